This design comes from an exercise in tuning for small area on the open sky130 flow, not from production work. Function was checked by simulation only, so behaviour that the tests miss may differ from the original. The runs stand in the order in which they began. Some may have run side by side, so a run need not build on the results above it, and the first need not be the original design. Not every run is shown, and edits may drop behaviour that the tests do not exercise. In runs 8 to 15 the design's own scripts or RTL, not TritonCTS, make the clock network. The clock port is modelled as an ideal driver, which makes a skipped or thinned clock tree look cheaper than it is; a real chip needs a root buffer or a tree.

### flow/run.sh
#!/bin/bash
# synth_recipe.tcl (not shown) runs the flow's synth.tcl, then flattens the netlist and writes it again
# the make line also repeats each setting of config.mk as NAME=value (left out here)
make -C /OpenROAD-flow-scripts/flow DESIGN_CONFIG=/design/flow/config.mk WORK_HOME=/design/flow/orfs CLKGATE_MAP_FILE= SYNTH_SCRIPT=/design/flow/synth_recipe.tcl finish
### flow/config.mk
export PLATFORM = sky130hd
export DESIGN_NAME = dr1363_validator
export DESIGN_NICKNAME = dr1363_validator
export VERILOG_FILES = /design/flow/design.v
export SDC_FILE = /design/flow/constraint.sdc
export NUM_CORES = 4
export LEC_CHECK = 0
export CAP_MARGIN = 20
export CORE_MARGIN = 2
export CORE_UTILIZATION = 40
export PLACE_DENSITY = 0.6
export SLEW_MARGIN = 20
### flow/constraint.sdc
create_clock -name core_clock -period 8.0 [get_ports {clk}]
set_input_delay 1.6000 -clock core_clock [delete_from_list [all_inputs] [get_ports {clk}]]
set_output_delay 1.6000 -clock core_clock [all_outputs]
set_load 0.01 [all_outputs]
### flow/design.v
module dr1363_validator (
    input  wire        clk,
    input  wire        rst,         
    input  wire        in_valid,
    input  wire [7:0]  in_data,
    input  wire        in_last,
    output reg         pay_valid,
    output reg  [7:0]  pay_data,
    output reg         res_valid,
    output reg  [7:0]  res_code,
    output reg  [7:0]  res_info,
    output reg  [11:0] res_len
);
    localparam [7:0] RES_OK          = 8'h00;
    localparam [7:0] RES_TOO_SHORT   = 8'h41;
    localparam [7:0] RES_BAD_MARKER  = 8'h42;
    localparam [7:0] RES_STATUS_REJ  = 8'h43;
    localparam [7:0] RES_LEN_CHK     = 8'h44;
    localparam [7:0] RES_PKT_CHK     = 8'h45;
    localparam [7:0] RES_LEN_MISMATCH= 8'h46;
    localparam [7:0] RES_FIELD_DEC   = 8'h48;
    localparam [7:0] RES_BAD_IN_LEN  = 8'h82;
    localparam [12:0] IN_CAP  = 13'd4113;
    localparam [12:0] CNT_SAT = 13'd4114;
    function is_hex;
        input [7:0] c;
        begin
            is_hex = (c >= 8'h30 && c <= 8'h39) ||
                     (c >= 8'h41 && c <= 8'h46) ||
                     (c >= 8'h61 && c <= 8'h66);
        end
    endfunction
    function [3:0] hex_val;
        input [7:0] c;
        begin
            if (c >= 8'h30 && c <= 8'h39)
                hex_val = c[3:0];
            else if (c >= 8'h41 && c <= 8'h46)
                hex_val = c[3:0] + 4'd9;
            else if (c >= 8'h61 && c <= 8'h66)
                hex_val = c[3:0] + 4'd9;
            else
                hex_val = 4'd0;
        end
    endfunction
    reg [12:0] cnt;           
    reg [15:0] sum;           
    reg [7:0]  dly0, dly1, dly2, dly3;    
    reg [7:0]  ch_marker;     
    reg [7:0]  ch_st_hi, ch_st_lo;       
    reg [7:0]  ch_len3, ch_len2, ch_len1, ch_len0;  
    wire       acc    = in_valid && !rst;
    wire       is_cr  = (in_data == 8'h0D);
    wire       retire = (cnt >= 13'd4) && !(in_last && is_cr);
    wire       add_to_sum = retire && (cnt >= 13'd5);
    wire       emit   = retire && (cnt >= 13'd17);
    wire [15:0] sum_next = add_to_sum ? (sum + {8'd0, dly3}) : sum;
    wire        over    = (cnt >= IN_CAP);             
    wire [12:0] body    = cnt + 13'd1 - {12'd0, is_cr};
    wire        st_hex  = is_hex(ch_st_hi) && is_hex(ch_st_lo);
    wire [7:0]  st_val  = {hex_val(ch_st_hi), hex_val(ch_st_lo)};
    wire        len_hex = is_hex(ch_len3) && is_hex(ch_len2) &&
                          is_hex(ch_len1) && is_hex(ch_len0);
    wire [15:0] len_val = {hex_val(ch_len3), hex_val(ch_len2),
                           hex_val(ch_len1), hex_val(ch_len0)};
    wire [11:0] lenid   = len_val[11:0];
    wire [3:0]  len_s   = lenid[3:0] + lenid[7:4] + lenid[11:8];
    wire [3:0]  len_nib = 4'd0 - len_s;
    wire        len_ok  = len_hex && (len_val[15:12] == len_nib);
    wire [7:0]  k3 = is_cr ? dly3 : dly2;
    wire [7:0]  k2 = is_cr ? dly2 : dly1;
    wire [7:0]  k1 = is_cr ? dly1 : dly0;
    wire [7:0]  k0 = is_cr ? dly0 : in_data;
    wire        chk_hex = is_hex(k3) && is_hex(k2) && is_hex(k1) && is_hex(k0);
    wire [15:0] chk_val = {hex_val(k3), hex_val(k2), hex_val(k1), hex_val(k0)};
    wire [15:0] chk_exp = 16'd0 - sum_next;
    wire        chk_ok  = chk_hex && (chk_val == chk_exp);
    reg  [7:0]  r_code;
    reg  [7:0]  r_info;
    reg  [11:0] r_len;
    always @(*) begin
        r_code = RES_OK;
        r_info = 8'd0;
        r_len  = 12'd0;
        if (over)
            r_code = RES_BAD_IN_LEN;
        else if (body < 13'd17)
            r_code = RES_TOO_SHORT;
        else if (ch_marker != 8'h7E)
            r_code = RES_BAD_MARKER;
        else if (!st_hex)
            r_code = RES_FIELD_DEC;
        else if (st_val != 8'd0) begin
            r_code = RES_STATUS_REJ;
            r_info = st_val;
        end
        else if (!len_ok)
            r_code = RES_LEN_CHK;
        else if (!chk_ok)
            r_code = RES_PKT_CHK;
        else if ({1'b0, lenid} != body - 13'd17)
            r_code = RES_LEN_MISMATCH;
        else
            r_len = lenid;
    end
    always @(posedge clk) begin
        if (rst) begin
            cnt       <= 13'd0;
            sum       <= 16'd0;
            pay_valid <= 1'b0;
            res_valid <= 1'b0;
        end else begin
            pay_valid <= acc && emit;
            res_valid <= acc && in_last;
            if (acc) begin
                if (in_last) begin
                    cnt <= 13'd0;
                    sum <= 16'd0;
                end else begin
                    cnt <= (cnt == CNT_SAT) ? CNT_SAT : cnt + 13'd1;
                    sum <= sum_next;
                end
            end
        end
    end
    always @(posedge clk) begin
        if (acc) begin
            dly3 <= dly2;
            dly2 <= dly1;
            dly1 <= dly0;
            dly0 <= in_data;
            pay_data <= dly3;
            case (cnt)
                13'd0:  ch_marker <= in_data;
                13'd7:  ch_st_hi  <= in_data;
                13'd8:  ch_st_lo  <= in_data;
                13'd9:  ch_len3   <= in_data;
                13'd10: ch_len2   <= in_data;
                13'd11: ch_len1   <= in_data;
                13'd12: ch_len0   <= in_data;
                default: ;
            endcase
            if (in_last) begin
                res_code <= r_code;
                res_info <= r_info;
                res_len  <= r_len;
            end
        end
    end
endmodule
==> results.txt, run 1 <==
f_max ~0.14 GHz; Max clock buf depth 2; path category of the worst min-delay check reg -> reg; initial antenna violation count 0; CTS tree built; main flop type after synthesis edfxtp_1; FF-to-FF path depth 16; Synth Warn # 1; DRT Pass-1 Iters 5; Core Region ~26000 µm²; Crit path arrival time around 7100 ps; final hold vios 0; GRT Residual Overflow 0; Gate Count Post-Synth about 1100; Synth cell types 86; placed cell count 1455; Synth Cell Area ~11000 µm²; Multi-input gate area around 6000 µm²; share of cells above drive strength 1 about 7.4%; ANT nets after route 0; post-route insts no fill 1487; Total GRT Usage between 15 and 20%; highest routed layer met4; drt first-iter violations 731; worst slew pin tran roughly 850 ps; Worst R2R End res_code[6]$_SDFFCE_PP0P_; Final Max Slew Viols 0; most area-hungry cell type in the Yosys netlist edfxtp_1; post-CTS resize count 0; share of the synthesized area in the top cell type 34.7%; H-tree Lvls 4; GP Congestion between 0.9 and 1; Critical Path End Type register; post-layout minimum cycle time about 7000 ps; DRC 0; Clock Latency Late Sink ~440 ps; Critical R2R Launch cnt[1]$_SDFFE_PP0P_; routed length on met1 between 10 and 15 mm; Final nets approximately 1200; outcome timing/DRC/antenna clean; number of synthesized flops with an enable pin between 100 and 150; Synth Register Bits between 150 and 200; Final period util between 80% and 90%; final hold slack ~480 ps; reg-to-reg setup timing slack between 2000 and 2500 ps; top cells by area, synth edfxtp_1, ha_1, dfxtp_1; I/O Buffers between 40 and 50; Post-CTS Repair Setup Buffers 0; Initial Utilization between 40% and 50%; Fillers approximately 2500; clock sink count 153; Setup TNS 0 ps; via-per-instance ratio approximately 5.8; Setup Viol. Count Final 0; # IOs 50; register area between 4000 and 5000 µm²; Worst setup SP type input pin; hpwl dp 19.6 mm; largest net degree at the start of global routing a little over 40; Seq/Total Area, Yosys 40.6%; Post-synth ARST share 0%; Max Cap Violations 0; Clock Skew ~16 ps; clock buffer count from CTS 17; crit path capture res_code[6]$_SDFFCE_PP0P_; clk slew on worst S/H paths about 80 ps; Detailed Route WL approximately 27 mm; Die Ht ~170 µm; Critical Path RT 8160 ps; CP max FO 12; hold buffer count at cts 0; average size of a mapped cell between 9 and 10 µm²; WS Path Type in -> reg; Rel. slew slack 42.6%; routed length on met2 12.8 mm; first-pass GRT wire length around 43 mm; Worst Setup SP in_data[7]; die area about 28000 µm²; Vias roughly 8600; P&R area growth vs syn 14.0%; DR WL/cell about 18 µm; Diodes inserted 0; CTS root buffer clkbuf_16; vias in the first global route approximately 8300; Die Width roughly 170 µm; met3 routed WL about 1.0 mm; final core occ about 46%; Rows 59; RSZ-0062 raised after global routing no
[layout make-up]
class	instances	area share, %
Clock buffer	17	3.54
Inverter	58	1.81
Tap cell	335	3.49
Sequential cell	153	35.6
Timing Repair Buffer	63	4.87
Clock inverter	15	1.72
Multi-Input combinational cell	846	48.9
[sequential cells by signal (all words and copies together), names as in the netlist]
register and flops:
ch_len0 8, ch_len1 8, ch_len2 8, ch_len3 8
ch_marker 8, ch_st_hi 8, ch_st_lo 8, cnt 13
dly0 8, dly1 8, dly2 8, dly3 8
pay_data 8, pay_valid 1, res_code 6, res_info 8
res_len 12, res_valid 1, sum 16
[worst min-delay path by stage]
| stage | startpoint | to | slack, ps | depth (start not counted) |
|---|---|---|---|---|
| 2_1_floorplan | dly2[2]$_DFFE_PP_ | dly3[2]$_DFFE_PP_ | 420 | 0 |
| 3_3_place_gp | dly1[4]$_DFFE_PP_ | dly2[4]$_DFFE_PP_ | 470 | 0 |
| 3_5_place_dp | dly1[4]$_DFFE_PP_ | dly2[4]$_DFFE_PP_ | 460 | 0 |
| 4_1_cts | dly1[4]$_DFFE_PP_ | dly2[4]$_DFFE_PP_ | 470 | 0 |
| 5_1_grt | dly1[4]$_DFFE_PP_ | dly2[4]$_DFFE_PP_ | 500 | 0 |
| 6_report | dly1[4]$_DFFE_PP_ | dly2[4]$_DFFE_PP_ | 480 | 0 |
[worst max-delay path, cell delays in order]
cell and delay (ps):
clkdlybuf4s50_1 650, or4_1 770, nor3_4 540, nor2_2 150
mux2i_1 410, ha_1 300, nor2b_1 180, nor4b_1 390
o21bai_1 230, or4b_1 520, o21ai_0 140, o211ai_1 150
or4_4 570, nor3b_1 310, a41oi_1 150
[layer usage]
| layer | vias up | track usage [%] |
|---|---|---|
| li1 | 4255 | - |
| met1 | 4125 | 26.1 |
| met2 | 217 | 32.1 |
| met3 | 37 | 3.19 |
| met4 | 0 | 6.18 |
| met5 | - | 0 |
[logic make-up (layout without fill, tap and decap cells)]
group / Yosys count / after routing / synth area share, %
AOI/OAI and AO/OA: 273 / 273 / 17.5
adders and majority gates: 59 / 59 / 7.29
xor gates and xnor gates: 69 / 69 / 6.38
other: 1 / 2 / 0.0356
buffers and inverters: 97 / 153 / 3.64
muxes: 30 / 30 / 2.90
and+or+nand+nor: 413 / 413 / 21.6
DFF: 153 / 153 / 40.6
[through the flow]
step | worst slack, ps | instance area (µm²)
floorplan | 1980 | 10500
global placement | 906 | 11400
detailed placement | 721 | 11400
CTS | 1150 | 12000
global route | 609 | 12000
finish | 1090 | 12000
[Yosys cell counts, types with 13 or more instances]
cell,number
ha_1,55
nor3_1,43
nor4b_1,13
o21bai_1,15
dfxtp_1,31
xor2_1,26
inv_1,58
and3_1,15
edfxtp_1,122
nand2b_1,13
clkbuf_1,31
nand4_1,18
xnor2_1,38
nand2_1,66
o21ai_0,58
nor4_1,23
nand3_1,32
mux2i_1,26
a22oi_1,23
a21oi_1,50
nor2_1,91
[layout by cell type, fill, tap and decap left out, types with 17 or more instances in the layout]
| master | count |
|---|---|
| a21oi_1 | 50 |
| a22oi_1 | 23 |
| clkbuf_16 | 17 |
| clkdlybuf4s50_1 | 46 |
| dfxtp_1 | 31 |
| edfxtp_1 | 122 |
| ha_1 | 55 |
| inv_1 | 58 |
| mux2i_1 | 26 |
| nand2_1 | 66 |
| nand3_1 | 32 |
| nand4_1 | 18 |
| nor2_1 | 90 |
| nor3_1 | 43 |
| nor4_1 | 23 |
| o21ai_0 | 58 |
| xnor2_1 | 38 |
| xor2_1 | 26 |
Power of run 1 is not shown: the default activity estimate is doubtful for this run.
==> run 2, diff against run 1 <==
==> flow/design.v (replaced) <==
module dr1363_validator (
    input  wire        clk,
    input  wire        rst,         
    input  wire        in_valid,
    input  wire [7:0]  in_data,
    input  wire        in_last,
    output reg         pay_valid,
    output reg  [7:0]  pay_data,
    output reg         res_valid,
    output reg  [7:0]  res_code,
    output reg  [7:0]  res_info,
    output reg  [11:0] res_len
);
    localparam [2:0] E_NONE = 3'd0;
    localparam [2:0] E_MARK = 3'd1;
    localparam [2:0] E_FD   = 3'd2;
    localparam [2:0] E_SREJ = 3'd3;
    localparam [2:0] E_LCHK = 3'd4;
    function is_hex;
        input [7:0] c;
        begin
            is_hex = (c >= 8'h30 && c <= 8'h39) ||
                     (c >= 8'h41 && c <= 8'h46) ||
                     (c >= 8'h61 && c <= 8'h66);
        end
    endfunction
    function [3:0] hex_val;
        input [7:0] c;
        begin
            hex_val = c[6] ? c[3:0] + 4'd9 : c[3:0];
        end
    endfunction
    reg  [12:0] c;
    reg  [15:0] ns;           
    reg  [7:0]  dly0, dly1, dly2, dly3;    
    reg  [11:0] r;            
    reg  [2:0]  e;
    reg         done;         
    wire        acc   = in_valid && !rst;
    wire        fresh = done;
    wire        is_cr = (in_data == 8'h0D);
    wire        crl   = in_last && is_cr;
    wire        hx    = is_hex(in_data);
    wire [3:0]  hv    = hex_val(in_data);
    wire        neg   = c[12] & c[11];
    wire        sat   = c[12] & ~c[11] & c[0];
    wire        c4096 = c[12] & ~c[11] & ~c[0];
    wire        mid   = acc & ~fresh & c[12];
    wire        j4    = mid & (c[4:0] == 5'b10011);
    wire        j7    = mid & (c[4:0] == 5'b10110);
    wire        j8    = mid & (c[4:0] == 5'b10111);
    wire        j9    = mid & (c[4:0] == 5'b11000);
    wire        j10   = mid & (c[4:0] == 5'b11001);
    wire        j11   = mid & (c[4:0] == 5'b11010);
    wire        j12   = mid & (c[4:0] == 5'b11011);
    wire        inc   = acc & ~(crl & ~c4096) & (fresh | ~sat);
    wire [12:0] c_base = (acc & fresh) ? 13'h1FEF : c;
    wire        ld    = j4;
    wire        addok = acc & ~crl;
    wire [3:0]  lsum  = (j9 ? 4'd0 : r[11:8]) + hv;
    wire        none  = (e == E_NONE);
    always @(posedge clk) begin
        c  <= c_base + {12'd0, inc};
        ns <= (ld ? 16'h007E : ns) - {8'd0, addok ? dly3 : 8'd0};
        pay_data <= dly3;
        if (rst) begin
            done      <= 1'b1;
            pay_valid <= 1'b0;
            res_valid <= 1'b0;
        end else begin
            pay_valid <= acc & ~fresh & ~neg & ~crl;
            res_valid <= acc & in_last;
            if (acc)
                done <= in_last;
        end
        if (addok) begin
            dly3 <= dly2;
            dly2 <= dly1;
            dly1 <= dly0;
            dly0 <= in_data;
        end
        if (j7 | j8 | ((j10 | j11 | j12) & (e != E_SREJ)))
            r[7:0] <= {r[3:0], hv};
        if (j9 | j10 | j11)
            r[11:8] <= lsum;
        else if (j12)
            r[11:8] <= r[7:4];
        if (acc & fresh)
            e <= (in_data == 8'h7E) ? E_NONE : E_MARK;
        else if (none) begin
            if ((j7 | j8) & ~hx)
                e <= E_FD;
            else if (j8 & ((r[3:0] != 4'd0) | (hv != 4'd0)))
                e <= E_SREJ;
            else if ((j9 | j10 | j11) & ~hx)
                e <= E_LCHK;
            else if (j12 & (~hx | (lsum != 4'd0)))
                e <= E_LCHK;
        end
    end
    wire        chk_hex = is_hex(dly3) && is_hex(dly2) && is_hex(dly1) && is_hex(dly0);
    wire [15:0] chk_val = {hex_val(dly3), hex_val(dly2), hex_val(dly1), hex_val(dly0)};
    wire        chk_ok  = chk_hex && (chk_val == ns);
    wire        len_ok  = ~c[12] && (r == c[11:0]);
    always @(*) begin
        res_code = 8'h00;
        res_info = 8'd0;
        res_len  = 12'd0;
        if (sat)
            res_code = 8'h82;
        else if (neg)
            res_code = 8'h41;
        else if (e == E_MARK)
            res_code = 8'h42;
        else if (e == E_FD)
            res_code = 8'h48;
        else if (e == E_SREJ) begin
            res_code = 8'h43;
            res_info = r[7:0];
        end
        else if (e == E_LCHK)
            res_code = 8'h44;
        else if (!chk_ok)
            res_code = 8'h45;
        else if (!len_ok)
            res_code = 8'h46;
        else
            res_len = r;
    end
endmodule
==> results.txt, run 2 <==
largest net degree at the start of global routing 40; Die Ht around 120 µm; CP max FO 18; Worst R2R End ns[13]$_DFF_P_; routed length on met2 between 5 and 6 mm; Post-synth ARST share 0%; largest family of logic cells by synthesized area simple AND/OR/NAND/NOR gates; pre-CTS WS 1490 ps; clock buffer count from CTS 9; CTS root buffer clkbuf_16; Clock Latency Late Sink about 340 ps; FF-to-FF path depth 12; Synth Warn # 1; Gate Count Post-Synth around 510; initial antenna violation count 0; Vias approximately 3800; Adder-Cell Fraction of Synth Area around 8.3%; outcome timing/DRC/antenna clean; die area about 13000 µm²; CTS tree built; met3 routed WL between 600 and 700 µm; share of the synthesized area in the top cell type between 20% and 30%; Die Width 116 µm; routed length on met1 approximately 5.6 mm; Setup Viol. Count Final 0; crit-path cells clkdlybuf4s50_1 -> nor2b_1 -> nand3b_1 -> or3b_2 -> or3_1 -> nand2b_1 -> ha_1 -> nor2b_1 -> o21ai_0 -> a21boi_0 -> o31a_1 -> o41ai_2 -> nand2_1 -> a32o_1; Max Cap Violations 0; Synth cell types 57; Synth Register Bits 87; top cells by area, synth edfxtp_1, dfxtp_1, ha_1; average size of a mapped cell 9.72 µm²; # IOs 50; Max clock buf depth 2; CP max stage cell or3_1; highest routed layer met4; Rows 40; Diodes inserted 0; reg-to-reg setup timing slack 3790 ps; Critical Path End Type register; Rel. slew slack between 40 and 50%; Seq/Total Area, Yosys 44.4%; Crit path arrival time between 6000 and 7000 ps; mux cell area share after synthesis under 10%; cell mode on critical path nor2b_1; Final nets slightly below 600; final hold slack approximately 450 ps; post-route insts no fill 724; via-per-instance ratio ~5.2; Core Region 12100 µm²; Worst setup SP type input pin; clk slew on worst S/H paths about 60 ps; worst slew pin tran 789 ps; post-layout minimum cycle time a little under 6000 ps; P&R area growth vs syn 17.8%; DRC 0; post-CTS resize count 0; hpwl dp roughly 8.8 mm; f_max between 0.15 and 0.2 GHz; vias in the first global route ~3600; Post-CTS Repair Setup Buffers 0; Largest regs ns (16), c (13), r (12); Critical Path RT a little over 8000 ps; Worst Hold Depth 0; final hold vios 0; post-synthesis xor/xnor area fraction under 10%; main flop type after synthesis edfxtp_1; Setup TNS 0 ps; hold endpoint dly2[5]$_DFFE_PP_; Initial Utilization 41.3%; clock sink count 87; Simple-Gate Fraction of Synth Area between 20% and 30%; Critical R2R Launch c[12]$_DFF_P_; CP bufs+invs 1; path category of the worst min-delay check reg -> reg; Commonest cells post-synth edfxtp_1, nand2_1, dfxtp_1, nor2_1; Final Max Slew Viols 0; share of cells above drive strength 1 4.68%; biggest cell delay along the critical path between 600 and 700 ps; GRT Residual Overflow 0; WS Path Type in -> reg; Final period util roughly 73%; ANT nets after route 0; RSZ-0062 raised after global routing no; Reg with most FFs ns; Total GRT Usage 18.3%; drt first-iter violations between 200 and 300; min-delay src dly1[5]$_DFFE_PP_; Largest register FFs 16; DRT Pass-1 Iters 5; Synth Cell Area approximately 5000 µm²; complex-gate fraction of the synthesized area 11.4%; most area-hungry cell type in the Yosys netlist edfxtp_1; first-pass GRT wire length between 15 and 20 mm; Clock Skew between 8 and 9 ps; fin worst setup slack about 2200 ps; number of synthesized flops with an enable pin between 40 and 50; CP delay by family, top simple AND/OR/NAND/NOR gates; most frequent cells in the layout nand2_1, edfxtp_1, clkdlybuf4s50_1; GP Congestion around 0.86; placed cell count approximately 700; H-tree Lvls 3; I/O Buffers 47; Detailed Route WL about 12 mm; hold buffer count at cts 0; DR WL/cell approximately 16 µm
==> run 2: cell count changes in the layout (fill, tap and decap cells not counted), sizes merged, moves of 25 or more <==
| cell | delta |
|---|---|
| nor2 | -70 |
| nor3 | -28 |
| edfxtp | -75 |
| o21ai | -31 |
| a21oi | -30 |
| inv | -46 |
| ha | -25 |
==> run 2: worst max path at each step <==
| stage | start | endpoint | slack, ps | cells past startpoint |
|---|---|---|---|---|
| floorplan | in_data[1] | ns[13]$_DFF_P_ | 2370 | 15 |
| global placement | in_valid | ns[11]$_DFF_P_ | 1730 | 14 |
| detailed placement | in_valid | ns[13]$_DFF_P_ | 1490 | 14 |
| CTS | in_valid | ns[13]$_DFF_P_ | 1850 | 14 |
| global route | in_valid | ns[13]$_DFF_P_ | 1790 | 14 |
| finish | in_valid | ns[13]$_DFF_P_ | 2170 | 14 |
==> run 2: area by class of cell <==
cell class / count / area [µm²]
clock buffers: 12 / 236
clock inverters: 4 / 46.3
fillers: 1133 / 6190
inverters: 21 / 78.8
multi-input cells: 384 / 2610
flip-flops and latches: 87 / 2210
well taps: 168 / 210
repair buffers: 48 / 478
==> run 2: logic make-up after synthesis <==
family          count (synthesis)
buf+inv                        42
compound gates                 90
fa+ha+maj                      32
simple gates                  200
mux                             5
xor+xnor                       55
other cells                     1
flops                          87
==> run 2: layer usage <==
metal | vias to the layer above | GRT usage (%)
met5 | - | 0
met4 | 0 | 7.47
met2 | 103 | 27.4
met1 | 1771 | 26.2
met3 | 19 | 3.29
li1 | 1881 | -
==> run 2: worst reg2reg max path, delay by kind of cell, from the launching register on <==
family,cells,cell delay (ps)
AOI/OAI and AO/OA,5,1550
adders and majority gates,1,260
DFF,1,490
and+or+nand+nor,6,1810
==> run 2: per-stage QoR <==
stage               instance area [µm²]  utilization, %
floorplan                          4980               -
global placement                   5580            46.2
detailed placement                 5580            46.2
CTS                                5860            48.6
global route                       5870            48.6
finish                             5870            48.6
Power of run 2 is not shown: the default activity estimate is doubtful for this run.
==> run 3, diff against run 2 <==
--- a/flow/design.v
+++ b/flow/design.v
@@ -60,7 +60,23 @@
     wire [3:0]  lsum  = (j9 ? 4'd0 : r[11:8]) + hv;
     wire        none  = (e == E_NONE);
+    wire [15:0] t_base = ld ? 16'hFF81 : ns;
+    wire [7:0]  t_add  = addok ? dly3 : 8'd0;
+    wire [16:0] t_c;
+    wire [15:0] t_next;
+    assign t_c[0] = 1'b0;
+    genvar gi;
+    generate
+        for (gi = 0; gi < 8; gi = gi + 1) begin : g_lo
+            assign t_next[gi] = t_base[gi] ^ t_add[gi] ^ t_c[gi];
+            assign t_c[gi+1]  = (t_base[gi] & t_add[gi]) | (t_c[gi] & (t_base[gi] ^ t_add[gi]));
+        end
+        for (gi = 8; gi < 16; gi = gi + 1) begin : g_hi
+            assign t_next[gi] = t_base[gi] ^ t_c[gi];
+            assign t_c[gi+1]  = t_base[gi] & t_c[gi];
+        end
+    endgenerate
     always @(posedge clk) begin
         c  <= c_base + {12'd0, inc};
-        ns <= (ld ? 16'h007E : ns) - {8'd0, addok ? dly3 : 8'd0};
+        ns <= t_next;
         pay_data <= dly3;
         if (rst) begin
@@ -99,7 +115,17 @@
         end
     end
-    wire        chk_hex = is_hex(dly3) && is_hex(dly2) && is_hex(dly1) && is_hex(dly0);
-    wire [15:0] chk_val = {hex_val(dly3), hex_val(dly2), hex_val(dly1), hex_val(dly0)};
-    wire        chk_ok  = chk_hex && (chk_val == ns);
+    function hex_is;
+        input [7:0] d;
+        input [3:0] n;
+        begin
+            if (n <= 4'd9)
+                hex_is = (d[7:4] == 4'h3) && (d[3:0] == n);
+            else
+                hex_is = (d[7:6] == 2'b01) && (d[4:3] == 2'b00) &&
+                         (d[2:0] == n[2:0] - 3'd1);
+        end
+    endfunction
+    wire        chk_ok  = hex_is(dly3, ~ns[15:12]) && hex_is(dly2, ~ns[11:8]) &&
+                          hex_is(dly1, ~ns[7:4]) && hex_is(dly0, ~ns[3:0]);
     wire        len_ok  = ~c[12] && (r == c[11:0]);
     always @(*) begin
==> flow/flow/run.sh (new file) <==
#!/bin/bash
# Standard layout, with plain buf_1 port buffers and a small clock tree
# without dummy loads. make's full output goes to layout.log.
set -euo pipefail
bash standard.sh \
  "BUFFER_PORTS_ARGS=-buffer_cell sky130_fd_sc_hd__buf_1" \
  "CTS_ARGS=-sink_clustering_enable -repair_clock_nets -buf_list sky130_fd_sc_hd__clkbuf_8 -dont_use_dummy_load" \
  finish > layout.log 2>&1
==> flow/standard.sh (new file) <==
#!/bin/bash
# synth_recipe.tcl (not shown) runs the flow's synth.tcl, then flattens the netlist and writes it again
# the make line also repeats each setting of config.mk as NAME=value (left out here)
make -C /OpenROAD-flow-scripts/flow DESIGN_CONFIG=/design/flow/config.mk WORK_HOME=/design/flow/orfs CLKGATE_MAP_FILE= SYNTH_SCRIPT=/design/flow/synth_recipe.tcl "${@:-finish}"
--- a/flow/config.mk
+++ b/flow/config.mk
@@ -8,5 +8,5 @@
 export CAP_MARGIN = 20
 export CORE_MARGIN = 2
-export CORE_UTILIZATION = 40
-export PLACE_DENSITY = 0.6
+export CORE_UTILIZATION = 65
+export PLACE_DENSITY = 0.75
 export SLEW_MARGIN = 20
removed: flow/run.sh
==> results.txt, run 3 <==
Initial Utilization between 60% and 70%; biggest cell delay along the critical path roughly 440 ps; min-delay src dly0[5]$_DFFE_PN_; initial antenna violation count 0; Synth cell types 57; DR WL/cell ~16 µm; Clock Skew 32.5 ps; CTS tree built; Die Ht approximately 88 µm; hpwl dp 6.98 mm; average size of a mapped cell between 10 and 15 µm²; clock buffer count from CTS 9; Vias 3164; Clock Latency Late Sink 360 ps; Detailed Route WL about 9.0 mm; f_max between 0.1 and 0.15 GHz; top cells by area, synth edfxtp_1, dfxtp_1, ha_1; H-tree Lvls 3; Final Max Slew Viols 0; main flop type after synthesis edfxtp_1; Rel. slew slack between 40% and 50%; outcome timing/DRC/antenna clean; hold buffer count at cts 0; number of synthesized flops with an enable pin 47; FF-to-FF path depth 21; I/O Buffers 47; most frequent cell after synthesis edfxtp_1; GP Congestion roughly 0.83; post-route insts no fill around 550; Largest register FFs 16; GRT Residual Overflow 0; most area-hungry cell type in the Yosys netlist edfxtp_1; Diodes inserted 0; share of the synthesized area in the top cell type between 30% and 40%; share of cells above drive strength 1 6.33%; final hold vios 0; Fillers 518; Post-CTS Repair Setup Buffers 0; Worst Hold Depth 0; most frequent cells in the layout edfxtp_1, buf_1, dfxtp_1; Seq/Total Area, Yosys approximately half; Final nets roughly 500; vias in the first global route 3037; first-pass GRT wire length roughly 15 mm; hold endpoint dly1[5]$_DFFE_PN_; Critical R2R Launch c[4]$_DFF_P_; Commonest cells post-synth edfxtp_1, dfxtp_1, and2_1; reg-to-reg setup timing slack 2470 ps; CP bufs+invs 4; RSZ-0062 raised after global routing no; path category of the worst min-delay check reg -> reg; placed cell count roughly 550; die area approximately 7700 µm²; CP Depth 23; Total GRT Usage about a quarter; ANT nets after route 0; Die Width between 80 and 90 µm; largest net degree at the start of global routing slightly above 40; CP max stage cell fa_1; via-per-instance ratio around 5.7; WS Path Type in -> reg; Critical Path RT just over 8000 ps; post-CTS resize count 0; DRC 0; Synth Register Bits 87; Synth Warn # 1; clock sink count just under 90; Synth Cell Area between 4000 and 5000 µm²; Final period util around 84%; crit-path cells buf_1 -> nor2b_1 -> nand4b_1 -> nor4_2 -> buf_4 -> nor2b_1 -> fa_1 -> fa_1 -> fa_1 -> fa_1 -> fa_1 -> fa_1 -> inv_1 -> fa_1 -> inv_1 -> ha_1 -> ha_1 -> ha_1 -> ha_1 -> ha_1 -> ha_1 -> ha_1 -> xnor2_1; Worst setup SP type input pin; clk slew on worst S/H paths 100 ps; Gate Count Post-Synth around 410; Post-synth ARST share 0%; Reg with most FFs ns; Largest regs ns (16), c (13), r (12); Rows 30; Setup TNS 0 ps; Max Cap Violations 0; Crit path arrival time slightly below 7000 ps; Critical Path End Type register; CTS root buffer clkbuf_8; final core occ 72.7%; DRT Pass-1 Iters 5; Setup Viol. Count Final 0; Worst R2R End ns[15]$_DFF_P_; P&R area growth vs syn 8.68%; drt first-iter violations 160; Core Region about 6800 µm²; worst slew pin tran 770 ps; post-layout minimum cycle time around 6700 ps; # IOs 50; CP max FO 16; Max clock buf depth 2; CP delay by family, top adder cells
[run 3: cell types whose count changed after synthesis, moves of 8 or more]
cell / delta
a21oi_1: -11
xnor2_1: -8
nand2_1: -28
o21ai_0: -17
[run 3: kinds of logic after synthesis]
family / Yosys count / synth area share, %
buffers and inverters: 29 / 2.81
adders and majority gates: 34 / 10.6
xor gates and xnor gates: 46 / 9.20
DFF: 87 / 48.7
other: 1 / 0.0826
muxes: 4 / 0.964
AOI/OAI and AO/OA: 49 / 7.22
and+or+nand+nor: 163 / 20.4
[run 3: layer usage]
layer  part of all wire [%]  track usage (%)  routed length (µm)
met3                    2.7             3.77                 244
met1                     42             29.2                3750
met5                      0                0                   0
met2                     53             45.6                4770
met4                    2.9             12.3                 260
[run 3: worst max path at each step]
| stage | start | to |
|---|---|---|
| CTS | in_valid | ns[15]$_DFF_P_ |
| global route | in_valid | ns[15]$_DFF_P_ |
| detailed placement | in_valid | ns[15]$_DFF_P_ |
| global placement | in_valid | ns[15]$_DFF_P_ |
| floorplan | in_data[6] | ns[15]$_DFF_P_ |
| finish | in_valid | ns[15]$_DFF_P_ |
[run 3: per-stage QoR]
step / worst slack [ps] / instance area, µm² / hold WS, ps
floorplan: 805 / 4550 / 363
global placement: 1070 / 4810 / 430
detailed placement: 965 / 4810 / 427
CTS: 1300 / 4930 / 439
global route: 1030 / 4940 / 471
finish: 1290 / 4940 / 445
[run 3: cell type report]
class / count / area, µm² / area share, %
clock buffers: 9 / 124 / 2.51
repair buffers: 49 / 191 / 3.88
well taps: 96 / 120 / 2.43
flip-flops and latches: 87 / 2210 / 44.8
multi-input cells: 298 / 2230 / 45.2
inverters: 15 / 56.3 / 1.14
Power of run 3 is not shown: the default activity estimate is doubtful for this run.
==> run 4, diff against run 3 <==
--- a/flow/design.v
+++ b/flow/design.v
@@ -28,5 +28,8 @@
         input [7:0] c;
         begin
-            hex_val = c[6] ? c[3:0] + 4'd9 : c[3:0];
+            hex_val[0] = c[0] ^ c[6];
+            hex_val[1] = c[1] ^ (c[6] & c[0]);
+            hex_val[2] = c[2] ^ (c[6] & c[1] & c[0]);
+            hex_val[3] = c[3] | c[6];
         end
     endfunction
@@ -58,5 +61,9 @@
     wire        ld    = j4;
     wire        addok = acc & ~crl;
-    wire [3:0]  lsum  = (j9 ? 4'd0 : r[11:8]) + hv;
+    wire [3:0]  l_a   = j9 ? 4'd0 : r[11:8];
+    wire [4:0]  l_c;
+    wire [3:0]  lsum;
+    wire [13:0] c_k;
+    wire [12:0] c_next;
     wire        none  = (e == E_NONE);
     wire [15:0] t_base = ld ? 16'hFF81 : ns;
@@ -75,7 +82,17 @@
             assign t_c[gi+1]  = t_base[gi] & t_c[gi];
         end
+        for (gi = 0; gi < 4; gi = gi + 1) begin : g_l
+            assign lsum[gi]  = l_a[gi] ^ hv[gi] ^ l_c[gi];
+            assign l_c[gi+1] = (l_a[gi] & hv[gi]) | (l_c[gi] & (l_a[gi] ^ hv[gi]));
+        end
+        for (gi = 0; gi < 13; gi = gi + 1) begin : g_c
+            assign c_next[gi] = c_base[gi] ^ c_k[gi];
+            assign c_k[gi+1]  = c_base[gi] & c_k[gi];
+        end
     endgenerate
+    assign l_c[0] = 1'b0;
+    assign c_k[0] = inc;
     always @(posedge clk) begin
-        c  <= c_base + {12'd0, inc};
+        c  <= c_next;
         ns <= t_next;
         pay_data <= dly3;
==> flow/flow/run.sh (replaced) <==
#!/bin/bash
# The standard layout (standard.sh), with three changes:
#  - synthesis maps the logic with ABC's area-oriented mapper (flow/abc_area.script)
#    instead of ORFS's speed script; everything else in the synthesis is the standard flow's
#    own script, so the registers are the standard synthesis's;
#  - ports are buffered with buf_1 cells;
#  - the clock tree uses clkbuf_8 cells and no dummy loads.
# make's full output goes to layout.log in this folder.
set -euo pipefail
here=$(pwd)
sed "s|  log_cmd abc {\*}\$abc_args|  log_cmd abc {*}[lreplace \$abc_args 1 1 $here/flow/abc_area.script]|" \
  "$FLOW_HOME/scripts/synth.tcl" > synth_area.tcl
grep -q "flow/abc_area.script" synth_area.tcl
sed "s|source \$::env(SCRIPTS_DIR)/synth.tcl|source $here/synth_area.tcl|" synth_recipe.tcl > synth_recipe_area.tcl
grep -q "synth_area.tcl" synth_recipe_area.tcl
bash standard.sh \
  "SYNTH_SCRIPT=$here/synth_recipe_area.tcl" \
  "BUFFER_PORTS_ARGS=-buffer_cell sky130_fd_sc_hd__buf_1" \
  "CTS_ARGS=-sink_clustering_enable -repair_clock_nets -buf_list sky130_fd_sc_hd__clkbuf_8 -sink_clustering_size 30 -sink_clustering_max_diameter 100 -dont_use_dummy_load" \
  finish > layout.log 2>&1
==> flow/flow/abc_area.script (new file) <==
strash
dc2
dch -f
amap
==> results.txt, run 4 <==
cell mode on critical path ha_1; Seq/Total Area, Yosys approximately half; Diodes inserted 0; worst slew pin tran slightly below 900 ps; CP delay by family, top adder cells; WS Path Type in -> reg; most common cell after layout, fill and taps aside clkinv_1; Critical Path RT 8240 ps; RSZ-0062 raised after global routing no; first-pass GRT wire length ~15 mm; initial antenna violation count 1; Clock Latency Late Sink 350 ps; Final period util 87.5%; via-per-instance ratio 5.89; Die Width ~85 µm; Clock Skew 21.0 ps; outcome timing/DRC/antenna clean; CTS root buffer clkbuf_8; Multi-input gate area between 1500 and 2000 µm²; hold buffer count at cts 0; Synth cell types 40; Synth Warn # 1; Die Ht around 85 µm; GRT Residual Overflow 0; GP Congestion a little under 1; path category of the worst min-delay check reg -> reg; Post-CTS Repair Setup Buffers 0; Setup TNS 0 ps; Total GRT Usage about 28%; Largest register FFs 16; post-CTS resize count 0; main flop type after synthesis edfxtp_1; Detailed Route WL a little over 9 mm; most area-hungry cell type in the Yosys netlist edfxtp_1; clock buffer count from CTS 9; CP max FO 7; Final nets 536; Post-synth ARST share 0%; Rel. slew slack 40.3%; Setup Viol. Count Final 0; f_max around 0.14 GHz; CTS tree built; CP max stage cell nor4_1; DRC 0; DRT Pass-1 Iters 7; most frequent cell after synthesis clkinv_1; Vias 3296; average size of a mapped cell between 10 and 15 µm²; ANT nets after route 0; die area around 7200 µm²; most frequent cells in the layout clkinv_1, nor2_1, edfxtp_1, buf_1, dfxtp_1; hpwl dp approximately 7.2 mm; vias in the first global route ~3200; final hold vios 0; Synth Cell Area 4270 µm²; register area 2210 µm²; P&R area growth vs syn 9.43%; Initial Utilization between 60% and 70%; share of the synthesized area in the top cell type 33.1%; H-tree Lvls 3; Rows 29; Synth Register Bits 87; Crit path arrival time slightly above 7000 ps; DR WL/cell approximately 17 µm; final core occ about three quarters; Commonest cells post-synth clkinv_1, nor2_1, edfxtp_1, dfxtp_1, nand2_1; top cells by area, synth edfxtp_1, dfxtp_1, ha_1; Core Region approximately 6300 µm²; I/O Buffers 47; Max clock buf depth 2; Worst setup SP type input pin; Critical Path End Type register; clock sink count 87; biggest cell delay along the critical path 600 ps; drt first-iter violations between 200 and 250; post-layout minimum cycle time between 7000 and 8000 ps; clk slew on worst S/H paths 90 ps; CP bufs+invs 5; Final Max Slew Viols 0; Reg with most FFs ns; Largest regs ns (16), c (13), r (12); largest net degree at the start of global routing 34; number of synthesized flops with an enable pin 47; Max Cap Violations 0; Gate Count Post-Synth ~430; share of cells above drive strength 1 2.69%; # IOs 50; Fillers around 480
[run 4: cell types whose count changed in the layout (fill, tap and decap cells not counted), sizes merged, moves of 12 or more]
cell    change
clkinv     +63
nor2       +30
nor3       +19
inv        -15
xor2       -25
nand2      +13
o22ai      +12
xnor2      -20
and2       -29
[run 4: cells by family (layout without fill, tap and decap cells)]
group	after synthesis	count (layout)	share of synthesized area [%]
compound gates	71	71	11.0
flops	87	87	51.8
fa+ha+maj	39	39	13.0
buf+inv	66	122	6.07
other cells	1	2	0.0878
simple gates	162	162	18.1
[run 4: through the flow]
step                      setup slack [ps]  hold slack (ps)  instances  area [µm²]
final                                  997              410        560        4670
after global routing                   720              412        560        4670
after CTS                             1050              405        560        4670
after detailed placement               695              405        551        4550
after global placement                 857              403        551        4550
after floorplan                        675              363        427        4270
[run 4: worst paths after layout]
kind,cells past startpoint,to,slack (ps),start
worst min register to register,0,pay_data[0]$_DFF_P_,410,dly3[0]$_DFFE_PN_
worst max register to register,24,ns[15]$_DFF_P_,2310,c[0]$_DFF_P_
worst min-delay path,0,pay_data[0]$_DFF_P_,410,dly3[0]$_DFFE_PN_
worst max-delay path,26,ns[15]$_DFF_P_,1000,in_last
[run 4: cell type report]
type,count,area share (%)
Tap cell,77,2.06
Clock buffer,9,2.65
Multi-Input combinational cell,274,38.6
Timing Repair Buffer,50,4.26
Inverter,63,5.06
Sequential cell,87,47.3
[run 4: metal layers]
metal	global-route usage (%)	routed length, µm	part of all wire [%]	vias to the layer above
li1	-	-	-	1622
met1	39.1	4110	44	1517
met2	42.5	4360	47	135
met3	6.71	745	8.0	20
met4	9.81	129	1.4	2
met5	0	7	0.075	-
Power of run 4 is not shown: the default activity estimate is doubtful for this run.
==> run 5, diff against run 4 <==
--- a/flow/flow/run.sh
+++ b/flow/flow/run.sh
@@ -17,4 +17,4 @@
   "SYNTH_SCRIPT=$here/synth_recipe_area.tcl" \
   "BUFFER_PORTS_ARGS=-buffer_cell sky130_fd_sc_hd__buf_1" \
-  "CTS_ARGS=-sink_clustering_enable -repair_clock_nets -buf_list sky130_fd_sc_hd__clkbuf_8 -sink_clustering_size 30 -sink_clustering_max_diameter 100 -dont_use_dummy_load" \
+  "CTS_ARGS=-sink_clustering_enable -repair_clock_nets -buf_list sky130_fd_sc_hd__clkbuf_8 -dont_use_dummy_load" \
   finish > layout.log 2>&1
==> results.txt, run 5 <==
outcome timing/DRC/antenna clean; Critical Path RT about 8000 ps; die area roughly 7200 µm²; most common cell after layout, fill and taps aside clkinv_1; register area between 2000 and 2500 µm²; final hold vios 0; hpwl dp 7.24 mm; met3 routed WL about 750 µm; post-layout minimum cycle time 7000 ps; Synth Register Bits a little under 90; f_max ~0.14 GHz; Fillers ~480; Final nets 536; DRC 0; GP Congestion ~0.97; Die Ht about 85 µm; H-tree Lvls 3; Commonest cells post-synth clkinv_1, nor2_1, edfxtp_1, dfxtp_1, nand2_1; Initial Utilization a little under 70%; clk slew on worst S/H paths around 90 ps; Setup TNS 0 ps; share of the synthesized area in the top cell type between 30% and 40%; drt first-iter violations between 200 and 250; Worst setup SP type input pin; biggest cell delay along the critical path 600 ps; main flop type after synthesis edfxtp_1; I/O Buffers 47; Clock Latency Late Sink roughly 350 ps; clock sink count between 80 and 90; Max Cap Violations 0; DR WL/cell about 17 µm; Final period util slightly below 90%; number of synthesized flops with an enable pin 47; most frequent cell after synthesis clkinv_1; CP max FO 7; WS Path Type in -> reg; most area-hungry cell type in the Yosys netlist edfxtp_1; routed length on met1 4.11 mm; P&R area growth vs syn 9.43%; Max clock buf depth 2; DRT Pass-1 Iters 7; worst slew pin tran approximately 900 ps; Post-synth ARST share 0%; CP max stage cell nor4_1; Seq/Total Area, Yosys about 52%; routed length on met2 4.36 mm; CTS root buffer clkbuf_8; Synth Cell Area ~4300 µm²; first-pass GRT wire length 15.5 mm; Setup Viol. Count Final 0; Largest register FFs 16; RSZ-0062 raised after global routing no; CTS tree built; most frequent cells in the layout clkinv_1, nor2_1, edfxtp_1, buf_1, dfxtp_1; top cells by area, synth edfxtp_1, dfxtp_1, ha_1; path category of the worst min-delay check reg -> reg; share of cells above drive strength 1 2.69%; hold buffer count at cts 0; via-per-instance ratio ~6; largest net degree at the start of global routing 34; Synth cell types 40; Rows 29; Core Region around 6300 µm²; clock buffer count from CTS 9; Post-CTS Repair Setup Buffers 0; Diodes inserted 0; # IOs 50; initial antenna violation count 1; Reg with most FFs ns; ANT nets after route 0; cell mode on critical path ha_1; vias in the first global route roughly 3200; Gate Count Post-Synth 426; average size of a mapped cell approximately 10 µm²; Die Width 85.1 µm; Clock Skew around 21 ps; Synth Warn # 1; Multi-input gate area 1810 µm²; Detailed Route WL 9.36 mm; GRT Residual Overflow 0; Final Max Slew Viols 0; Critical Path End Type register; Vias between 3000 and 4000; Largest regs ns (16), c (13), r (12); Total GRT Usage ~28%; Crit path arrival time 7240 ps; Rel. slew slack ~40%; highest routed layer met5; post-CTS resize count 0
run 5: cell counts after synthesis:
Identical to the previous run, type by type.
run 5: path summary, 6_finish.rpt:
check	depth (start not counted)	slack (ps)	startpoint	end
worst min-delay path	0	410	dly3[0]$_DFFE_PN_	pay_data[0]$_DFF_P_
worst min register to register	0	410	dly3[0]$_DFFE_PN_	pay_data[0]$_DFF_P_
worst max register to register	24	2310	c[0]$_DFF_P_	ns[15]$_DFF_P_
worst max-delay path	26	1000	in_last	ns[15]$_DFF_P_
run 5: area by class of cell:
cell class              count  area share [%]
inverters                  63            5.06
repair buffers             50            4.26
well taps                  77            2.06
clock buffers               9            2.65
multi-input cells         274            38.6
flip-flops and latches     87            47.3
run 5: worst max-delay path, delay by kind of cell:
family                   cells  cell delay (ps)
buffers and inverters        5              440
AND/OR/NAND/NOR              5             1150
adder cells (fa/ha/maj)     15             3970
AO/OA/AOI/OAI                1               60
run 5: cells by family (layout without fill, tap and decap cells):
kind of cell	after synthesis	count (layout)	synth area share, %
compound gates	71	71	11.0
buf+inv	66	122	6.07
fa+ha+maj	39	39	13.0
simple gates	162	162	18.1
other cells	1	2	0.0878
flops	87	87	51.8
run 5: stage by stage:
stage                     area (µm²)  hold WS [ps]  utilization (%)  worst slack, ps  instances
after detailed placement        4550           405             71.6              695        551
after floorplan                 4270           363                -              675        427
after CTS                       4670           405             73.6             1050        560
final                           4670           410             73.6              997        560
after global placement          4550           403             71.6              857        551
after global routing            4670           412             73.6              720        560
run 5: routing by layer:
| metal | up-vias | track usage [%] |
|---|---|---|
| met4 | 2 | 9.81 |
| met1 | 1517 | 39.1 |
| li1 | 1622 | - |
| met3 | 20 | 6.71 |
| met2 | 135 | 42.5 |
| met5 | - | 0 |
Power of run 5 is not shown: the default activity estimate is doubtful for this run.
==> run 6, diff against run 5 <==
--- a/flow/flow/run.sh
+++ b/flow/flow/run.sh
@@ -17,4 +17,4 @@
   "SYNTH_SCRIPT=$here/synth_recipe_area.tcl" \
   "BUFFER_PORTS_ARGS=-buffer_cell sky130_fd_sc_hd__buf_1" \
-  "CTS_ARGS=-sink_clustering_enable -repair_clock_nets -buf_list sky130_fd_sc_hd__clkbuf_8 -dont_use_dummy_load" \
+  "CTS_ARGS=-sink_clustering_enable -repair_clock_nets -buf_list sky130_fd_sc_hd__clkbuf_16 -sink_clustering_size 50 -sink_clustering_max_diameter 200 -dont_use_dummy_load" \
   finish > layout.log 2>&1
==> results.txt, run 6 <==
I/O Buffers 47; most frequent cells in the layout clkinv_1, nor2_1, edfxtp_1, buf_1, dfxtp_1; GRT Residual Overflow 0; CTS root buffer clkbuf_16; share of the synthesized area in the top cell type around a third; DR WL/cell about 17 µm; H-tree Lvls 3; Rel. slew slack 41.7%; Commonest cells post-synth clkinv_1, nor2_1, edfxtp_1, dfxtp_1, nand2_1; Initial Utilization between 60% and 70%; Worst setup SP type input pin; main flop type after synthesis edfxtp_1; most frequent cell after synthesis clkinv_1; largest family of logic cells by synthesized area simple AND/OR/NAND/NOR gates; clock sink count 87; drt first-iter violations 260; Core Region about 6300 µm²; via-per-instance ratio between 5 and 6; Largest regs ns (16), c (13), r (12); Critical Path RT approximately 8000 ps; ANT nets after route 0; Diodes inserted 0; Setup TNS 0 ps; clock buffer count from CTS 9; average size of a mapped cell 10.0 µm²; Detailed Route WL ~9.6 mm; die area 7230 µm²; worst slew pin tran 868 ps; CP max FO 7; highest routed layer met5; top cells by area, synth edfxtp_1, dfxtp_1, ha_1; routed length on met1 4.14 mm; Simple-Gate Fraction of Synth Area a little under a fifth; Clock Skew 11.8 ps; vias in the first global route about 3200; Gate Count Post-Synth around 430; hold buffer count at cts 0; CTS tree built; Vias between 3000 and 4000; Post-CTS Repair Setup Buffers 0; Final Max Slew Viols 0; Setup Viol. Count Final 0; initial antenna violation count 1; routed length on met2 approximately 4.5 mm; Die Ht 85.1 µm; pre-CTS WS between 600 and 700 ps; mux cell area share after synthesis 0%; Synth Cell Area between 4000 and 5000 µm²; Critical Path End Type register; final core occ 75.2%; Final nets 536; Seq/Total Area, Yosys 51.8%; Post-synth ARST share 0%; Final period util between 80% and 90%; met3 routed WL 762 µm; post-route insts no fill 560; RSZ-0062 raised after global routing no; fin worst setup slack a little under 1000 ps; Reg with most FFs ns; DRC 0; WS Path Type in -> reg; Total GRT Usage between 20 and 30%; Clock Latency Late Sink between 300 and 400 ps; first-pass GRT wire length 15.7 mm; GP Congestion between 0.9 and 1; post-CTS resize count 0; Rows 29; Adder-Cell Fraction of Synth Area 13.0%; outcome timing/DRC/antenna clean; # IOs 50; Crit path arrival time just over 7000 ps; path category of the worst min-delay check reg -> reg; placed cell count 551; share of cells above drive strength 1 under 10%; final hold vios 0; hpwl dp 7.24 mm; largest net degree at the start of global routing 34; Synth Register Bits 87; most common cell after layout, fill and taps aside clkinv_1; complex-gate fraction of the synthesized area 11.0%; most area-hungry cell type in the Yosys netlist edfxtp_1; clk slew on worst S/H paths about 60 ps; post-layout minimum cycle time approximately 7000 ps; DRT Pass-1 Iters 5; Largest register FFs 16; Die Width ~85 µm; P&R area growth vs syn 11.8%; f_max between 0.1 and 0.15 GHz; post-synthesis xor/xnor area fraction 0%; number of synthesized flops with an enable pin 47; Synth cell types 40; Synth Warn # 1; Max clock buf depth 2; Max Cap Violations 0
[run 6: cell counts after synthesis]
No cell type changed its count.
[run 6: per-layer routing]
layer / track usage [%] / up-vias
li1: - / 1620
met1: 39.4 / 1542
met2: 44.0 / 141
met3: 7.20 / 27
met4: 9.52 / 2
met5: 0 / -
[run 6: path summary, 6_finish.rpt]
path | to | slack [ps] | from | cells past startpoint
worst min register to register | pay_data[0]$_DFF_P_ | 410 | dly3[0]$_DFFE_PN_ | 0
worst min-delay path | pay_data[0]$_DFF_P_ | 410 | dly3[0]$_DFFE_PN_ | 0
worst max register to register | ns[15]$_DFF_P_ | 2300 | c[0]$_DFF_P_ | 24
worst max-delay path | ns[15]$_DFF_P_ | 990 | in_last | 26
[run 6: cell type report]
class,count,area [µm²]
fill,459,1580
tap,77,96.3
timing repair buffer,50,199
multi-input combinational,274,1810
sequential,87,2210
clock buffer,9,225
inverter,63,236
[run 6: per-stage QoR]
stage          area (µm²)  hold WS (ps)
2_1_floorplan        4270           363
3_3_place_gp         4550           403
3_5_place_dp         4550           405
4_1_cts              4770           408
5_1_grt              4770           417
6_report             4770           412
[run 6: cells by family (layout without fill, tap and decap cells)]
logic type	after synthesis	count (layout)
AND/OR/NAND/NOR	162	162
adder cells (fa/ha/maj)	39	39
AO/OA/AOI/OAI	71	71
other	1	2
flip-flops	87	87
buffers and inverters	66	122
[run 6: critical path, stage by stage]
cell and delay, ps:
buf_1 80, clkinv_1 90, or3_1 350, nor4_1 600, nor2_2 80, clkinv_1 150
nor2_1 70, ha_1 190, fa_1 380, fa_1 390, fa_1 400, fa_1 400
fa_1 410, fa_1 380, clkinv_1 60, fa_1 160, clkinv_1 60, ha_1 180
ha_1 190, ha_1 180, ha_1 170, ha_1 170, ha_1 180, ha_1 190
nand2_1 50, o21ai_0 60
Power of run 6 is not shown: the default activity estimate is doubtful for this run.
==> run 7, diff against run 6 <==
--- a/flow/design.v
+++ b/flow/design.v
@@ -12,9 +12,9 @@
     output reg  [11:0] res_len
 );
-    localparam [2:0] E_NONE = 3'd0;
-    localparam [2:0] E_MARK = 3'd1;
-    localparam [2:0] E_FD   = 3'd2;
-    localparam [2:0] E_SREJ = 3'd3;
-    localparam [2:0] E_LCHK = 3'd4;
+    localparam [3:0] E_NONE = 4'h0;
+    localparam [3:0] E_MARK = 4'h2;
+    localparam [3:0] E_FD   = 4'h8;
+    localparam [3:0] E_SREJ = 4'h3;
+    localparam [3:0] E_LCHK = 4'h4;
     function is_hex;
         input [7:0] c;
@@ -38,5 +38,5 @@
     reg  [7:0]  dly0, dly1, dly2, dly3;    
     reg  [11:0] r;            
-    reg  [2:0]  e;
+    reg  [3:0]  e;
     reg         done;         
     wire        acc   = in_valid && !rst;
@@ -113,5 +113,5 @@
             dly0 <= in_data;
         end
-        if (j7 | j8 | ((j10 | j11 | j12) & (e != E_SREJ)))
+        if (j7 | j8 | ((j10 | j11 | j12) & ~e[0]))
             r[7:0] <= {r[3:0], hv};
         if (j9 | j10 | j11)
@@ -135,10 +135,13 @@
         input [7:0] d;
         input [3:0] n;
+        reg   [3:0] x;
+        reg         dg, lt, nd;
         begin
-            if (n <= 4'd9)
-                hex_is = (d[7:4] == 4'h3) && (d[3:0] == n);
-            else
-                hex_is = (d[7:6] == 2'b01) && (d[4:3] == 2'b00) &&
-                         (d[2:0] == n[2:0] - 3'd1);
+            x  = d[3:0] ^ n;
+            dg = (d[7:4] == 4'h3);
+            lt = (d[7:6] == 2'b01) && (d[4:3] == 2'b00);
+            nd = ~(n[3] & (n[2] | n[1]));
+            hex_is = (dg & nd & (x == 4'd0)) |
+                     (lt & ~nd & x[0] & (x[1] == ~n[0]) & (x[2] == (~n[1] & ~n[0])));
         end
     endfunction
@@ -146,28 +149,18 @@
                           hex_is(dly1, ~ns[7:4]) && hex_is(dly0, ~ns[3:0]);
     wire        len_ok  = ~c[12] && (r == c[11:0]);
+    wire        pre    = ~sat & ~neg;
+    wire        ok     = pre & none & chk_ok & len_ok;
+    wire        srej   = pre & e[0];
+    wire        badchk = none & ~chk_ok;
     always @(*) begin
-        res_code = 8'h00;
-        res_info = 8'd0;
-        res_len  = 12'd0;
-        if (sat)
-            res_code = 8'h82;
-        else if (neg)
-            res_code = 8'h41;
-        else if (e == E_MARK)
-            res_code = 8'h42;
-        else if (e == E_FD)
-            res_code = 8'h48;
-        else if (e == E_SREJ) begin
-            res_code = 8'h43;
-            res_info = r[7:0];
-        end
-        else if (e == E_LCHK)
-            res_code = 8'h44;
-        else if (!chk_ok)
-            res_code = 8'h45;
-        else if (!len_ok)
-            res_code = 8'h46;
-        else
-            res_len = r;
+        res_code[7]   = sat;
+        res_code[6]   = ~sat & ~ok;
+        res_code[5:4] = 2'b00;
+        res_code[3]   = pre & e[3];
+        res_code[2]   = pre & (e[2] | (none & ~(chk_ok & len_ok)));
+        res_code[1]   = sat | (pre & (e[1] | (none & chk_ok & ~len_ok)));
+        res_code[0]   = (~sat & neg) | (pre & (e[0] | badchk));
+        res_info      = srej ? r[7:0] : 8'd0;
+        res_len       = ok ? r : 12'd0;
     end
 endmodule
--- a/flow/flow/run.sh
+++ b/flow/flow/run.sh
@@ -17,4 +17,4 @@
   "SYNTH_SCRIPT=$here/synth_recipe_area.tcl" \
   "BUFFER_PORTS_ARGS=-buffer_cell sky130_fd_sc_hd__buf_1" \
-  "CTS_ARGS=-sink_clustering_enable -repair_clock_nets -buf_list sky130_fd_sc_hd__clkbuf_16 -sink_clustering_size 50 -sink_clustering_max_diameter 200 -dont_use_dummy_load" \
+  "CTS_ARGS=-sink_clustering_enable -repair_clock_nets -buf_list sky130_fd_sc_hd__clkbuf_8 -dont_use_dummy_load" \
   finish > layout.log 2>&1
==> results.txt, run 7 <==
Gate Count Post-Synth ~410; outcome timing/DRC/antenna clean; Post-CTS Repair Setup Buffers 0; share of the synthesized area in the top cell type around a third; Setup TNS 0 ps; Crit path arrival time between 7000 and 8000 ps; via-per-instance ratio between 5 and 6; Final nets approximately 510; vias in the first global route around 3000; GP Congestion 1.01; CP bufs+invs 4; Synth Cell Area a little over 4000 µm²; WS Path Type in -> reg; Critical Path End Type register; CP delay by family, top adder cells; Critical Path RT between 8000 and 9000 ps; CP max FO 16; I/O Buffers 47; # IOs 50; Critical R2R Launch c[12]$_DFF_P_; main flop type after synthesis edfxtp_1; Post-synth ARST share 0%; Worst R2R End ns[15]$_DFF_P_; Final period util between 80% and 90%; Synth Warn # 1; RSZ-0062 raised after global routing no; die area roughly 7000 µm²; Die Width 83.9 µm; biggest cell delay along the critical path about 570 ps; Synth Register Bits 88; Total GRT Usage about a quarter; Clock Skew between 20 and 30 ps; Detailed Route WL 8.62 mm; Diodes inserted 0; drt first-iter violations 325; crit path capture ns[15]$_DFF_P_; average size of a mapped cell 10.1 µm²; Largest regs ns (16), c (13), r (12); share of cells above drive strength 1 between 2 and 3%; Vias around 3200; post-layout minimum cycle time slightly below 7000 ps; most frequent cell after synthesis nor2_1; most frequent cells in the layout nor2_1, clkinv_1, edfxtp_1; hpwl dp ~6.7 mm; number of synthesized flops with an enable pin 48; hold buffer count at cts 0; Initial Utilization approximately two thirds; P&R area growth vs syn 9.53%; f_max between 0.1 and 0.15 GHz; Largest register FFs 16; post-CTS resize count 0; Final Max Slew Viols 0; largest net degree at the start of global routing 34; Rel. slew slack approximately 47%; Max Cap Violations 0; crit-path cells buf_1 -> nand2_1 -> or4_1 -> nor3_1 -> buf_4 -> nor2_1 -> fa_1 -> fa_1 -> fa_1 -> fa_1 -> fa_1 -> fa_1 -> clkinv_1 -> fa_1 -> clkinv_1 -> ha_1 -> ha_1 -> ha_1 -> ha_1 -> ha_1 -> ha_1 -> ha_1 -> nand2_1 -> o21ai_0; Reg with most FFs ns; CP Depth 24; GRT Residual Overflow 0; Die Ht between 80 and 90 µm; clock buffer count from CTS 9; H-tree Lvls 3; clk slew on worst S/H paths roughly 80 ps; Worst setup SP type input pin; Worst Setup SP in_valid; FF-to-FF path depth 23; DRC 0; worst slew pin tran 788 ps; Rows 29; Setup Viol. Count Final 0; CTS tree built; reg-to-reg setup timing slack ~2400 ps; Max clock buf depth 2; final hold vios 0; Core Region approximately 6300 µm²; DR WL/cell 15.8 µm; Seq/Total Area, Yosys 54.1%; CTS root buffer clkbuf_8; most common cell after layout, fill and taps aside nor2_1; CP max stage cell or4_1; Fillers ~480; initial antenna violation count 0; DRT Pass-1 Iters 5; Clock Latency Late Sink around 370 ps; path category of the worst min-delay check reg -> reg; Commonest cells post-synth nor2_1, clkinv_1, edfxtp_1, dfxtp_1, nand2_1; most area-hungry cell type in the Yosys netlist edfxtp_1; clock sink count 88; ANT nets after route 0; first-pass GRT wire length between 10 and 15 mm; Synth cell types 39; top cells by area, synth edfxtp_1, dfxtp_1, nor2_1
==> run 7: changes by cell type in the layout (fill, tap and decap cells not counted), sizes merged, moves of 4 or more <==
cell	before	now
a21oi	13	21
nor3	29	11
clkinv	63	51
o22ai	14	10
o21ai	16	11
or2	13	20
a31oi	4	0
ha	30	22
nor2	55	81
==> run 7: cells by family after synthesis <==
family | share of synthesized area [%]
AOI/OAI and AO/OA | 10.5
adders and majority gates | 11.0
buffers and inverters | 5.16
DFF | 54.1
other | 0.0904
and+or+nand+nor | 19.2
==> run 7: final cells by class <==
type,count,area [µm²],area share (%)
Sequential cell,88,2240,49.4
Multi-Input combinational cell,271,1700,37.4
Timing Repair Buffer,49,191,4.21
Inverter,51,191,4.21
Clock buffer,9,124,2.73
Tap cell,77,96.3,2.12
==> run 7: worst min-delay path by stage <==
| stage | from | endpoint | slack [ps] | cells past startpoint |
|---|---|---|---|---|
| detailed placement | dly3[0]$_DFFE_PN_ | pay_data[0]$_DFF_P_ | 400 | 0 |
| finish | dly3[4]$_DFFE_PN_ | pay_data[4]$_DFF_P_ | 410 | 0 |
| global route | dly3[4]$_DFFE_PN_ | pay_data[4]$_DFF_P_ | 420 | 0 |
| CTS | dly3[4]$_DFFE_PN_ | pay_data[4]$_DFF_P_ | 420 | 0 |
| global placement | dly3[0]$_DFFE_PN_ | pay_data[0]$_DFF_P_ | 400 | 0 |
| floorplan | dly3[5]$_DFFE_PN_ | pay_data[5]$_DFF_P_ | 360 | 0 |
==> run 7: through the flow <==
stage / hold WS (ps) / instance area (µm²) / instances / util, % / setup slack, ps
finish: 410 / 4540 / 545 / 72.4 / 1240
detailed placement: 403 / 4420 / 536 / 70.4 / 855
global placement: 398 / 4420 / 536 / 70.4 / 999
floorplan: 362 / 4150 / 413 / - / 805
global route: 418 / 4540 / 545 / 72.4 / 841
CTS: 417 / 4540 / 545 / 72.4 / 1230
==> run 7: routing by layer <==
metal	part of all wire (%)	global-route usage [%]	wire, µm	vias to the layer above
li1	-	-	-	1555
met5	0	0	0	-
met4	1.8	7.33	152	0
met1	46	38.0	4010	1482
met2	45	39.5	3880	125
met3	6.7	7.81	579	17
Power of run 7 is not shown: the default activity estimate is doubtful for this run.
==> run 8, diff against run 7 <==
--- a/flow/design.v
+++ b/flow/design.v
@@ -12,9 +12,9 @@
     output reg  [11:0] res_len
 );
-    localparam [3:0] E_NONE = 4'h0;
-    localparam [3:0] E_MARK = 4'h2;
-    localparam [3:0] E_FD   = 4'h8;
-    localparam [3:0] E_SREJ = 4'h3;
-    localparam [3:0] E_LCHK = 4'h4;
+    localparam [2:0] E_NONE = 3'b000;
+    localparam [2:0] E_MARK = 3'b010;
+    localparam [2:0] E_FD   = 3'b110;
+    localparam [2:0] E_SREJ = 3'b011;
+    localparam [2:0] E_LCHK = 3'b100;
     function is_hex;
         input [7:0] c;
@@ -38,5 +38,5 @@
     reg  [7:0]  dly0, dly1, dly2, dly3;    
     reg  [11:0] r;            
-    reg  [3:0]  e;
+    reg  [2:0]  e;
     reg         done;         
     wire        acc   = in_valid && !rst;
@@ -157,7 +157,7 @@
         res_code[6]   = ~sat & ~ok;
         res_code[5:4] = 2'b00;
-        res_code[3]   = pre & e[3];
-        res_code[2]   = pre & (e[2] | (none & ~(chk_ok & len_ok)));
-        res_code[1]   = sat | (pre & (e[1] | (none & chk_ok & ~len_ok)));
+        res_code[3]   = pre & e[2] & e[1];
+        res_code[2]   = pre & ((e[2] & ~e[1]) | (none & ~(chk_ok & len_ok)));
+        res_code[1]   = sat | (pre & ((e[1] & ~e[2]) | (none & chk_ok & ~len_ok)));
         res_code[0]   = (~sat & neg) | (pre & (e[0] | badchk));
         res_info      = srej ? r[7:0] : 8'd0;
--- a/flow/flow/run.sh
+++ b/flow/flow/run.sh
@@ -5,7 +5,10 @@
 #    own script, so the registers are the standard synthesis's;
 #  - ports are buffered with buf_1 cells;
-#  - the clock tree uses clkbuf_8 cells and no dummy loads.
+#  - the clock tree is built by flow/clock_tree.tcl (run as PRE_CTS_TCL) instead of
+#    TritonCTS: the clock port drives three clkbuf_16 cells, each driving a third of
+#    the registers.
 # make's full output goes to layout.log in this folder.
 set -euo pipefail
+export CLK_NBUF=3
 here=$(pwd)
 sed "s|  log_cmd abc {\*}\$abc_args|  log_cmd abc {*}[lreplace \$abc_args 1 1 $here/flow/abc_area.script]|" \
@@ -17,4 +20,4 @@
   "SYNTH_SCRIPT=$here/synth_recipe_area.tcl" \
   "BUFFER_PORTS_ARGS=-buffer_cell sky130_fd_sc_hd__buf_1" \
-  "CTS_ARGS=-sink_clustering_enable -repair_clock_nets -buf_list sky130_fd_sc_hd__clkbuf_8 -dont_use_dummy_load" \
+  "PRE_CTS_TCL=$here/flow/clock_tree.tcl" \
   finish > layout.log 2>&1
==> flow/flow/clock_tree.tcl (new file) <==
# Sourced as PRE_CTS_TCL in ORFS's cts.tcl, right after the placed design is
# loaded. Builds a one-level clock tree by hand: the clock port drives
# CLK_NBUF clkbuf_16 cells, and each drives the clock pins of one group of
# registers (groups by k-means on the pins' placed locations). Every
# register's clock goes through exactly one buffer. The clock_tree_synthesis
# call that follows in cts.tcl is then turned into a no-op; the rest of
# cts.tcl (legalisation, timing repair) runs as usual.
set nbuf $::env(CLK_NBUF)
set db [ord::get_db]
set block [ord::get_db_block]
set master [$db findMaster sky130_fd_sc_hd__clkbuf_16]
set clk_net [$block findNet clk]

set sinks {}
foreach it [$clk_net getITerms] {
  set loc [$it getAvgXY]
  lappend sinks [list $it [lindex $loc 1] [lindex $loc 2]]
}
set n [llength $sinks]
puts "manual clock tree: $n sinks, $nbuf buffers"

# k-means, seeded with sinks spread along x
set sorted [lsort -real -index 1 $sinks]
set cent {}
for {set k 0} {$k < $nbuf} {incr k} {
  set s [lindex $sorted [expr {int(($k + 0.5) * $n / $nbuf)}]]
  lappend cent [list [lindex $s 1] [lindex $s 2]]
}
for {set iter 0} {$iter < 20} {incr iter} {
  # capacity-limited assignment: nearest free group, closest pairs first
  set cap [expr {($n + $nbuf - 1) / $nbuf}]
  set pairs {}
  set i 0
  foreach s $sinks {
    for {set k 0} {$k < $nbuf} {incr k} {
      set c [lindex $cent $k]
      lappend pairs [list [expr {abs([lindex $s 1] - [lindex $c 0]) + abs([lindex $s 2] - [lindex $c 1])}] $i $k]
    }
    incr i
  }
  set assign [lrepeat $n -1]
  set fill [lrepeat $nbuf 0]
  foreach p [lsort -real -index 0 $pairs] {
    lassign $p d i k
    if {[lindex $assign $i] >= 0 || [lindex $fill $k] >= $cap} { continue }
    lset assign $i $k
    lset fill $k [expr {[lindex $fill $k] + 1}]
  }
  set newc {}
  for {set k 0} {$k < $nbuf} {incr k} {
    set sx 0.0; set sy 0.0; set m 0
    foreach s $sinks a $assign {
      if {$a == $k} { set sx [expr {$sx + [lindex $s 1]}]; set sy [expr {$sy + [lindex $s 2]}]; incr m }
    }
    if {$m > 0} { lappend newc [list [expr {$sx / $m}] [expr {$sy / $m}]] } else { lappend newc [lindex $cent $k] }
  }
  set cent $newc
}

for {set k 0} {$k < $nbuf} {incr k} {
  set inst [odb::dbInst_create $block $master "clkbuf_manual_$k"]
  set net [odb::dbNet_create $block "clk_manual_$k"]
  $net setSigType CLOCK
  set m 0
  foreach s $sinks a $assign {
    if {$a == $k} {
      set it [lindex $s 0]
      $it disconnect
      $it connect $net
      incr m
    }
  }
  [$inst findITerm A] connect $clk_net
  [$inst findITerm X] connect $net
  set c [lindex $cent $k]
  $inst setLocation [expr {int([lindex $c 0])}] [expr {int([lindex $c 1])}]
  $inst setPlacementStatus PLACED
  puts "manual clock tree: buffer $k drives $m sinks"
}

set_propagated_clock [all_clocks]
proc clock_tree_synthesis {args} {
  puts "clock_tree_synthesis skipped: the clock tree was built by clock_tree.tcl"
}
==> results.txt, run 8 <==
outcome timing/DRC/antenna clean; post-CTS resize count 0; largest net degree at the start of global routing 34; post-layout minimum cycle time just over 7000 ps; CP max stage cell or4_1; biggest cell delay along the critical path around 570 ps; WS Path Type in -> reg; post-route insts no fill 539; drt first-iter violations 151; Largest regs ns (16), c (13), r (12); average size of a mapped cell 10.1 µm²; # IOs 50; Gate Count Post-Synth about 410; P&R area growth vs syn 8.72%; final hold vios 0; share of the synthesized area in the top cell type 34.2%; pre-CTS WS around 600 ps; placed cell count roughly 540; GRT Residual Overflow 0; hold buffer count at cts 0; fin worst setup slack 766 ps; Worst setup SP type input pin; GP Congestion just over 0.9; Reg with most FFs ns; met3 routed WL about 390 µm; f_max 0.138 GHz; top cells by area, synth edfxtp_1, dfxtp_1, nor2_1; Detailed Route WL between 8 and 9 mm; DR WL/cell about 16 µm; Rows 29; DP Area between 4000 and 5000 µm²; Total GRT Usage around 24%; Setup Viol. Count Final 0; Die Ht 83.7 µm; Worst Setup SP rst; Critical Path RT between 8000 and 9000 ps; DRT Pass-1 Iters 4; Final nets 507; Final Max Slew Viols 0; Setup TNS 0 ps; most frequent cell after synthesis nor2_1; main flop type after synthesis edfxtp_1; vias in the first global route 3027; routed length on met2 between 4 and 5 mm; Post-CTS Repair Setup Buffers 0; most area-hungry cell type in the Yosys netlist edfxtp_1; worst slew pin tran around 780 ps; Post-synth ARST share 0%; Final period util roughly nine tenths; Rel. slew slack ~48%; Clock Latency Late Sink 170 ps; die area 7010 µm²; most common cell after layout, fill and taps aside nor2_1; Synth Warn # 1; routed length on met1 roughly 3.4 mm; Synth Cell Area approximately 4100 µm²; Fillers 461; Vias around 3200; Commonest cells post-synth nor2_1, clkinv_1, edfxtp_1, dfxtp_1, nand2_1; first-pass GRT wire length between 10 and 15 mm; most frequent cells in the layout nor2_1, clkinv_1, edfxtp_1, buf_1, dfxtp_1; initial antenna violation count 0; hpwl dp approximately 6.7 mm; ANT nets after route 0; highest routed layer met4; share of cells above drive strength 1 between 1.5 and 2%; min-delay src dly3[5]$_DFFE_PN_; Initial Utilization roughly two thirds; path category of the worst min-delay check reg -> reg; Critical Path End Type register; Synth Register Bits a little under 90; number of synthesized flops with an enable pin 47; Clock Skew ~10 ps; DRC 0; via-per-instance ratio between 5 and 6; Die Width ~84 µm; Seq/Total Area, Yosys between 50% and 60%; RSZ-0062 raised after global routing no; Synth cell types 43; Critical R2R Launch c[4]$_DFF_P_; Max Cap Violations 0; Diodes inserted 0; clk slew on worst S/H paths ~100 ps; CP max FO 16; Crit path arrival time about 7300 ps; Core Region 6240 µm²; Largest register FFs 16; fin area 4490 µm²; I/O Buffers 47
-- run 8: path summary, 6_finish.rpt --
path,cells past startpoint,to,slack (ps)
max,26,ns[15]$_DFF_P_,770
min,0,pay_data[5]$_DFF_P_,390
max reg2reg,24,ns[15]$_DFF_P_,2030
min reg2reg,0,pay_data[5]$_DFF_P_,390
-- run 8: logic make-up after synthesis --
kind of cell,count (synthesis),synth area share (%)
other cells,1,0.0908
simple gates,164,18.1
flops,87,53.5
compound gates,71,11.8
buf+inv,57,5.45
fa+ha+maj,31,11.0
-- run 8: worst max-delay path: cells and delay by family --
family	cells	cell delay, ps
AOI/OAI and AO/OA	1	70
adders and majority gates	14	3810
buffers and inverters	5	470
and+or+nand+nor	6	1340
-- run 8: metrics by stage --
stage	util (%)	hold WS, ps
floorplan	-	356
global placement	70.8	361
detailed placement	70.8	366
CTS	72.0	390
global route	72.0	400
finish	72.0	387
-- run 8: final cells by class --
cell class | instances | area, µm² | area share (%)
sequential | 87 | 2210 | 49.2
multi-input combinational | 268 | 1710 | 38.0
inverter | 54 | 203 | 4.51
timing repair buffer | 50 | 199 | 4.43
tap | 77 | 96.3 | 2.14
buffer | 3 | 75.1 | 1.67
-- run 8: routing by layer --
layer | global-route usage, % | up-vias
li1 | - | 1540
met5 | 0 | -
met2 | 44.9 | 113
met1 | 29.2 | 1484
met4 | 9.68 | 0
met3 | 1.78 | 29
Power of run 8 is not shown: the default activity estimate is doubtful for this run.
==> run 9, diff against run 8 <==
--- a/flow/design.v
+++ b/flow/design.v
@@ -25,4 +25,24 @@
         end
     endfunction
+    function [7:0] enc;
+        input [7:0] c;
+        begin
+            enc[7:4] = c[7:4];
+            enc[0]   = c[0] ^ c[6];
+            enc[1]   = c[1] ^ (c[6] & c[0]);
+            enc[2]   = c[2] ^ (c[6] & c[1] & c[0]);
+            enc[3]   = c[3] ^ (c[6] & ~(c[2] & c[1] & c[0]));
+        end
+    endfunction
+    function [7:0] dec;
+        input [7:0] e;
+        begin
+            dec[7:4] = e[7:4];
+            dec[0]   = e[0] ^ e[6];
+            dec[1]   = e[1] ^ (e[6] & ~e[0]);
+            dec[2]   = e[2] ^ (e[6] & ~(e[1] | e[0]));
+            dec[3]   = e[3] ^ (e[6] & (e[2] | e[1] | e[0]));
+        end
+    endfunction
     function [3:0] hex_val;
         input [7:0] c;
@@ -44,6 +64,10 @@
     wire        is_cr = (in_data == 8'h0D);
     wire        crl   = in_last && is_cr;
-    wire        hx    = is_hex(in_data);
-    wire [3:0]  hv    = hex_val(in_data);
+    wire [7:0]  in_enc = enc(in_data);
+    wire [3:0]  hv    = in_enc[3:0];
+    wire        hv_hi = in_enc[3] & (in_enc[2] | in_enc[1]);    
+    wire        hx    = hv_hi ? ((in_enc[7:6] == 2'b01) && !in_enc[4])
+                              : (in_enc[7:4] == 4'h3);
+    wire [7:0]  d3    = dec(dly3);
     wire        neg   = c[12] & c[11];
     wire        sat   = c[12] & ~c[11] & c[0];
@@ -68,5 +92,5 @@
     wire        none  = (e == E_NONE);
     wire [15:0] t_base = ld ? 16'hFF81 : ns;
-    wire [7:0]  t_add  = addok ? dly3 : 8'd0;
+    wire [7:0]  t_add  = addok ? d3 : 8'd0;
     wire [16:0] t_c;
     wire [15:0] t_next;
@@ -96,5 +120,5 @@
         c  <= c_next;
         ns <= t_next;
-        pay_data <= dly3;
+        pay_data <= d3;
         if (rst) begin
             done      <= 1'b1;
@@ -111,5 +135,5 @@
             dly2 <= dly1;
             dly1 <= dly0;
-            dly0 <= in_data;
+            dly0 <= in_enc;
         end
         if (j7 | j8 | ((j10 | j11 | j12) & ~e[0]))
@@ -133,15 +157,11 @@
     end
     function hex_is;
-        input [7:0] d;
+        input [7:0] e;
         input [3:0] n;
-        reg   [3:0] x;
-        reg         dg, lt, nd;
         begin
-            x  = d[3:0] ^ n;
-            dg = (d[7:4] == 4'h3);
-            lt = (d[7:6] == 2'b01) && (d[4:3] == 2'b00);
-            nd = ~(n[3] & (n[2] | n[1]));
-            hex_is = (dg & nd & (x == 4'd0)) |
-                     (lt & ~nd & x[0] & (x[1] == ~n[0]) & (x[2] == (~n[1] & ~n[0])));
+            if (n <= 4'd9)
+                hex_is = (e[7:4] == 4'h3) && (e[3:0] == n);
+            else
+                hex_is = (e[7:6] == 2'b01) && (e[4] == 1'b0) && (e[3:0] == n);
         end
     endfunction
==> flow/flow/run.sh (replaced) <==
#!/bin/bash
# The standard layout (standard.sh), with three changes:
#  - synthesis is the standard flow's own script (synth_recipe.tcl and ORFS's synth.tcl), except
#    that its single ABC mapping call is replaced by flow/abc_multi.tcl, which maps
#    the logic with each of the area-oriented ABC scripts flow/abc*.script and keeps
#    the smallest result; the registers are the standard synthesis's;
#  - ports are buffered with buf_1 cells;
#  - the clock tree is built by flow/clock_tree.tcl (run as PRE_CTS_TCL) instead of
#    TritonCTS: the clock port drives three clkbuf_16 cells, each driving a third of
#    the registers.
# make's full output goes to layout.log in this folder.
set -euo pipefail
export CLK_NBUF=3
here=$(pwd)
sed "s|  log_cmd abc {\*}\$abc_args|  source $here/flow/abc_multi.tcl|" \
  "$FLOW_HOME/scripts/synth.tcl" > synth_area.tcl
grep -q "flow/abc_multi.tcl" synth_area.tcl
sed "s|source \$::env(SCRIPTS_DIR)/synth.tcl|source $here/synth_area.tcl|" synth_recipe.tcl > synth_recipe_area.tcl
grep -q "synth_area.tcl" synth_recipe_area.tcl
bash standard.sh \
  "SYNTH_SCRIPT=$here/synth_recipe_area.tcl" \
  "BUFFER_PORTS_ARGS=-buffer_cell sky130_fd_sc_hd__buf_1" \
  "PRE_CTS_TCL=$here/flow/clock_tree.tcl" \
  finish > layout.log 2>&1
==> flow/flow/abc1.script (new file) <==
strash
dc2
dch -f
amap
==> flow/flow/abc2.script (new file) <==
strash
dc2
dch -f
amap -F 4 -A 8
==> flow/flow/abc3.script (new file) <==
strash
&get -n
&st
&syn2
&dch -f
&nf -a
&put
topo
dnsize -c
==> flow/flow/abc4.script (new file) <==
strash
dc2
dch -f
amap -m
==> flow/flow/abc5.script (new file) <==
strash
dc2
dch -f
amap
topo
dnsize -c
==> flow/flow/abc_multi.tcl (new file) <==
# Technology-map the design with each of the ABC scripts in this folder
# (abc*.script) and keep the mapping with the least cell area. Sourced by the
# synthesis script in place of its single abc call; uses its $abc_args and
# $lib_args.
set abc_dir [file dirname [info script]]
design -save my_pre_abc
set best_area 1e30
set best_script ""
foreach scr [lsort [glob $abc_dir/abc*.script]] {
  design -load my_pre_abc
  log_cmd abc {*}[lreplace $abc_args 1 1 $scr]
  opt_clean -purge
  set st [tee -q -s result.string stat {*}$lib_args]
  if { ![regexp {Chip area for module[^:]*:\s*([0-9.]+)} $st -> area] } {
    error "no area from stat after $scr"
  }
  puts "abc script [file tail $scr]: cell area $area"
  if { $area < $best_area } {
    set best_area $area
    set best_script $scr
    design -save my_best_abc
  }
}
puts "abc: keeping [file tail $best_script] (cell area $best_area)"
design -load my_best_abc
--- a/flow/config.mk
+++ b/flow/config.mk
@@ -6,7 +6,7 @@
 export NUM_CORES = 4
 export LEC_CHECK = 0
-export CAP_MARGIN = 20
+export CAP_MARGIN = 0
 export CORE_MARGIN = 2
 export CORE_UTILIZATION = 65
 export PLACE_DENSITY = 0.75
-export SLEW_MARGIN = 20
+export SLEW_MARGIN = 0
removed: flow/flow/abc_area.script
==> results.txt, run 9 <==
outcome timing/DRC/antenna clean; hold buffer count at cts 0; Core Region approximately 6000 µm²; Fillers about 460; Die Ht between 80 and 90 µm; Gate Count Post-Synth ~390; clk slew on worst S/H paths 110 ps; Simple-Gate Fraction of Synth Area 16.0%; CP max stage cell fa_1; Final Max Slew Viols 0; cell mode on critical path ha_1; GP Congestion 0.928; fin area approximately 4400 µm²; Post-CTS Repair Setup Buffers 0; die area 6850 µm²; GRT Residual Overflow 0; first-pass GRT wire length 13.8 mm; Largest register FFs 16; Rel. slew slack between 20% and 30%; most common cell after layout, fill and taps aside clkinv_1; # IOs 50; path category of the worst min-delay check reg -> reg; DRT Pass-1 Iters 4; Critical Path End Type register; Die Width about 83 µm; post-synthesis xor/xnor area fraction 0%; final hold vios 0; Crit path arrival time just under 7000 ps; Vias around 3000; main flop type after synthesis edfxtp_1; post-layout minimum cycle time just under 7000 ps; via-per-instance ratio about 5.8; Setup TNS 0 ps; Detailed Route WL between 8 and 9 mm; Diodes inserted 0; DR WL/cell about 17 µm; mux cell area share after synthesis 0%; ANT nets after route 0; DRC 0; Clock Latency Late Sink 170 ps; most frequent cell after synthesis clkinv_1; Post-synth ARST share 0%; Synth Warn # 1; worst slew pin tran approximately 1200 ps; Worst setup SP type input pin; WS Path Type in -> reg; Synth Register Bits 87; Final period util between 80% and 90%; Total GRT Usage a little over a quarter; DP Area ~4300 µm²; biggest cell delay along the critical path between 300 and 400 ps; CP max FO 36; hpwl dp roughly 6.8 mm; number of synthesized flops with an enable pin 47; share of cells above drive strength 1 under 10%; Initial Utilization about 68%; Rows 28; largest family of logic cells by synthesized area simple AND/OR/NAND/NOR gates; f_max roughly 0.15 GHz; post-CTS resize count 0; most area-hungry cell type in the Yosys netlist edfxtp_1; Synth Cell Area a little over 4000 µm²; Setup Viol. Count Final 0; Adder-Cell Fraction of Synth Area a little under an eighth; initial antenna violation count 0; top cells by area, synth edfxtp_1, dfxtp_1, ha_1; Largest regs ns (16), c (13), r (12); most frequent cells in the layout clkinv_1, nor2_1, edfxtp_1, buf_1, dfxtp_1; vias in the first global route ~2800; Max Cap Violations 0; Synth cell types 38; post-route insts no fill a little over 500; share of the synthesized area in the top cell type a little over a third; RSZ-0062 raised after global routing no; I/O Buffers 47; complex-gate fraction of the synthesized area 11.4%; Seq/Total Area, Yosys approximately 55%; Final nets roughly 500; placed cell count between 500 and 600; Commonest cells post-synth clkinv_1, nor2_1, edfxtp_1, dfxtp_1, nand2_1; Clock Skew 12.1 ps; Reg with most FFs ns; Critical Path RT slightly above 8000 ps; largest net degree at the start of global routing 37; average size of a mapped cell 10.3 µm²; P&R area growth vs syn 8.72%; final hold slack approximately 430 ps; drt first-iter violations between 300 and 400
==> run 9: logic make-up (layout without fill, tap and decap cells) <==
family	Yosys count	after routing
other	1	2
flip-flops	87	87
adder cells (fa/ha/maj)	32	32
AND/OR/NAND/NOR	139	139
buffers and inverters	62	112
AO/OA/AOI/OAI	71	71
==> run 9: final timing paths <==
check                        endpoint  slack [ps]  cells after the start         startpoint
hold / removal    pay_data[5]$_DFF_P_         430                      0  dly3[5]$_DFFE_PN_
setup / recovery       ns[15]$_DFF_P_        1240                     30         in_data[0]
hold reg to reg   pay_data[5]$_DFF_P_         430                      0  dly3[5]$_DFFE_PN_
setup reg to reg       ns[15]$_DFF_P_        2650                     25      c[12]$_DFF_P_
==> run 9: final cells by class <==
| cell class | count | area, µm² | area share [%] |
|---|---|---|---|
| Timing Repair Buffer | 50 | 199 | 4.54 |
| Inverter | 59 | 221 | 5.05 |
| Buffer | 3 | 75.1 | 1.71 |
| Tap cell | 75 | 93.8 | 2.14 |
| Multi-Input combinational cell | 244 | 1580 | 36.1 |
| Sequential cell | 87 | 2210 | 50.5 |
==> run 9: layer usage <==
layer | global-route usage (%) | vias up | routed length [µm]
met5 | 0 | - | 0
met4 | 1.97 | 0 | 79
met3 | 3.37 | 10 | 555
met2 | 43.1 | 93 | 3970
met1 | 40.9 | 1419 | 4090
li1 | - | 1473 | -
==> run 9: critical path: cells and delay by family <==
family                     cells  cell delay, ps
AOI/OAI and AO/OA              1              60
adders and majority gates     15            3470
buffers and inverters          8             990
and+or+nand+nor                6             680
==> run 9: metrics by stage <==
stage / setup WS [ps] / util [%]
6_report: 1240 / 73.6
3_5_place_dp: 1040 / 72.3
3_3_place_gp: 1250 / 72.3
5_1_grt: 881 / 73.6
4_1_cts: 1220 / 73.6
2_1_floorplan: 757 / -
Power of run 9 is not shown: the default activity estimate is doubtful for this run.
==> run 10, diff against run 9 <==
--- a/flow/design.v
+++ b/flow/design.v
@@ -17,12 +17,4 @@
     localparam [2:0] E_SREJ = 3'b011;
     localparam [2:0] E_LCHK = 3'b100;
-    function is_hex;
-        input [7:0] c;
-        begin
-            is_hex = (c >= 8'h30 && c <= 8'h39) ||
-                     (c >= 8'h41 && c <= 8'h46) ||
-                     (c >= 8'h61 && c <= 8'h66);
-        end
-    endfunction
     function [7:0] enc;
         input [7:0] c;
@@ -43,13 +35,4 @@
             dec[2]   = e[2] ^ (e[6] & ~(e[1] | e[0]));
             dec[3]   = e[3] ^ (e[6] & (e[2] | e[1] | e[0]));
-        end
-    endfunction
-    function [3:0] hex_val;
-        input [7:0] c;
-        begin
-            hex_val[0] = c[0] ^ c[6];
-            hex_val[1] = c[1] ^ (c[6] & c[0]);
-            hex_val[2] = c[2] ^ (c[6] & c[1] & c[0]);
-            hex_val[3] = c[3] | c[6];
         end
     endfunction
--- a/flow/flow/run.sh
+++ b/flow/flow/run.sh
@@ -7,9 +7,11 @@
 #  - ports are buffered with buf_1 cells;
 #  - the clock tree is built by flow/clock_tree.tcl (run as PRE_CTS_TCL) instead of
-#    TritonCTS: the clock port drives three clkbuf_16 cells, each driving a third of
-#    the registers.
+#    TritonCTS: the clock port drives one inv_4, which drives three inv_12 cells,
+#    each driving a third of the registers.
 # make's full output goes to layout.log in this folder.
 set -euo pipefail
 export CLK_NBUF=3
+export CLK_ROOT=sky130_fd_sc_hd__inv_4
+export CLK_LEAF=sky130_fd_sc_hd__inv_12
 here=$(pwd)
 sed "s|  log_cmd abc {\*}\$abc_args|  source $here/flow/abc_multi.tcl|" \
--- a/flow/flow/clock_tree.tcl
+++ b/flow/flow/clock_tree.tcl
@@ -1,13 +1,6 @@
-# Sourced as PRE_CTS_TCL in ORFS's cts.tcl, right after the placed design is
-# loaded. Builds a one-level clock tree by hand: the clock port drives
-# CLK_NBUF clkbuf_16 cells, and each drives the clock pins of one group of
-# registers (groups by k-means on the pins' placed locations). Every
-# register's clock goes through exactly one buffer. The clock_tree_synthesis
-# call that follows in cts.tcl is then turned into a no-op; the rest of
-# cts.tcl (legalisation, timing repair) runs as usual.
 set nbuf $::env(CLK_NBUF)
 set db [ord::get_db]
 set block [ord::get_db_block]
-set master [$db findMaster sky130_fd_sc_hd__clkbuf_16]
+set master [$db findMaster $::env(CLK_LEAF)]
 set clk_net [$block findNet clk]
 
@@ -58,4 +51,17 @@
 }
 
+set src_net $clk_net
+if { [info exists ::env(CLK_ROOT)] && $::env(CLK_ROOT) ne "" } {
+  set root [odb::dbInst_create $block [$db findMaster $::env(CLK_ROOT)] "clkinv_manual_root"]
+  set src_net [odb::dbNet_create $block "clk_manual_root"]
+  $src_net setSigType CLOCK
+  [$root findITerm A] connect $clk_net
+  [$root findITerm Y] connect $src_net
+  set sx 0.0; set sy 0.0
+  foreach c $cent { set sx [expr {$sx + [lindex $c 0]}]; set sy [expr {$sy + [lindex $c 1]}] }
+  $root setLocation [expr {int($sx / $nbuf)}] [expr {int($sy / $nbuf)}]
+  $root setPlacementStatus PLACED
+}
+set leaf_out [expr {[string match "*inv*" $::env(CLK_LEAF)] ? "Y" : "X"}]
 for {set k 0} {$k < $nbuf} {incr k} {
   set inst [odb::dbInst_create $block $master "clkbuf_manual_$k"]
@@ -71,6 +77,6 @@
     }
   }
-  [$inst findITerm A] connect $clk_net
-  [$inst findITerm X] connect $net
+  [$inst findITerm A] connect $src_net
+  [$inst findITerm $leaf_out] connect $net
   set c [lindex $cent $k]
   $inst setLocation [expr {int([lindex $c 0])}] [expr {int([lindex $c 1])}]
@@ -79,4 +85,12 @@
 }
 
+# connect the new cells' supply pins as the floorplan's PDN set-up does, then
+# keep timing repair from resizing, cloning or removing the tree's cells
+global_connect
+foreach inst [$block getInsts] {
+  if { [string match "clk*_manual_*" [$inst getName]] } {
+    $inst setDoNotTouch 1
+  }
+}
 set_propagated_clock [all_clocks]
 proc clock_tree_synthesis {args} {
==> results.txt, run 10 <==
f_max around 0.15 GHz; most area-hungry cell type in the Yosys netlist edfxtp_1; Synth Cell Area between 4000 and 5000 µm²; Initial Utilization between 60 and 70%; Final Max Slew Viols 0; Rows 28; Multi-input gate area roughly 1600 µm²; Largest regs ns (16), c (13), r (12); GP Congestion just over 0.9; CP max FO 36; Die Ht between 80 and 90 µm; reg-to-reg setup timing slack 2700 ps; top cells by area, synth edfxtp_1, dfxtp_1, ha_1; Core Region approximately 6000 µm²; Vias ~3000; WS Path Type in -> reg; DRT Pass-1 Iters 6; Fillers ~460; most frequent cells in the layout clkinv_1, nor2_1, edfxtp_1, buf_1, dfxtp_1; Seq/Total Area, Yosys around 55%; Reg with most FFs ns; share of cells above drive strength 1 1.80%; main flop type after synthesis edfxtp_1; biggest cell delay along the critical path ~380 ps; Rel. slew slack 12.6%; worst slew pin tran around 1300 ps; Total GRT Usage a little over a quarter; Post-synth ARST share 0%; most frequent cell after synthesis clkinv_1; cell mode on critical path ha_1; GRT Residual Overflow 0; DR WL/cell approximately 17 µm; Setup TNS 0 ps; path category of the worst min-delay check reg -> reg; P&R area growth vs syn 8.22%; Synth Warn # 1; outcome timing/DRC/antenna clean; initial antenna violation count 0; Synth Register Bits just under 90; hpwl dp around 6.8 mm; I/O Buffers 47; Max Cap Violations 0; Crit path arrival time approximately 6800 ps; Largest register FFs 16; Gate Count Post-Synth 392; DRC 0; vias in the first global route between 2000 and 3000; Commonest cells post-synth clkinv_1, nor2_1, edfxtp_1, dfxtp_1, nand2_1; Clock Latency Late Sink between 200 and 250 ps; RSZ-0062 raised after global routing no; final hold vios 0; first-pass GRT wire length ~14 mm; number of synthesized flops with an enable pin 47; Critical Path End Type register; clk slew on worst S/H paths between 100 and 150 ps; post-layout minimum cycle time 6680 ps; Post-CTS Repair Setup Buffers 0; register area around 2200 µm²; Setup Viol. Count Final 0; hold buffer count at cts 0; Detailed Route WL a little under 9 mm; CP max stage cell fa_1; Final nets 490; post-CTS resize count 0; Critical Path RT roughly 8000 ps; Worst setup SP type input pin; Clock Skew 14.3 ps; Diodes inserted 0; Die Width around 83 µm; most common cell after layout, fill and taps aside clkinv_1; drt first-iter violations between 200 and 250; ANT nets after route 0; average size of a mapped cell between 10 and 15 µm²; # IOs 50; via-per-instance ratio a little under 6; die area ~6800 µm²; share of the synthesized area in the top cell type around a third; largest net degree at the start of global routing 37; Final period util around 83%; Synth cell types 38
## run 10: final timing paths
kind	end	start	cells after the start
min	pay_data[5]$_DFF_P_	dly3[5]$_DFFE_PN_	0
min reg2reg	pay_data[5]$_DFF_P_	dly3[5]$_DFFE_PN_	0
max	ns[15]$_DFF_P_	in_data[0]	30
max reg2reg	ns[15]$_DFF_P_	c[12]$_DFF_P_	25
## run 10: area by class of cell
class	instances	share of cell area [%]
sequential	87	50.7
multi-input combinational	244	36.2
inverter	63	6.34
timing repair buffer	50	4.56
tap	75	2.15
## run 10: logic make-up (layout without fill, tap and decap cells)
kind of cell	after synthesis	after routing	synth area share (%)
AND/OR/NAND/NOR	139	139	16.0
adder cells (fa/ha/maj)	32	32	11.6
other	1	2	0.0930
flip-flops	87	87	54.9
AO/OA/AOI/OAI	71	71	11.4
buffers and inverters	62	113	6.05
## run 10: stage by stage
step	setup WS [ps]	util (%)	instances	cell area, µm²	hold slack [ps]
CTS	1310	73.3	519	4360	437
finish	1320	73.3	519	4360	425
global route	973	73.3	519	4360	450
floorplan	757	-	393	4040	361
global placement	1250	72.3	515	4310	409
detailed placement	1040	72.3	515	4310	414
## run 10: per-layer routing
layer,GRT usage (%),up-vias,share of wire [%],wire length [µm]
met3,4.02,4,8.3,717
li1,-,1477,-,-
met2,42.1,112,45,3900
met5,0,-,0,0
met1,40.4,1420,46,3990
met4,1.64,0,0.55,48
## run 10: critical path: cells and delay by family
family / cells / cell delay [ps]
adder cells (fa/ha/maj): 15 / 3450
buffers and inverters: 8 / 980
AND/OR/NAND/NOR: 6 / 680
AO/OA/AOI/OAI: 1 / 60
Power of run 10 is not shown: the default activity estimate is doubtful for this run.
==> run 11, diff against run 10 <==
--- a/flow/config.mk
+++ b/flow/config.mk
@@ -8,5 +8,5 @@
 export CAP_MARGIN = 0
 export CORE_MARGIN = 2
-export CORE_UTILIZATION = 65
-export PLACE_DENSITY = 0.75
+export CORE_UTILIZATION = 80
+export PLACE_DENSITY = 0.9
 export SLEW_MARGIN = 0
==> results.txt, run 11 <==
outcome timing/DRC/antenna clean; Max Cap Violations 0; Clock Skew 12.1 ps; cell mode on critical path ha_1; Post-synth ARST share 0%; biggest cell delay along the critical path about 400 ps; Critical Path End Type register; worst slew pin tran 1090 ps; Critical Path RT between 8000 and 9000 ps; mux cell area share after synthesis 0%; # IOs 50; most frequent cell after synthesis clkinv_1; DRC 0; RSZ-0062 raised after global routing no; post-synthesis xor/xnor area fraction 0%; hpwl dp 7.12 mm; Setup TNS 0 ps; Final period util 85.4%; Largest register FFs 16; Die Width roughly 75 µm; die area about 5600 µm²; Rel. slew slack 27.0%; largest net degree at the start of global routing 37; Clock Latency Late Sink ~220 ps; Vias 3273; Crit path arrival time between 6000 and 7000 ps; vias in the first global route roughly 3000; first-pass GRT wire length ~15 mm; share of cells above drive strength 1 1.58%; Adder-Cell Fraction of Synth Area roughly 12%; CP max stage cell fa_1; Seq/Total Area, Yosys 54.9%; Diodes inserted 0; GP Congestion between 0.9 and 1; Rows 25; most area-hungry cell type in the Yosys netlist edfxtp_1; hold buffer count at cts 0; main flop type after synthesis edfxtp_1; share of the synthesized area in the top cell type about a third; initial antenna violation count 1; CP max FO 36; final hold vios 0; Commonest cells post-synth clkinv_1, nor2_1, edfxtp_1, dfxtp_1, nand2_1; f_max 0.146 GHz; top cells by area, synth edfxtp_1, dfxtp_1, ha_1; post-CTS resize count 0; most common cell after layout, fill and taps aside clkinv_1; path category of the worst min-delay check reg -> reg; Reg with most FFs ns; Final nets slightly below 500; Final Max Slew Viols 0; post-layout minimum cycle time 6840 ps; Simple-Gate Fraction of Synth Area approximately 16%; Worst setup SP type input pin; Post-CTS Repair Setup Buffers 0; largest family of logic cells by synthesized area simple AND/OR/NAND/NOR gates; drt first-iter violations about 460; complex-gate fraction of the synthesized area between 10% and 20%; average size of a mapped cell 10.3 µm²; number of synthesized flops with an enable pin 47; Synth Cell Area just over 4000 µm²; Synth Warn # 1; Core Region ~4800 µm²; Total GRT Usage roughly a third; DRT Pass-1 Iters 5; most frequent cells in the layout clkinv_1, nor2_1, edfxtp_1, buf_1, dfxtp_1; Initial Utilization roughly 84%; Detailed Route WL ~9.4 mm; Gate Count Post-Synth 392; Synth Register Bits 87; P&R area growth vs syn 7.79%; clk slew on worst S/H paths roughly 110 ps; GRT Residual Overflow 0; Setup Viol. Count Final 0; DR WL/cell roughly 18 µm; I/O Buffers between 40 and 50; Synth cell types 38; Largest regs ns (16), c (13), r (12); via-per-instance ratio roughly 6.4; Die Ht 75.0 µm; ANT nets after route 0; WS Path Type in -> reg
run 11: path summary, 6_finish.rpt:
kind / startpoint / cells past startpoint / slack, ps / to
max: in_data[0] / 29 / 1160 / ns[15]$_DFF_P_
min: dly3[4]$_DFFE_PN_ / 0 / 430 / pay_data[4]$_DFF_P_
max reg2reg: c[4]$_DFF_P_ / 24 / 2600 / ns[15]$_DFF_P_
min reg2reg: dly3[4]$_DFFE_PN_ / 0 / 430 / pay_data[4]$_DFF_P_
run 11: area by class of cell:
cell class,count,area (µm²)
Sequential cell,87,2210
Multi-Input combinational cell,244,1580
Fill cell,216,440
Inverter,63,277
Timing Repair Buffer,49,191
Tap cell,67,83.8
run 11: cell families after synthesis:
group,Yosys count
DFF,87
and+or+nand+nor,139
adders and majority gates,32
other,1
buffers and inverters,62
AOI/OAI and AO/OA,71
run 11: per-stage QoR:
step                      instance area [µm²]  worst slack [ps]  instances  util, %  hold WS [ps]
after floorplan                          4040               757        393        -           361
after global placement                   4290              1260        506     89.6           408
after detailed placement                 4290               965        506     89.6           409
after CTS                                4350              1220        510     90.8           432
after global routing                     4350               916        510     90.8           451
final                                    4350              1160        510     90.8           430
run 11: critical path: cells and delay by family:
| family | cells | cell delay [ps] |
|---|---|---|
| AOI/OAI and AO/OA | 1 | 170 |
| adders and majority gates | 15 | 3490 |
| buffers and inverters | 8 | 1000 |
| and+or+nand+nor | 5 | 690 |
run 11: routing by layer:
layer	global-route usage, %	vias to the layer above	part of all wire, %
met1	49.1	1527	40
li1	-	1479	-
met3	2.95	37	8.7
met4	9.52	2	2.8
met5	0	-	0.14
met2	59.0	228	48
Power of run 11 is not shown: the default activity estimate is doubtful for this run.
==> run 12, diff against run 11 <==
--- a/flow/design.v
+++ b/flow/design.v
@@ -64,5 +64,5 @@
     wire        j11   = mid & (c[4:0] == 5'b11010);
     wire        j12   = mid & (c[4:0] == 5'b11011);
-    wire        inc   = acc & ~(crl & ~c4096) & (fresh | ~sat);
+    wire        inc   = acc & ~(crl & (fresh | ~c4096)) & (fresh | ~sat);
     wire [12:0] c_base = (acc & fresh) ? 13'h1FEF : c;
     wire        ld    = j4;
==> results.txt, run 12 <==
Synth Warn # 1; Clock Skew 10.4 ps; die area between 5000 and 6000 µm²; Final nets 490; clk slew on worst S/H paths ~110 ps; reg-to-reg setup timing slack 2600 ps; ANT nets after route 0; Worst R2R End ns[15]$_DFF_P_; DR WL/cell between 15 and 20 µm; I/O Buffers 47; # IOs 50; Max Cap Violations 0; Final period util 81.7%; Final Max Slew Viols 0; post-CTS resize count 0; most frequent cells in the layout clkinv_1, nor2_1, edfxtp_1, buf_1, dfxtp_1; CP max stage cell nor4_1; Crit path arrival time 6690 ps; Critical Path End Type register; Critical R2R Launch c[0]$_DFF_P_; final hold slack 439 ps; Core Region roughly 4800 µm²; Gate Count Post-Synth between 300 and 400; Rel. slew slack 18.9%; via-per-instance ratio 6.59; Worst setup SP type input pin; CP max FO 5; P&R area growth vs syn 7.91%; Post-synth ARST share 0%; Die Width between 70 and 80 µm; DRC 0; met1 usage just over 50%; hpwl dp roughly 7.7 mm; Rows 25; Setup TNS 0 ps; drt first-iter violations between 500 and 600; Critical Path RT just over 8000 ps; Die Ht 75.0 µm; Setup Viol. Count Final 0; Synth cell types 38; Synth Register Bits 87; vias in the first global route 3086; Fillers just under 200; average size of a mapped cell just over 10 µm²; most common cell after layout, fill and taps aside clkinv_1; Largest regs ns (16), c (13), r (12); outcome timing/DRC/antenna clean; initial antenna violation count 0; DRT Pass-1 Iters 6; main flop type after synthesis edfxtp_1; f_max around 0.15 GHz; Largest register FFs 16; Vias 3368; Seq/Total Area, Yosys 54.8%; final hold vios 0; most frequent cell after synthesis clkinv_1; GRT Residual Overflow 0; Detailed Route WL 10.1 mm; share of cells above drive strength 1 about 1.6%; Worst Hold Depth 0; Synth Cell Area approximately 4000 µm²; path category of the worst min-delay check reg -> reg; RSZ-0062 raised after global routing no; Clock Latency Late Sink between 200 and 250 ps; WS Path Type in -> reg; Reg with most FFs ns; Initial Utilization 84.3%; GR peak layer met2; M2 GR Usage ~61%; biggest cell delay along the critical path around 450 ps; min-delay src dly3[5]$_DFFE_PN_; post-layout minimum cycle time about 6500 ps; first-pass GRT wire length ~15 mm; hold endpoint pay_data[5]$_DFF_P_; share of the synthesized area in the top cell type about a third; number of synthesized flops with an enable pin 47; hold buffer count at cts 0; final core occ ~90%; GP Congestion about 0.90; most area-hungry cell type in the Yosys netlist edfxtp_1; Commonest cells post-synth clkinv_1, nor2_1, edfxtp_1, dfxtp_1, nand2_1; top cells by area, synth edfxtp_1, dfxtp_1, ha_1; FF-to-FF path depth 25; Total GRT Usage ~37%; worst slew pin tran approximately 1200 ps; largest net degree at the start of global routing 37; Post-CTS Repair Setup Buffers 0; Diodes inserted 0; cell mode on critical path ha_1; met3 Resource Use GR 6.29%
## run 12: worst max path at each step
stage               cells past startpoint  slack [ps]        from             end
floorplan                              27         770  in_data[0]  ns[15]$_DFF_P_
CTS                                    28        1480  in_data[0]  ns[15]$_DFF_P_
global route                           29        1130  in_data[0]  ns[15]$_DFF_P_
global placement                       29        1460  in_data[0]  ns[15]$_DFF_P_
finish                                 28        1460  in_data[0]  ns[15]$_DFF_P_
detailed placement                     29        1240  in_data[0]  ns[15]$_DFF_P_
## run 12: per-layer routing
metal | wire (µm) | up-vias
li1 | - | 1472
met5 | 0 | -
met3 | 1160 | 75
met4 | 456 | 0
met1 | 3720 | 1507
met2 | 4780 | 314
## run 12: worst max-delay path, delay by kind of cell
family	cells	cell delay [ps]
buf+inv	7	690
fa+ha+maj	15	3460
simple gates	5	760
compound gates	1	170
## run 12: kinds of logic (layout without fill, tap and decap cells)
family / after synthesis / count (layout) / share of synthesized area (%)
AO/OA/AOI/OAI: 72 / 72 / 11.4
flip-flops: 87 / 87 / 54.8
adder cells (fa/ha/maj): 32 / 32 / 11.6
buffers and inverters: 62 / 112 / 6.05
AND/OR/NAND/NOR: 139 / 139 / 16.0
other: 1 / 2 / 0.0929
## run 12: final cells by class
type | instances | area (µm²) | area share (%)
flip-flops and latches | 87 | 2210 | 50.8
multi-input cells | 245 | 1590 | 36.5
well taps | 67 | 83.8 | 1.93
repair buffers | 49 | 191 | 4.40
inverters | 63 | 277 | 6.35
## run 12: through the flow
step                      std cells  area, µm²  setup slack, ps
after floorplan                 394       4040              767
after CTS                       511       4350             1480
after global routing            511       4350             1130
final                           511       4350             1460
after detailed placement        507       4300             1240
after global placement          507       4300             1460
Power of run 12 is not shown: the default activity estimate is doubtful for this run.
==> run 13, diff against run 12 <==
--- a/flow/design.v
+++ b/flow/design.v
@@ -40,5 +40,6 @@
     reg  [15:0] ns;           
     reg  [7:0]  dly0, dly1, dly2, dly3;    
-    reg  [11:0] r;            
+    reg  [11:0] rn;           
+    wire [11:0] r = ~rn;
     reg  [2:0]  e;
     reg         done;         
@@ -121,9 +122,9 @@
         end
         if (j7 | j8 | ((j10 | j11 | j12) & ~e[0]))
-            r[7:0] <= {r[3:0], hv};
+            rn[7:0] <= ~{r[3:0], hv};
         if (j9 | j10 | j11)
-            r[11:8] <= lsum;
+            rn[11:8] <= ~lsum;
         else if (j12)
-            r[11:8] <= r[7:4];
+            rn[11:8] <= ~r[7:4];
         if (acc & fresh)
             e <= (in_data == 8'h7E) ? E_NONE : E_MARK;
==> results.txt, run 13 <==
outcome timing/DRC/antenna clean; top cells by area, synth edfxtp_1, dfxtp_1, ha_1; Reg with most FFs ns; final hold vios 0; Detailed Route WL 9.87 mm; share of cells above drive strength 1 1.61%; Synth Register Bits 87; Die Width about 75 µm; share of the synthesized area in the top cell type a little over a third; DRC 0; most frequent cells in the layout nor2_1, clkinv_1, edfxtp_1, buf_1, dfxtp_1; final core occ about 90%; Largest register FFs 16; drt first-iter violations around 350; hpwl dp about 7.3 mm; Rows 25; worst slew pin tran roughly 1300 ps; ANT nets after route 0; Post-synth ARST share 0%; Clock Skew roughly 17 ps; die area between 5000 and 6000 µm²; Final period util 85.8%; Crit path arrival time roughly 7000 ps; Final nets around 480; most frequent cell after synthesis nor2_1; most common cell after layout, fill and taps aside nor2_1; Total GRT Usage a little under two fifths; RSZ-0062 raised after global routing no; Post-CTS Repair Setup Buffers 0; Setup Viol. Count Final 0; Critical Path End Type register; GP Congestion ~0.92; Fillers approximately 220; Synth cell types 41; hold buffer count at cts 0; min-delay src dly3[7]$_DFFE_PN_; CP max stage cell fa_1; Clock Latency Late Sink about 240 ps; initial antenna violation count 0; path category of the worst min-delay check reg -> reg; post-CTS resize count 0; post-layout minimum cycle time between 6000 and 7000 ps; f_max 0.146 GHz; Synth Warn # 1; main flop type after synthesis edfxtp_1; Critical Path RT between 8000 and 9000 ps; Initial Utilization between 80% and 90%; Core Region 4790 µm²; CP max FO 5; Setup TNS 0 ps; # IOs 50; biggest cell delay along the critical path 390 ps; GRT Residual Overflow 0; I/O Buffers 47; Vias approximately 3300; WS Path Type in -> reg; Commonest cells post-synth nor2_1, clkinv_1, edfxtp_1, dfxtp_1, nand2_1; Seq/Total Area, Yosys 55.0%; DRT Pass-1 Iters 5; vias in the first global route between 3000 and 4000; Critical R2R Launch done$_SDFFE_PP1N_; P&R area growth vs syn 7.81%; largest net degree at the start of global routing 37; clk slew on worst S/H paths roughly 120 ps; Rel. slew slack 15.5%; Die Ht around 75 µm; number of synthesized flops with an enable pin 47; Synth Cell Area 4020 µm²; Largest regs ns (16), c (13), rn (12); via-per-instance ratio around 6.6; cell mode on critical path ha_1; average size of a mapped cell roughly 10 µm²; Worst Setup SP in_data[0]; Diodes inserted 0; first-pass GRT wire length 15.6 mm; Final Max Slew Viols 0; Gate Count Post-Synth between 300 and 400; Worst setup SP type input pin; Max Cap Violations 0; most area-hungry cell type in the Yosys netlist edfxtp_1; DR WL/cell 19.6 µm
## run 13: per-stage QoR
stage,setup slack (ps),area [µm²],hold WS (ps),std cells
3_3_place_gp,1440,4280,395,499
6_report,1130,4330,436,503
4_1_cts,1230,4330,434,503
5_1_grt,859,4330,447,503
2_1_floorplan,768,4020,361,386
3_5_place_dp,1040,4280,396,499
## run 13: kinds of logic after synthesis
kind of cell | Yosys count | share of synthesized area, %
adders and majority gates | 32 | 11.6
buffers and inverters | 55 | 5.42
and+or+nand+nor | 138 | 16.2
other | 1 | 0.0933
AOI/OAI and AO/OA | 71 | 11.4
xor gates and xnor gates | 1 | 0.218
DFF | 87 | 55.0
## run 13: per-layer routing
layer | vias up | GRT usage, % | part of all wire, %
met4 | 0 | 16.9 | 6.4
li1 | 1461 | - | -
met5 | - | 0 | 0
met3 | 71 | 4.15 | 8.7
met1 | 1511 | 43.4 | 34
met2 | 279 | 68.9 | 51
## run 13: worst paths after layout
| path | end | cells past startpoint | slack [ps] |
|---|---|---|---|
| setup / recovery | ns[15]$_DFF_P_ | 29 | 1130 |
| hold / removal | pay_data[7]$_DFF_P_ | 0 | 440 |
| setup reg to reg | ns[15]$_DFF_P_ | 26 | 2420 |
| hold reg to reg | pay_data[7]$_DFF_P_ | 0 | 440 |
## run 13: cell type report
type | instances | area [µm²] | area share (%)
Multi-Input combinational cell | 244 | 1600 | 36.8
Inverter | 56 | 250 | 5.77
Timing Repair Buffer | 49 | 191 | 4.42
Sequential cell | 87 | 2210 | 51.0
Tap cell | 67 | 83.8 | 1.93
## run 13: worst max-delay path, delay by kind of cell
family          cells  cell delay (ps)
simple gates        6              940
buf+inv             7              730
fa+ha+maj          15             3650
compound gates      1               90
Power of run 13 is not shown: the default activity estimate is doubtful for this run.
==> run 14, diff against run 13 <==
--- a/flow/flow/run.sh
+++ b/flow/flow/run.sh
@@ -7,5 +7,5 @@
 #  - ports are buffered with buf_1 cells;
 #  - the clock tree is built by flow/clock_tree.tcl (run as PRE_CTS_TCL) instead of
-#    TritonCTS: the clock port drives one inv_4, which drives three inv_12 cells,
+#    TritonCTS: the clock port drives one inv_4, which drives three inv_16 cells,
 #    each driving a third of the registers.
 # make's full output goes to layout.log in this folder.
@@ -13,5 +13,5 @@
 export CLK_NBUF=3
 export CLK_ROOT=sky130_fd_sc_hd__inv_4
-export CLK_LEAF=sky130_fd_sc_hd__inv_12
+export CLK_LEAF=sky130_fd_sc_hd__inv_16
 here=$(pwd)
 sed "s|  log_cmd abc {\*}\$abc_args|  source $here/flow/abc_multi.tcl|" \
==> results.txt, run 14 <==
top cells by area, synth edfxtp_1, dfxtp_1, ha_1; Die Width ~75 µm; outcome timing/DRC/antenna clean; biggest cell delay along the critical path slightly below 400 ps; Max Cap Violations 0; clk slew on worst S/H paths about 100 ps; Crit path arrival time approximately 6900 ps; vias in the first global route 3207; average size of a mapped cell around 10 µm²; DP Area between 4000 and 5000 µm²; main flop type after synthesis edfxtp_1; worst slew pin tran about 1200 ps; fin area 4350 µm²; cell mode on critical path ha_1; Final period util ~85%; Core Region approximately 4800 µm²; Gate Count Post-Synth around 390; most frequent cell after synthesis nor2_1; via-per-instance ratio between 6 and 7; die area 5610 µm²; RSZ-0062 raised after global routing no; hpwl dp 7.25 mm; GP Congestion a little over 0.9; # IOs 50; hold buffer count at cts 0; Clock Skew between 10 and 15 ps; post-CTS resize count 0; first-pass GRT wire length between 15 and 20 mm; Final nets 482; Initial Utilization between 80% and 90%; f_max between 0.1 and 0.15 GHz; Synth Warn # 1; Synth Cell Area 4020 µm²; P&R area growth vs syn 8.09%; most common cell after layout, fill and taps aside nor2_1; WS Path Type in -> reg; Critical Path RT 8140 ps; DR WL/cell roughly 20 µm; ANT nets after route 0; CP max FO 5; Largest regs ns (16), c (13), rn (12); CP max stage cell fa_1; Total GRT Usage between 30% and 40%; Post-synth ARST share 0%; Largest register FFs 16; final hold slack ~420 ps; Reg with most FFs ns; largest net degree at the start of global routing 37; Rows 25; Final Max Slew Viols 0; share of cells above drive strength 1 around 1.6%; DRT Pass-1 Iters 7; Seq/Total Area, Yosys a little under three fifths; DRC 0; number of synthesized flops with an enable pin 47; share of the synthesized area in the top cell type between 30% and 40%; Worst setup SP type input pin; Synth Register Bits a little under 90; most frequent cells in the layout nor2_1, clkinv_1, edfxtp_1, buf_1, dfxtp_1; Rel. slew slack between 10% and 20%; path category of the worst min-delay check reg -> reg; Commonest cells post-synth nor2_1, clkinv_1, edfxtp_1, dfxtp_1, nand2_1; GRT Residual Overflow 0; Setup Viol. Count Final 0; Detailed Route WL around 10 mm; Clock Latency Late Sink 250 ps; Critical Path End Type register; I/O Buffers between 40 and 50; Post-CTS Repair Setup Buffers 0; post-layout minimum cycle time between 6000 and 7000 ps; Synth cell types a little over 40; Vias between 3000 and 4000; most area-hungry cell type in the Yosys netlist edfxtp_1; final hold vios 0; Diodes inserted 0; drt first-iter violations 321; initial antenna violation count 0; reg-to-reg setup timing slack around 2400 ps; Die Ht about 75 µm; Setup TNS 0 ps
==> run 14: cell counts after synthesis <==
No cell type changed its count.
==> run 14: final timing paths <==
| path | from | to | depth (start not counted) |
|---|---|---|---|
| setup / recovery | in_data[0] | ns[15]$_DFF_P_ | 29 |
| hold / removal | dly3[7]$_DFFE_PN_ | pay_data[7]$_DFF_P_ | 0 |
| setup reg to reg | done$_SDFFE_PP1N_ | ns[15]$_DFF_P_ | 26 |
| hold reg to reg | dly3[7]$_DFFE_PN_ | pay_data[7]$_DFF_P_ | 0 |
==> run 14: cells by family (layout without fill, tap and decap cells) <==
logic type	Yosys count	after routing	share of synthesized area, %
compound gates	71	71	11.4
xor+xnor	1	1	0.218
fa+ha+maj	32	32	11.6
buf+inv	55	105	5.42
flops	87	87	55.0
other cells	1	2	0.0933
simple gates	138	138	16.2
==> run 14: stage by stage <==
step / setup slack (ps) / utilization (%) / std cells
after detailed placement: 1040 / 89.4 / 499
after floorplan: 768 / - / 386
final: 1230 / 90.8 / 503
after global routing: 887 / 90.8 / 503
after global placement: 1440 / 89.4 / 499
after CTS: 1260 / 90.8 / 503
==> run 14: area by class of cell <==
type | count | area (µm²)
flip-flops and latches | 87 | 2210
multi-input cells | 244 | 1600
well taps | 67 | 83.8
inverters | 56 | 262
fillers | 217 | 440
repair buffers | 49 | 191
==> run 14: critical path, delay by kind of cell <==
family | cells | cell delay, ps
adder cells (fa/ha/maj) | 15 | 3610
AO/OA/AOI/OAI | 1 | 90
buffers and inverters | 7 | 700
AND/OR/NAND/NOR | 6 | 910
==> run 14: routing by layer <==
layer | routed length (µm) | GRT usage [%]
met5 | 0 | 0
met4 | 537 | 15.9
met2 | 5180 | 69.6
met3 | 894 | 5.49
met1 | 3400 | 45.0
Power of run 14 is not shown: the default activity estimate is doubtful for this run.
==> run 15, diff against run 14 <==
--- a/flow/flow/run.sh
+++ b/flow/flow/run.sh
@@ -7,5 +7,5 @@
 #  - ports are buffered with buf_1 cells;
 #  - the clock tree is built by flow/clock_tree.tcl (run as PRE_CTS_TCL) instead of
-#    TritonCTS: the clock port drives one inv_4, which drives three inv_16 cells,
+#    TritonCTS: the clock port drives one inv_4, which drives three inv_12 cells,
 #    each driving a third of the registers.
 # make's full output goes to layout.log in this folder.
@@ -13,5 +13,5 @@
 export CLK_NBUF=3
 export CLK_ROOT=sky130_fd_sc_hd__inv_4
-export CLK_LEAF=sky130_fd_sc_hd__inv_16
+export CLK_LEAF=sky130_fd_sc_hd__inv_12
 here=$(pwd)
 sed "s|  log_cmd abc {\*}\$abc_args|  source $here/flow/abc_multi.tcl|" \
--- a/flow/config.mk
+++ b/flow/config.mk
@@ -8,5 +8,5 @@
 export CAP_MARGIN = 0
 export CORE_MARGIN = 2
-export CORE_UTILIZATION = 80
-export PLACE_DENSITY = 0.9
+export CORE_UTILIZATION = 85
+export PLACE_DENSITY = 0.92
 export SLEW_MARGIN = 0
==> results.txt, run 15 <==
Critical Path End Type register; via-per-instance ratio a little under 7; worst slew pin tran around 1200 ps; most frequent cell after synthesis nor2_1; Reg with most FFs ns; CP max stage cell nor4_1; Gate Count Post-Synth around 390; final hold slack roughly 420 ps; most common cell after layout, fill and taps aside nor2_1; GRT Residual Overflow 0; average size of a mapped cell about 10 µm²; Synth Register Bits 87; Clock Latency Late Sink roughly 230 ps; DRC 0; Die Ht around 73 µm; Worst setup SP type input pin; ANT nets after route 0; post-CTS resize count 0; Detailed Route WL 10.3 mm; Clock Skew 7.15 ps; reg-to-reg setup timing slack roughly 2500 ps; Synth Warn # 1; RSZ-0062 raised after global routing no; Commonest cells post-synth nor2_1, clkinv_1, edfxtp_1, dfxtp_1, nand2_1; vias in the first global route about 3300; hold buffer count at cts 0; CP delay by family, top adder cells; share of cells above drive strength 1 between 1.5 and 2%; die area ~5300 µm²; DR WL/cell roughly 21 µm; drt first-iter violations ~330; I/O Buffers between 40 and 50; number of synthesized flops with an enable pin 47; share of the synthesized area in the top cell type 35.1%; Largest regs ns (16), c (13), rn (12); # IOs 50; main flop type after synthesis edfxtp_1; most area-hungry cell type in the Yosys netlist edfxtp_1; Rows 25; Rel. slew slack 19.4%; biggest cell delay along the critical path 450 ps; final hold vios 0; Die Width 72.8 µm; Diodes inserted 0; Seq/Total Area, Yosys between 50% and 60%; first-pass GRT wire length 16.3 mm; Total GRT Usage 40.8%; Fillers roughly 150; Vias 3366; outcome timing/DRC/antenna clean; Largest register FFs 16; CP bufs+invs 7; largest net degree at the start of global routing 37; initial antenna violation count 0; cell mode on critical path ha_1; Critical Path RT 8120 ps; Final period util 85.5%; Synth Cell Area 4020 µm²; Setup Viol. Count Final 0; Multi-input gate area roughly 1600 µm²; Final Max Slew Viols 0; DRT Pass-1 Iters 7; Post-CTS Repair Setup Buffers 0; clk slew on worst S/H paths approximately 110 ps; Post-synth ARST share 0%; Final nets a little under 500; register area around 2200 µm²; most frequent cells in the layout nor2_1, clkinv_1, edfxtp_1, buf_1, dfxtp_1; Core Region 4630 µm²; top cells by area, synth edfxtp_1, dfxtp_1, ha_1; P&R area growth vs syn 7.41%; Crit path arrival time roughly 7000 ps; hpwl dp between 7 and 8 mm; GP Congestion ~0.98; path category of the worst min-delay check reg -> reg; f_max 0.146 GHz; Setup TNS 0 ps; post-layout minimum cycle time approximately 6800 ps; Synth cell types 41; Initial Utilization between 80% and 90%; CP max FO 5; Max Cap Violations 0; WS Path Type in -> reg
[run 15: cell counts after synthesis]
No cell type changed its count.
[run 15: cell families (layout without fill, tap and decap cells)]
logic type,Yosys count,in the layout,synth area share [%]
AOI/OAI and AO/OA,71,71,11.4
xor gates and xnor gates,1,1,0.218
adders and majority gates,32,32,11.6
buffers and inverters,55,105,5.42
DFF,87,87,55.0
other,1,2,0.0933
and+or+nand+nor,138,138,16.2
[run 15: worst paths after layout]
kind | from | end | depth (start not counted)
min reg2reg | dly3[7]$_DFFE_PN_ | pay_data[7]$_DFF_P_ | 0
max | in_data[0] | ns[15]$_DFF_P_ | 29
min | dly3[7]$_DFFE_PN_ | pay_data[7]$_DFF_P_ | 0
max reg2reg | c[12]$_DFF_P_ | ns[15]$_DFF_P_ | 25
[run 15: routing by layer]
| metal | vias up | GRT usage, % | wire [µm] |
|---|---|---|---|
| met1 | 1539 | 46.2 | 3350 |
| met2 | 273 | 71.1 | 5310 |
| met5 | - | 0 | 0 |
| met4 | 0 | 23.9 | 777 |
| met3 | 96 | 8.43 | 850 |
| li1 | 1458 | - | - |
[run 15: stage by stage]
step	cells	instance area (µm²)	utilization [%]	setup slack, ps
floorplan	386	4020	-	768
global placement	486	4260	92.1	1450
detailed placement	486	4260	92.1	1020
CTS	490	4320	93.3	1210
global route	490	4320	93.3	940
finish	490	4320	93.3	1160
[run 15: cell type report]
| cell class | count | share of cell area (%) |
|---|---|---|
| flip-flops and latches | 87 | 51.2 |
| well taps | 54 | 1.56 |
| inverters | 56 | 5.80 |
| multi-input cells | 244 | 37.0 |
| repair buffers | 49 | 4.43 |
Power of run 15 is not shown: the default activity estimate is doubtful for this run.

-- afterwards: timing with drivers on the ports --
Ports are ideal in the flow. The routed layouts listed here were re-timed in OpenROAD. Step 1 sets driving cells, clkbuf_16 on the clock port and buf_2 on the other inputs (assumed; they add their load-dependent delay and slew). Step 2 adds t to the input delays and takes it off the output delays; t is the mean of the earliest and latest rising clock arrival at the registers after step 1. Input paths then give back, and output paths get back, about the clock's delay inside the block. Slacks: no drivers / after step 1 / after step 2; pairs: no drivers / after step 1.
run | t (ns) | slack for setup (ns) | hold WS [ns] | clock arrival spread, ns
run 1 | 0.482 | 1.088 / 1.112 / 0.630 | 0.477 / 0.477 / 0.477 | 0.017 / 0.018
run 2 | 0.375 | 2.168 / 2.179 / 1.804 | 0.454 / 0.454 / 0.454 | 0.010 / 0.010
run 3 | 0.373 | 1.288 / 1.295 / 0.922 | 0.445 / 0.445 / 0.445 | 0.036 / 0.035
run 4 | 0.373 | 0.997 / 1.008 / 0.635 | 0.410 / 0.410 / 0.410 | 0.022 / 0.022
run 5 | 0.373 | 0.997 / 1.008 / 0.635 | 0.410 / 0.410 / 0.410 | 0.022 / 0.022
run 6 | 0.362 | 0.990 / 1.005 / 0.642 | 0.412 / 0.412 / 0.412 | 0.013 / 0.013
run 7 | 0.384 | 1.236 / 1.242 / 0.858 | 0.410 / 0.410 / 0.410 | 0.027 / 0.027
run 8 | 0.226 | 0.766 / 0.806 / 0.580 | 0.387 / 0.387 / 0.387 | 0.011 / 0.010
run 9 | 0.229 | 1.240 / 1.282 / 1.053 | 0.427 / 0.427 / 0.427 | 0.013 / 0.012
run 10 | 0.249 | 1.325 / 1.340 / 1.091 | 0.425 / 0.425 / 0.425 | 0.014 / 0.015
run 11 | 0.255 | 1.165 / 1.179 / 0.924 | 0.430 / 0.430 / 0.430 | 0.012 / 0.012
run 12 | 0.258 | 1.461 / 1.473 / 1.215 | 0.439 / 0.439 / 0.439 | 0.011 / 0.011
run 13 | 0.262 | 1.134 / 1.146 / 0.884 | 0.436 / 0.436 / 0.436 | 0.017 / 0.017
run 14 | 0.278 | 1.226 / 1.238 / 0.960 | 0.419 / 0.419 / 0.419 | 0.015 / 0.015
run 15 | 0.258 | 1.158 / 1.165 / 0.907 | 0.419 / 0.419 / 0.419 | 0.008 / 0.008
After both steps every run listed still meets setup and hold. For run 1, which loses most, drivers alone change the setup slack by +0.024 ns; drivers and shift together by -0.458 ns.
